Source: an optimization exercise on an open RTL-to-GDS flow (aim: small area, a short achievable clock period and few clock cycles). Production flows keep margins and buffers that such runs may drop.
The RTL was checked by simulation tests, not by an equivalence proof against the original design.
Runs are listed by start time; runs that overlapped did not see each other's results, and the first one shown may already differ from the original design.
Some runs may be left out. An edit can pass the tests and still lose a function that they never use.

==> design/flow/design.v <==
module rfdc_core (
    input  wire        clk,
    input  wire        rst,
    input  wire        req_valid,
    input  wire        req_write,
    input  wire [5:0]  req_addr,
    input  wire [31:0] req_wdata,
    output reg         rsp_valid,
    output reg  [31:0] rsp_rdata
);
    localparam [7:0] OP_NOP    = 8'h00, OP_GETBIT = 8'h10, OP_SETBIT = 8'h11,
                     OP_FILL   = 8'h12, OP_REVB   = 8'h13, OP_SETLEN = 8'h14,
                     OP_RDBYTE = 8'h15, OP_WRBYTE = 8'h16, OP_MATCH  = 8'h20,
                     OP_SEEK   = 8'h21, OP_LCDEC  = 8'h30, OP_DMDEC  = 8'h40,
                     OP_CRC8   = 8'h50;
    localparam [3:0] E_OK = 4'd0, E_OOB = 4'd1, E_NOTFOUND = 4'd2, E_ILLEGAL = 4'd4;
    localparam [5:0] A_CMD = 6'h00, A_STATUS = 6'h01, A_RES = 6'h02,
                     A_ARG0 = 6'h04, A_ARG1 = 6'h05, A_ARG2 = 6'h06, A_ARG3 = 6'h07,
                     A_DMPREV = 6'h08;
    localparam [3:0] S_IDLE  = 4'd0, S_EXEC = 4'd1, S_FILL = 4'd2, S_MATCH = 4'd3,
                     S_SEEK  = 4'd4, S_LC   = 4'd5, S_DM0  = 4'd6, S_DM1   = 4'd7,
                     S_CRC   = 4'd8;
    reg [31:0] arg [0:3];
    reg [31:0] res;
    reg [3:0]  err;
    reg        fault;
    reg        dmprev;
    reg [31:0] patbits [0:7];
    reg [5:0]  patlen  [0:7];
    reg [8:0]  numbits [0:3];
    reg [0:255] buf0;
    reg [0:127] buf1, buf2, buf3;
    reg [3:0]  state;
    reg [7:0]  c_op;
    reg [1:0]  c_ba, c_bb;
    reg [2:0]  c_pa, c_pb;
    reg [32:0] cur;       
    reg [32:0] lim;       
    reg [8:0]  cnt;       
    reg [5:0]  mi;        
    reg        lc_one;    
    reg [5:0]  fj;        
    reg [7:0]  crc;
    reg        lvl;       
    reg        b0r;       
    integer i;
    function [8:0] capbits;
        input [1:0] b;
        capbits = (b == 2'd0) ? 9'd256 : 9'd128;
    endfunction
    function [5:0] capbytes;
        input [1:0] b;
        capbytes = (b == 2'd0) ? 6'd32 : 6'd16;
    endfunction
    function legal;
        input [31:0] w;
        case (w[7:0])
            OP_NOP:                                 legal = (w[31:8] == 24'd0);
            OP_GETBIT, OP_SETBIT, OP_REVB, OP_SETLEN,
            OP_RDBYTE, OP_WRBYTE, OP_CRC8:          legal = (w[31:10] == 22'd0);
            OP_FILL, OP_MATCH, OP_SEEK:             legal = (w[31:15] == 17'd0) && (w[11:10] == 2'd0);
            OP_LCDEC:                               legal = (w[31:18] == 14'd0);
            OP_DMDEC:                               legal = (w[31:12] == 20'd0);
            default:                                legal = 1'b0;
        endcase
    endfunction
    wire [5:0]  m_plen  = (c_op == OP_LCDEC && lc_one) ? patlen[c_pb] : patlen[c_pa];
    wire [31:0] m_pbits = (c_op == OP_LCDEC && lc_one) ? patbits[c_pb] : patbits[c_pa];
    wire [32:0] m_end   = cur + {27'd0, m_plen};
    wire        m_range = (m_end <= {24'd0, numbits[c_ba]});
    reg [32:0] rd_pos_full;
    always @(*) begin
        case (state)
            S_MATCH: rd_pos_full = cur + {27'd0, mi};
            S_DM1:   rd_pos_full = cur + 33'd1;
            S_EXEC:  rd_pos_full = {1'b0, arg[0]};
            default: rd_pos_full = cur;
        endcase
    end
    wire [7:0] rd_pos = rd_pos_full[7:0];
    reg rd_bit;
    always @(*) begin
        case (c_ba)
            2'd0:    rd_bit = buf0[rd_pos];
            2'd1:    rd_bit = buf1[rd_pos[6:0]];
            2'd2:    rd_bit = buf2[rd_pos[6:0]];
            default: rd_bit = buf3[rd_pos[6:0]];
        endcase
    end
    reg [7:0] rd_byte;
    always @(*) begin
        case (c_ba)
            2'd0:    rd_byte = buf0[8*arg[0][4:0] +: 8];
            2'd1:    rd_byte = buf1[8*arg[0][3:0] +: 8];
            2'd2:    rd_byte = buf2[8*arg[0][3:0] +: 8];
            default: rd_byte = buf3[8*arg[0][3:0] +: 8];
        endcase
    end
    reg [31:0] host_rdata;
    always @(*) begin
        host_rdata = 32'd0;
        case (req_addr)
            A_STATUS: host_rdata = {23'd0, fault, 4'd0, err};
            A_RES:    host_rdata = res;
            A_ARG0:   host_rdata = arg[0];
            A_ARG1:   host_rdata = arg[1];
            A_ARG2:   host_rdata = arg[2];
            A_ARG3:   host_rdata = arg[3];
            A_DMPREV: host_rdata = {31'd0, dmprev};
            6'h10, 6'h12, 6'h14, 6'h16, 6'h18, 6'h1A, 6'h1C, 6'h1E:
                      host_rdata = patbits[req_addr[3:1]];
            6'h11, 6'h13, 6'h15, 6'h17, 6'h19, 6'h1B, 6'h1D, 6'h1F:
                      host_rdata = {26'd0, patlen[req_addr[3:1]]};
            6'h20, 6'h21, 6'h22, 6'h23:
                      host_rdata = {23'd0, numbits[req_addr[1:0]]};
            6'h24, 6'h25, 6'h26, 6'h27:
                      host_rdata = {26'd0, capbytes(req_addr[1:0])};
            default:  host_rdata = 32'd0;
        endcase
    end
    reg       wr_bit_en;
    reg [1:0] wr_buf;
    reg [7:0] wr_pos;
    reg       wr_val;
    reg       wr_byte_en;
    reg       revb_en;
    wire m_done = (state == S_MATCH) && (!m_range || mi == m_plen || rd_bit != m_pbits[mi[4:0]]);
    wire m_ok   = m_range && (mi == m_plen);
    wire dm_stop = (b0r == lvl);
    wire dm_bit  = (b0r == rd_bit);
    wire       crc_fb   = crc[7] ^ rd_bit;
    wire [7:0] crc_next = {crc[6:0], 1'b0} ^ (crc_fb ? arg[3][7:0] : 8'd0);
    always @(*) begin
        wr_bit_en  = 1'b0;
        wr_buf     = c_ba;
        wr_pos     = cnt[7:0];
        wr_val     = 1'b0;
        wr_byte_en = 1'b0;
        revb_en    = 1'b0;
        case (state)
            S_EXEC: begin
                if (c_op == OP_SETBIT && arg[0] < {23'd0, capbits(c_ba)}) begin
                    wr_bit_en = 1'b1;
                    wr_pos    = arg[0][7:0];
                    wr_val    = arg[1][0];
                end
                if (c_op == OP_WRBYTE && arg[0] < {26'd0, capbytes(c_ba)})
                    wr_byte_en = 1'b1;
                if (c_op == OP_REVB)
                    revb_en = 1'b1;
            end
            S_FILL: begin
                wr_bit_en = 1'b1;
                wr_val    = patbits[c_pa][fj[4:0]];
            end
            S_MATCH: begin
                if (c_op == OP_LCDEC && m_done && m_ok) begin
                    wr_bit_en = 1'b1;
                    wr_buf    = c_bb;
                    wr_val    = lc_one;
                end
            end
            S_DM1: begin
                if (!dm_stop) begin
                    wr_bit_en = 1'b1;
                    wr_buf    = c_bb;
                    wr_val    = dm_bit;
                end
            end
            default: ;
        endcase
    end
    always @(posedge clk) begin
        if (rst) begin
            buf0 <= 256'd0;
            buf1 <= 128'd0;
            buf2 <= 128'd0;
            buf3 <= 128'd0;
        end else begin
            if (wr_bit_en) begin
                case (wr_buf)
                    2'd0:    buf0[wr_pos]      <= wr_val;
                    2'd1:    buf1[wr_pos[6:0]] <= wr_val;
                    2'd2:    buf2[wr_pos[6:0]] <= wr_val;
                    default: buf3[wr_pos[6:0]] <= wr_val;
                endcase
            end
            if (wr_byte_en) begin
                case (c_ba)
                    2'd0:    buf0[8*arg[0][4:0] +: 8] <= arg[1][7:0];
                    2'd1:    buf1[8*arg[0][3:0] +: 8] <= arg[1][7:0];
                    2'd2:    buf2[8*arg[0][3:0] +: 8] <= arg[1][7:0];
                    default: buf3[8*arg[0][3:0] +: 8] <= arg[1][7:0];
                endcase
            end
            if (revb_en) begin
                case (c_ba)
                    2'd0:    for (i = 0; i < 32; i = i + 1) buf0[8*i +: 8] <= buf0[8*(31-i) +: 8];
                    2'd1:    for (i = 0; i < 16; i = i + 1) buf1[8*i +: 8] <= buf1[8*(15-i) +: 8];
                    2'd2:    for (i = 0; i < 16; i = i + 1) buf2[8*i +: 8] <= buf2[8*(15-i) +: 8];
                    default: for (i = 0; i < 16; i = i + 1) buf3[8*i +: 8] <= buf3[8*(15-i) +: 8];
                endcase
            end
        end
    end
    always @(posedge clk) begin
        if (rst) begin
            for (i = 0; i < 4; i = i + 1) begin
                arg[i]     <= 32'd0;
                numbits[i] <= 9'd0;
            end
            for (i = 0; i < 8; i = i + 1) begin
                patbits[i] <= 32'd0;
                patlen[i]  <= 6'd0;
            end
            res       <= 32'd0;
            err       <= E_OK;
            fault     <= 1'b0;
            dmprev    <= 1'b0;
            state     <= S_IDLE;
            c_op      <= 8'd0;
            c_ba      <= 2'd0;
            c_bb      <= 2'd0;
            c_pa      <= 3'd0;
            c_pb      <= 3'd0;
            cur       <= 33'd0;
            lim       <= 33'd0;
            cnt       <= 9'd0;
            mi        <= 6'd0;
            lc_one    <= 1'b0;
            fj        <= 6'd0;
            crc       <= 8'd0;
            lvl       <= 1'b0;
            b0r       <= 1'b0;
            rsp_valid <= 1'b0;
            rsp_rdata <= 32'd0;
        end else begin
            rsp_valid <= 1'b0;
            case (state)
                S_IDLE: begin
                    if (req_valid) begin
                        rsp_rdata <= 32'd0;
                        if (!req_write) begin
                            rsp_rdata <= host_rdata;
                            rsp_valid <= 1'b1;
                        end else if (req_addr == A_CMD) begin
                            if (legal(req_wdata)) begin
                                c_op  <= req_wdata[7:0];
                                c_ba  <= req_wdata[9:8];
                                c_bb  <= req_wdata[11:10];
                                c_pa  <= req_wdata[14:12];
                                c_pb  <= req_wdata[17:15];
                                state <= S_EXEC;
                            end else begin
                                err       <= E_ILLEGAL;
                                fault     <= 1'b1;
                                rsp_valid <= 1'b1;
                            end
                        end else begin
                            case (req_addr)
                                A_ARG0:   arg[0] <= req_wdata;
                                A_ARG1:   arg[1] <= req_wdata;
                                A_ARG2:   arg[2] <= req_wdata;
                                A_ARG3:   arg[3] <= req_wdata;
                                A_DMPREV: dmprev <= req_wdata[0];
                                6'h10, 6'h12, 6'h14, 6'h16, 6'h18, 6'h1A, 6'h1C, 6'h1E:
                                    patbits[req_addr[3:1]] <= req_wdata;
                                6'h11, 6'h13, 6'h15, 6'h17, 6'h19, 6'h1B, 6'h1D, 6'h1F:
                                    patlen[req_addr[3:1]] <= (req_wdata > 32'd32) ? 6'd32 : req_wdata[5:0];
                                default: ;
                            endcase
                            rsp_valid <= 1'b1;
                        end
                    end
                end
                S_EXEC: begin
                    state <= S_IDLE;
                    case (c_op)
                        OP_NOP: begin
                            err       <= E_OK;
                            rsp_valid <= 1'b1;
                        end
                        OP_GETBIT: begin
                            if (arg[0] >= {23'd0, capbits(c_ba)}) begin
                                err <= E_OOB; fault <= 1'b1;
                            end else begin
                                res <= {31'd0, rd_bit};
                                err <= E_OK;
                            end
                            rsp_valid <= 1'b1;
                        end
                        OP_SETBIT, OP_WRBYTE: begin
                            if (wr_bit_en || wr_byte_en) begin
                                err <= E_OK;
                            end else begin
                                err <= E_OOB; fault <= 1'b1;
                            end
                            rsp_valid <= 1'b1;
                        end
                        OP_REVB: begin
                            err       <= E_OK;
                            rsp_valid <= 1'b1;
                        end
                        OP_SETLEN: begin
                            if (arg[0] > {23'd0, capbits(c_ba)}) begin
                                err <= E_OOB; fault <= 1'b1;
                            end else begin
                                numbits[c_ba] <= arg[0][8:0];
                                err <= E_OK;
                            end
                            rsp_valid <= 1'b1;
                        end
                        OP_RDBYTE: begin
                            if (arg[0] >= {26'd0, capbytes(c_ba)}) begin
                                err <= E_OOB; fault <= 1'b1;
                            end else begin
                                res <= {24'd0, rd_byte};
                                err <= E_OK;
                            end
                            rsp_valid <= 1'b1;
                        end
                        OP_FILL: begin
                            cnt <= 9'd0;
                            fj  <= 6'd0;
                            if (patlen[c_pa] == 6'd0 || arg[0] == 32'd0) begin
                                res       <= 32'd0;
                                err       <= E_OK;
                                rsp_valid <= 1'b1;
                            end else begin
                                lim   <= (arg[0] > {23'd0, capbits(c_ba)}) ? {24'd0, capbits(c_ba)}
                                                                             : {1'b0, arg[0]};
                                state <= S_FILL;
                            end
                        end
                        OP_MATCH: begin
                            cur   <= {1'b0, arg[0]};
                            mi    <= 6'd0;
                            state <= S_MATCH;
                        end
                        OP_SEEK: begin
                            cur   <= {1'b0, arg[0]};
                            lim   <= {1'b0, arg[0]} + {1'b0, arg[1]};
                            state <= S_SEEK;
                        end
                        OP_LCDEC: begin
                            cur    <= {1'b0, arg[0]};
                            cnt    <= 9'd0;
                            lc_one <= 1'b0;
                            state  <= S_LC;
                        end
                        OP_DMDEC: begin
                            cur   <= {1'b0, arg[0]};
                            cnt   <= 9'd0;
                            lvl   <= dmprev;
                            state <= S_DM0;
                        end
                        OP_CRC8: begin
                            if ({1'b0, arg[0]} + {1'b0, arg[1]} > {27'd0, capbytes(c_ba)}) begin
                                err <= E_OOB; fault <= 1'b1;
                                rsp_valid <= 1'b1;
                            end else if (arg[1] == 32'd0) begin
                                res <= {24'd0, arg[2][7:0]};
                                err <= E_OK;
                                rsp_valid <= 1'b1;
                            end else begin
                                crc   <= arg[2][7:0];
                                cur   <= {arg[0][29:0], 3'b000};
                                lim   <= {arg[0][29:0] + arg[1][29:0], 3'b000};
                                state <= S_CRC;
                            end
                        end
                        default: begin
                            err       <= E_ILLEGAL;
                            fault     <= 1'b1;
                            rsp_valid <= 1'b1;
                        end
                    endcase
                end
                S_FILL: begin
                    cnt <= cnt + 9'd1;
                    fj  <= (fj + 6'd1 == patlen[c_pa]) ? 6'd0 : fj + 6'd1;
                    if ({24'd0, cnt + 9'd1} == lim) begin
                        res       <= {23'd0, cnt + 9'd1};
                        err       <= E_OK;
                        rsp_valid <= 1'b1;
                        state     <= S_IDLE;
                    end
                end
                S_MATCH: begin
                    mi <= mi + 6'd1;
                    if (m_done) begin
                        mi <= 6'd0;
                        case (c_op)
                            OP_MATCH: begin
                                res       <= {31'd0, m_ok};
                                err       <= E_OK;
                                rsp_valid <= 1'b1;
                                state     <= S_IDLE;
                            end
                            OP_SEEK: begin
                                if (m_ok) begin
                                    res       <= cur[31:0];
                                    err       <= E_OK;
                                    rsp_valid <= 1'b1;
                                    state     <= S_IDLE;
                                end else begin
                                    cur   <= cur + 33'd1;
                                    state <= S_SEEK;
                                end
                            end
                            default: begin  
                                if (m_ok) begin
                                    cnt    <= cnt + 9'd1;
                                    cur    <= m_end;
                                    lc_one <= 1'b0;
                                    state  <= S_LC;
                                end else if (!lc_one) begin
                                    lc_one <= 1'b1;
                                end else begin
                                    numbits[c_bb] <= cnt;
                                    res           <= {23'd0, cnt};
                                    err           <= E_OK;
                                    rsp_valid     <= 1'b1;
                                    state         <= S_IDLE;
                                end
                            end
                        endcase
                    end
                end
                S_SEEK: begin
                    if (cur < lim && cur <= {24'd0, numbits[c_ba]}) begin
                        mi    <= 6'd0;
                        state <= S_MATCH;
                    end else begin
                        res       <= 32'hFFFF_FFFF;
                        err       <= E_NOTFOUND;
                        rsp_valid <= 1'b1;
                        state     <= S_IDLE;
                    end
                end
                S_LC: begin
                    if (cnt == capbits(c_bb)) begin
                        numbits[c_bb] <= cnt;
                        res           <= {23'd0, cnt};
                        err           <= E_OK;
                        rsp_valid     <= 1'b1;
                        state         <= S_IDLE;
                    end else begin
                        mi     <= 6'd0;
                        lc_one <= 1'b0;
                        state  <= S_MATCH;
                    end
                end
                S_DM0: begin
                    if (cnt == capbits(c_bb) || cur + 33'd2 > {24'd0, numbits[c_ba]}) begin
                        numbits[c_bb] <= cnt;
                        res           <= {23'd0, cnt};
                        dmprev        <= lvl;
                        err           <= E_OK;
                        rsp_valid     <= 1'b1;
                        state         <= S_IDLE;
                    end else begin
                        b0r   <= rd_bit;
                        state <= S_DM1;
                    end
                end
                S_DM1: begin
                    if (dm_stop) begin
                        numbits[c_bb] <= cnt;
                        res           <= {23'd0, cnt};
                        dmprev        <= lvl;
                        err           <= E_OK;
                        rsp_valid     <= 1'b1;
                        state         <= S_IDLE;
                    end else begin
                        cnt   <= cnt + 9'd1;
                        lvl   <= rd_bit;
                        cur   <= cur + 33'd2;
                        state <= S_DM0;
                    end
                end
                S_CRC: begin
                    crc <= crc_next;
                    cur <= cur + 33'd1;
                    if (cur + 33'd1 == lim) begin
                        res       <= {24'd0, crc_next};
                        err       <= E_OK;
                        rsp_valid <= 1'b1;
                        state     <= S_IDLE;
                    end
                end
                default: state <= S_IDLE;
            endcase
        end
    end
endmodule
==> design/flow/run.sh <==
#!/bin/bash
# synth_recipe.tcl (not shown) runs the flow's synth.tcl, then flattens the netlist and writes it again
# the make line also repeats each setting of config.mk as NAME=value (left out here)
make -C /OpenROAD-flow-scripts/flow DESIGN_CONFIG=/design/flow/config.mk WORK_HOME=/design/flow/orfs CLKGATE_MAP_FILE= SYNTH_SCRIPT=/design/flow/synth_recipe.tcl finish
==> design/flow/config.mk <==
export PLATFORM = sky130hd
export DESIGN_NAME = rfdc_core
export DESIGN_NICKNAME = rfdc_core
export VERILOG_FILES = /design/flow/design.v
export SDC_FILE = /design/flow/constraint.sdc
export NUM_CORES = 4
export LEC_CHECK = 0
export CAP_MARGIN = 20
export CORE_MARGIN = 2
export CORE_UTILIZATION = 25
export PLACE_DENSITY = 0.45
export SLEW_MARGIN = 20
==> design/flow/constraint.sdc <==
create_clock -name core_clock -period 10.0 [get_ports {clk}]
set_input_delay 2.0000 -clock core_clock [delete_from_list [all_inputs] [get_ports {clk}]]
set_output_delay 2.0000 -clock core_clock [all_outputs]
set_load 0.01 [all_outputs]
==> impl_metrics.py, run 1 <==
metrics = {
    "global_route": {
        "overflow": 0,
        "grtUsageTotal_pct": 26.7,
        "grt_max_degree": 136,
        "antenna_found_initial": 21,
        "busiest_layer": "met2",
        "grt_pass1_vias": 91400,
        "met1_usage_pct": 35.5,
        "grt_pass1_wl_um": 735000,
        "use_met2_pct": 39.2,
        "met3_usage_pct": 7.66,
    },
    "logic_synthesis": {
        "synth_area_leaders": "dfxtp_1 21%, edfxtp_1 11%, mux4_2 8.2%",
        "ys_warn_count": 2,
        "synth-seq-area-share_pct": 31.8,
        "netlist_area_um2": 93000,
        "synth_top_cell_by_area": "dfxtp_1",
        "synth_cells": 11200,
        "ys_types": 106,
        "async_flop_share_pct": 0,
        "avgSynthCellArea_um2": 8.29,
        "synth_top_area_share_pct": 20.8,
        "ys.flop_type": "dfxtp_1",
        "synth-edff-count": 340,
        "syn-num-nets": 11400,
        "ys_seq_elements": 1306,
    },
    "routing": {
        "vias": 98500,
        "route.antenna.remaining_nets": 0,
        "drc": 0,
        "firstDrtPassIters": 10,
        "wl_per_cell_um": 33.2,
        "via_per_inst": 6.22,
        "drt_iter0_drc": 14600,
        "wirelength_um": 525000,
    },
    "clock_network": {
        "htree_levels": 4,
        "cts_resized": 0,
        "cts_hold_buffers": 0,
        "cts_setup_buffers": 0,
        "ctsRootBufferMaster": "clkbuf_16",
        "cts_made_buffers": 173,
        "clock_sinks": 1306,
        "path_clk_slew_ns": 0.07,
        "insertion_delay_ns": 0.95,
        "clk_path_buf_depth": 4,
        "cts_tree": "done",
    },
    "critical_path": {
        "crit_path_max_incr_delay_ns": 0.85,
        "critical-path-slowest-cell": "nand3_4",
        "path_max_fanout": 41,
        "cp.required_ns": 10.76,
        "crit_chain": "or4_1 -> nor3_4 -> buf_4 -> mux2i_1 -> ha_1 -> o21a_1 -> o21ai_0 -> nor2_1 -> and4_1 -> o2111ai_1 -> or4_1 -> nor3_1 -> a211oi_1 -> nand3_4 -> buf_12 -> nor2_1 -> a211oi_1",
        "worstReg2RegEnd": "buf0[194]",
        "path_buf_inv": 2,
        "crit_cells": 17,
        "r2r_slack_ns": 1.05,
        "crit_family": "simple AND/OR/NAND/NOR gates",
        "cp.arrival_ns": 9.71,
        "r2r.worst_path.cells": 17,
        "start_kind": "flip-flop",
        "worstSetupPathType": "flip-flop to flip-flop",
        "r2r_start": "c_op[0]",
        "crit_path_end_kind": "flip-flop",
    },
    "floorplanning": {
        "die_area_um2": 377000,
        "die_w_um": 614,
        "rows": 223,
        "core-area_um2": 370000,
        "start_util_pct": 25.2,
        "die_h_um": 614,
        "ioPinCount": 75,
    },
    "timing": {
        "worst_pin_slew_ns": 1.31,
        "setup_viol": 0,
        "max_freq_ghz": 0.112,
        "period_share_pct": 89.5,
        "min_period_ns": 8.95,
        "fin_worst_skew_ns": 0.152,
        "rsz0062_at_grt": "no",
        "max-slew-margin-rel_pct": 11.5,
        "finalHoldViolCount": 0,
        "slew_viol_final": 0,
        "fin_setup_tns_ns": 0,
    },
    "worst_hold_path": {
        "min_from": "buf3[91]",
        "hp-class": "flip-flop to flip-flop",
        "min_to": "buf3[35]",
        "hold_depth": 2,
    },
    "job": {
        "drv_cap": 0,
    },
    "place": {
        "dpl.hpwl_um": 355000,
        "port_buffers": 74,
        "place.gp.congestion": 1.05,
    },
    "layout": {
        "layout_commonest_cell": "nor2_1",
        "nets": 10900,
        "drive_above_1_share_pct": 11.9,
        "final_cell_mix": "1208 x nor2_1, 1149 x nand2_1, 948 x dfxtp_1, 927 x a21oi_1, 547 x a211oi_1",
        "area_delta_synth_final_pct": 13.2,
    },
    "run_status": {
        "status": "complete, no violations",
    },
}
## stage by stage
step | std cells | util (%) | setup slack, ns | cell area (µm²) | hold WS, ns
2_1_floorplan | 11200 | - | 3.08 | 93000 | 0.428
3_3_place_gp | 15500 | 26.9 | 1.31 | 99300 | 0.434
3_5_place_dp | 15500 | 26.9 | 1.31 | 99400 | 0.443
4_1_cts | 15800 | 28.5 | 1.29 | 105000 | 0.426
5_1_grt | 15800 | 28.5 | 0.860 | 105000 | 0.474
6_report | 15800 | 28.5 | 1.05 | 105000 | 0.412
## logic make-up (layout without fill, tap and decap cells)
group / count (synthesis) / count (layout) / synth area share, %
AOI/OAI and AO/OA: 3825 / 3825 / 28.2
and+or+nand+nor: 3805 / 3805 / 18.7
DFF: 1306 / 1306 / 31.8
buffers and inverters: 1247 / 882 / 5.27
muxes: 728 / 728 / 12.5
xor gates and xnor gates: 185 / 185 / 1.75
adders and majority gates: 129 / 129 / 1.76
other: 0 / 20 / 0
## sequential cells by signal, indices dropped and copies added (netlist names), 36 cells and up, named ones only
signal and flops:
patlen 48, patbits 256, numbits 36, arg 128
buf2 128, buf0 256, buf1 128, buf3 128
## cell usage after synthesis, types with 41 or more instances
| library cell | number |
|---|---|
| o31ai_1 | 47 |
| o21ai_0 | 422 |
| dfxtp_1 | 966 |
| and2_1 | 287 |
| a311oi_1 | 41 |
| nand3_1 | 194 |
| and3_1 | 62 |
| o22ai_1 | 192 |
| nor2_1 | 1240 |
| a221oi_1 | 61 |
| mux2i_1 | 312 |
| a21o_1 | 81 |
| edfxtp_1 | 340 |
| mux4_2 | 337 |
| clkbuf_1 | 896 |
| a211oi_1 | 549 |
| ha_1 | 126 |
| xor2_1 | 61 |
| nand2b_1 | 41 |
| a31oi_1 | 64 |
| a22oi_1 | 343 |
| o211ai_1 | 93 |
| nor4_1 | 91 |
| o311ai_0 | 243 |
| a22o_1 | 41 |
| a21oi_1 | 928 |
| a311o_1 | 69 |
| buf_1 | 99 |
| nor3_1 | 404 |
| o21bai_1 | 222 |
| nand2_1 | 1160 |
| inv_1 | 96 |
| o221ai_1 | 97 |
| buf_2 | 138 |
| a211o_1 | 74 |
| nand4_1 | 98 |
| o21a_1 | 48 |
| xnor2_1 | 123 |
| mux2_2 | 78 |
## layout make-up
cell class,count,area (µm²)
inverter,103,389
fill,39600,264000
clock inverter,60,748
sequential,1306,29600
antenna,20,50.0
multi-input combinational,8672,59200
timing repair buffer,464,4070
clock buffer,255,5080
tap,4950,6190
## tightest hold or removal path: stages (launching register included)
cell,delay (ns)
dfxtp_1,0.31
nor2_1,0.10
a211oi_1,0.05
## how the worst max path moves through the flow
stage / slack, ns / startpoint / endpoint
final: 1.05 / c_op[0] / buf0[194]
after global routing: 0.86 / c_op[0] / buf3[16]
after CTS: 1.29 / flip-flop / buf3[16]
after detailed placement: 1.31 / flip-flop / buf0[194]
after global placement: 1.31 / flip-flop / buf1[42]
after floorplan: 3.08 / flip-flop / buf1[31]
## layer usage
layer	vias to the layer above	share of wire (%)
li1	41800	-
met1	49000	41
met2	6396	42
met3	1289	11
met4	14	6.0
met5	-	0.018
Testbench counts, summed over its fixed seeds: cycles 43,179.
Power of run 1 is not shown: the default activity estimate is doubtful for this run.
==> inputs of run 2 (changes only) <==
==> design/flow/design.v (replaced) <==
module rfdc_core (
    input  wire        clk,
    input  wire        rst,
    input  wire        req_valid,
    input  wire        req_write,
    input  wire [5:0]  req_addr,
    input  wire [31:0] req_wdata,
    output wire        rsp_valid,
    output wire [31:0] rsp_rdata
);
    localparam [7:0] OP_NOP    = 8'h00, OP_GETBIT = 8'h10, OP_SETBIT = 8'h11,
                     OP_FILL   = 8'h12, OP_REVB   = 8'h13, OP_SETLEN = 8'h14,
                     OP_RDBYTE = 8'h15, OP_WRBYTE = 8'h16, OP_MATCH  = 8'h20,
                     OP_SEEK   = 8'h21, OP_LCDEC  = 8'h30, OP_DMDEC  = 8'h40,
                     OP_CRC8   = 8'h50;
    localparam [3:0] S_IDLE = 4'd0, S_MCMP = 4'd1, S_SEEK = 4'd2, S_LC  = 4'd3,
                     S_LCR  = 4'd4, S_DM   = 4'd5, S_DQL  = 4'd6, S_CRC = 4'd7,
                     S_FILL = 4'd8, S_REVA = 4'd9, S_REVB = 4'd10;
    integer i;
    reg        rq_v;
    reg        rq_w;
    reg [5:0]  rq_a;
    reg [31:0] rq_d;
    always @(posedge clk) begin
        rq_v <= req_valid & ~rst;
        if (req_valid) begin
            rq_w <= req_write;
            rq_a <= req_addr;
            rq_d <= req_wdata;
        end
    end
    reg [31:0] arg0, arg1, arg2, arg3;
    reg [8:0]  res_lo;           
    reg        res_hi;
    reg [2:0]  err;              
    reg        fault;
    reg        dmprev;
    reg [31:0] patbits [0:7];
    reg [5:0]  patlen  [0:7];
    reg [8:0]  nb0;
    reg [7:0]  nb1, nb2, nb3;
    reg [639:0] mem;             
    reg [3:0]  st;
    reg        done_q;
    reg [9:0]  cur;              
    reg [8:0]  cnt;              
    reg [4:0]  fj;               
    reg        lvl;              
    reg [63:0] W;                
    reg [31:0] DQ;               
    reg [7:0]  crc;
    wire [7:0] op  = rq_d[7:0];
    wire [1:0] cba = rq_d[9:8];
    wire [1:0] cbb = rq_d[11:10];
    wire [2:0] cpa = rq_d[14:12];
    wire [2:0] cpb = rq_d[17:15];
    reg legal;
    always @(*) begin
        case (op)
            OP_NOP:                                 legal = (rq_d[31:8] == 24'd0);
            OP_GETBIT, OP_SETBIT, OP_REVB, OP_SETLEN,
            OP_RDBYTE, OP_WRBYTE, OP_CRC8:          legal = (rq_d[31:10] == 22'd0);
            OP_FILL, OP_MATCH, OP_SEEK:             legal = (rq_d[31:15] == 17'd0) && (rq_d[11:10] == 2'd0);
            OP_LCDEC:                               legal = (rq_d[31:18] == 14'd0);
            OP_DMDEC:                               legal = (rq_d[31:12] == 20'd0);
            default:                                legal = 1'b0;
        endcase
    end
    wire is_fill  = (op == OP_FILL);
    wire is_revb  = (op == OP_REVB);
    wire is_match = (op == OP_MATCH);
    wire is_seek  = (op == OP_SEEK);
    wire is_lc    = (op == OP_LCDEC);
    wire is_dm    = (op == OP_DMDEC);
    wire is_crc   = (op == OP_CRC8);
    wire long_op  = legal & (is_fill | is_revb | is_match | is_seek | is_lc | is_dm | is_crc);
    wire c0     = (st == S_IDLE) & rq_v;                
    wire c0_cmd = c0 & rq_w & (rq_a == 6'd0);
    wire a0_lt32  = (arg0[31:5] == 27'd0);
    wire a0_lt16  = a0_lt32 & ~arg0[4];
    wire a0_lt512 = (arg0[31:9] == 23'd0);
    wire a0_lt256 = a0_lt512 & ~arg0[8];
    wire a0_lt128 = a0_lt256 & ~arg0[7];
    wire ba0      = (cba == 2'd0);
    wire bit_ok   = ba0 ? a0_lt256 : a0_lt128;                        
    wire byte_ok  = ba0 ? a0_lt32  : a0_lt16;                         
    wire len_ok   = ba0 ? (a0_lt256 | (a0_lt512 & arg0[7:0] == 8'd0))
                        : (a0_lt128 | (a0_lt256 & arg0[6:0] == 7'd0));  
    wire [9:0] cur0 = a0_lt512 ? {1'b0, arg0[8:0]} : 10'd511;
    wire a1_le32  = (arg1[31:6] == 26'd0) & ~(arg1[5] & (arg1[4:0] != 5'd0));
    wire a0_le32  = (arg0[31:6] == 26'd0) & ~(arg0[5] & (arg0[4:0] != 5'd0));
    wire [6:0] crc_end = {1'b0, arg0[5:0]} + {1'b0, arg1[5:0]};
    wire crc_ok   = a0_le32 & a1_le32 & (crc_end <= (ba0 ? 7'd32 : 7'd16));
    wire a1_zero  = (arg1 == 32'd0);
    wire [2:0]  sel_pb = is_seek ? cpa : cpb;
    wire [31:0] pA = patbits[cpa];
    wire [5:0]  lA = patlen[cpa];
    wire [31:0] pB = patbits[sel_pb];
    wire [5:0]  lB = patlen[sel_pb];
    function [8:0] nbsel;
        input [1:0] b;
        input [8:0] n0;
        input [7:0] n1, n2, n3;
        case (b)
            2'd0:    nbsel = n0;
            2'd1:    nbsel = {1'b0, n1};
            2'd2:    nbsel = {1'b0, n2};
            default: nbsel = {1'b0, n3};
        endcase
    endfunction
    wire [8:0] nb_src = nbsel(cba, nb0, nb1, nb2, nb3);
    wire       dst0   = (cbb == 2'd0);
    wire [8:0] cap_dst = dst0 ? 9'd256 : 9'd128;
    function [31:0] thermo;
        input [5:0] l;
        integer k;
        for (k = 0; k < 32; k = k + 1) thermo[k] = (k < l);
    endfunction
    function [4:0] wbase;
        input [1:0] b;
        case (b)
            2'd0:    wbase = 5'd0;
            2'd1:    wbase = 5'd8;
            2'd2:    wbase = 5'd12;
            default: wbase = 5'd16;
        endcase
    endfunction
    function [7:0] rev8;
        input [7:0] v;
        integer k;
        for (k = 0; k < 8; k = k + 1) rev8[k] = v[7-k];
    endfunction
    function [31:0] byterev;
        input [31:0] v;
        byterev = {v[7:0], v[15:8], v[23:16], v[31:24]};
    endfunction
    reg [1:0] rd_buf;
    reg [4:0] rd_word;
    wire [2:0] revn = ba0 ? 3'd7 : 3'd3;    
    always @(*) begin
        rd_buf  = cba;
        rd_word = cur[9:5] + 5'd1;
        case (st)
            S_IDLE: rd_word = is_revb ? 5'd0 : (is_crc | (op == OP_RDBYTE)) ? {2'b0, arg0[4:2]}
                                             : {2'b0, arg0[7:5]};
            S_LCR:  rd_word = cur[9:5];
            S_DQL:  begin rd_buf = is_fill ? cba : cbb; rd_word = {1'b0, cnt[8:5]}; end
            S_REVA: rd_word = {2'b0, revn - cnt[2:0]};
            S_REVB: rd_word = {2'b0, cnt[2:0] + 3'd1};
            default: ;
        endcase
    end
    wire [4:0] rd_g  = wbase(rd_buf) + rd_word;
    wire [3:0] ev_i  = rd_g[4:1] + {3'd0, rd_g[0]};
    wire [3:0] od_i  = rd_g[4:1];
    reg [31:0] ev_w, od_w;
    always @(*) begin
        ev_w = 32'd0;
        od_w = 32'd0;
        for (i = 0; i < 10; i = i + 1) begin
            if (ev_i == i) ev_w = mem[64*i      +: 32];
            if (od_i == i) od_w = mem[64*i + 32 +: 32];
        end
    end
    wire [31:0] rd_lo = rd_g[0] ? od_w : ev_w;
    wire [31:0] rd_hi = rd_g[0] ? ev_w : od_w;
    wire [63:0] wsh = W >> cur[4:0];
    wire [32:0] A   = wsh[32:0];
    wire [31:0] winB = is_seek ? A[32:1] : A[31:0];
    wire eqA = (((A[31:0] ^ pA) & thermo(lA)) == 32'd0);
    wire eqB = (((winB    ^ pB) & thermo(lB)) == 32'd0);
    wire [10:0] endA = {1'b0, cur} + {5'd0, lA};
    wire [10:0] endB = {1'b0, cur} + {5'd0, lB} + {10'd0, is_seek};
    wire rngA = (endA <= {2'b0, nb_src});
    wire rngB = (endB <= {2'b0, nb_src});
    wire mA = eqA & rngA;
    wire mB = eqB & rngB;
    wire a1_big = (arg1[31:10] != 22'd0);
    wire kv0 = a1_big | ({1'b0, cnt} < arg1[9:0]);
    wire kv1 = a1_big | ({1'b0, cnt} + 10'd1 < arg1[9:0]);
    wire sv0 = kv0 & rngA;
    wire sv1 = kv1 & rngB;
    wire lc_full = (cnt == cap_dst);
    wire lc_slow = (cba == cbb) & ((lA == 6'd0) | (lB == 6'd0));
    wire [9:0] lc_cur = mA ? cur + {4'd0, lA} : cur + {4'd0, lB};
    wire dm_stop = lc_full | ({1'b0, cur} + 11'd2 > {2'b0, nb_src}) | (A[0] == lvl);
    reg [7:0] crc_nx;
    reg       fb;
    always @(*) begin
        crc_nx = crc;
        for (i = 0; i < 8; i = i + 1) begin
            fb     = crc_nx[7] ^ A[i];
            crc_nx = {crc_nx[6:0], 1'b0} ^ (fb ? arg3[7:0] : 8'd0);
        end
    end
    wire [8:0] fill_m = bit_ok ? arg0[8:0] : (ba0 ? 9'd256 : 9'd128);
    reg        emit;
    reg        emit_v;
    always @(*) begin
        emit   = 1'b0;
        emit_v = 1'b0;
        case (st)
            S_LC:   begin emit = ~lc_full & (mA | mB); emit_v = ~mA; end
            S_DM:   begin emit = ~dm_stop; emit_v = (A[0] == A[1]); end
            S_FILL: begin emit = 1'b1; emit_v = pA[fj]; end
            default: ;
        endcase
    end
    wire        in_idle  = (st == S_IDLE);
    wire [31:0] ins_base = in_idle ? rd_lo : DQ;
    wire [4:0]  ins_pos  = in_idle ? arg0[4:0] : cnt[4:0];
    wire        ins_val  = in_idle ? arg1[0] : emit_v;
    reg  [31:0] ins_word;
    always @(*) begin
        ins_word = ins_base;
        ins_word[ins_pos] = ins_val;
    end
    reg        wr_en;
    reg [4:0]  wr_g;
    reg [3:0]  wr_be;
    reg [31:0] wr_d;
    always @(*) begin
        wr_en = 1'b0;
        wr_g  = wbase(cba) + {2'b0, arg0[7:5]};
        wr_be = 4'hF;
        wr_d  = ins_word;
        case (st)
            S_IDLE: begin
                if (c0_cmd & legal & (op == OP_SETBIT) & bit_ok)
                    wr_en = 1'b1;
                if (c0_cmd & legal & (op == OP_WRBYTE) & byte_ok) begin
                    wr_en = 1'b1;
                    wr_g  = wbase(cba) + {2'b0, arg0[4:2]};
                    wr_be = 4'b0001 << arg0[1:0];
                    wr_d  = {4{rev8(arg1[7:0])}};
                end
            end
            S_LC, S_DM, S_FILL: begin
                wr_en = emit;
                wr_g  = wbase(is_fill ? cba : cbb) + {1'b0, cnt[8:5]};
            end
            S_REVA: begin
                wr_en = 1'b1;
                wr_g  = wbase(cba) + {2'b0, cnt[2:0]};
                wr_d  = byterev(rd_lo);
            end
            S_REVB: begin
                wr_en = 1'b1;
                wr_g  = wbase(cba) + {2'b0, revn - cnt[2:0]};
                wr_d  = byterev(W[31:0]);
            end
            default: ;
        endcase
    end
    wire [5:0] wlen = (rq_d[31:6] != 26'd0 || (rq_d[5] && rq_d[4:0] != 5'd0)) ? 6'd32 : rq_d[5:0];
    wire [31:0] wr_dr = wr_d & {32{~rst}};
    wire [31:0] rq_dr = rq_d & {32{~rst}};
    wire [5:0]  wlen_r = wlen & {6{~rst}};
    wire host_wr = (st == S_IDLE) & rq_v & rq_w;
    always @(posedge clk) begin
        if (rst | (host_wr & (rq_a == 6'h04))) arg0 <= rq_dr;
        if (rst | (host_wr & (rq_a == 6'h05))) arg1 <= rq_dr;
        if (rst | (host_wr & (rq_a == 6'h06))) arg2 <= rq_dr;
        if (rst | (host_wr & (rq_a == 6'h07))) arg3 <= rq_dr;
    end
    genvar gp;
    generate
        for (gp = 0; gp < 8; gp = gp + 1) begin : g_pat
            always @(posedge clk) begin
                if (rst | (host_wr & (rq_a == 6'h10 + 2*gp))) patbits[gp] <= rq_dr;
                if (rst | (host_wr & (rq_a == 6'h11 + 2*gp))) patlen[gp]  <= wlen_r;
            end
        end
    endgenerate
    genvar gw, gb;
    generate
        for (gw = 0; gw < 20; gw = gw + 1) begin : g_word
            for (gb = 0; gb < 4; gb = gb + 1) begin : g_byte
                wire we = (wr_en & (wr_g == gw) & wr_be[gb]) | rst;
                always @(posedge clk)
                    if (we) mem[32*gw + 8*gb +: 8] <= wr_dr[8*gb +: 8];
            end
        end
    endgenerate
    reg [31:0] host_rdata;
    always @(*) begin
        host_rdata = 32'd0;
        case (rq_a)
            6'h01: host_rdata = {23'd0, fault, 5'd0, err};
            6'h02: host_rdata = {{23{res_hi}}, res_lo};
            6'h04: host_rdata = arg0;
            6'h05: host_rdata = arg1;
            6'h06: host_rdata = arg2;
            6'h07: host_rdata = arg3;
            6'h08: host_rdata = {31'd0, dmprev};
            6'h10, 6'h12, 6'h14, 6'h16, 6'h18, 6'h1A, 6'h1C, 6'h1E:
                   host_rdata = patbits[rq_a[3:1]];
            6'h11, 6'h13, 6'h15, 6'h17, 6'h19, 6'h1B, 6'h1D, 6'h1F:
                   host_rdata = {26'd0, patlen[rq_a[3:1]]};
            6'h20: host_rdata = {23'd0, nb0};
            6'h21: host_rdata = {24'd0, nb1};
            6'h22: host_rdata = {24'd0, nb2};
            6'h23: host_rdata = {24'd0, nb3};
            6'h24: host_rdata = 32'd32;
            6'h25, 6'h26, 6'h27: host_rdata = 32'd16;
            default: host_rdata = 32'd0;
        endcase
    end
    assign rsp_rdata = host_rdata;
    assign rsp_valid = (rq_v & (st == S_IDLE) & ~(rq_w & (rq_a == 6'd0) & long_op))
                     | done_q | (st == S_MCMP) | ((st == S_CRC) & (cnt[5:0] == 6'd1));
    always @(posedge clk) begin
        if (rst) begin
            res_lo <= 9'd0;
            res_hi <= 1'b0;
            err    <= 3'd0;
            fault  <= 1'b0;
            dmprev <= 1'b0;
            nb0 <= 9'd0; nb1 <= 8'd0; nb2 <= 8'd0; nb3 <= 8'd0;
            st     <= S_IDLE;
            done_q <= 1'b0;
        end else begin
            done_q <= 1'b0;
            case (st)
                S_IDLE: if (rq_v && rq_w) begin
                    if (rq_a != 6'd0) begin
                        case (rq_a)
                            6'h08: dmprev <= rq_d[0];
                            default: ;
                        endcase
                    end else if (!legal) begin
                        err   <= 3'd4;
                        fault <= 1'b1;
                    end else begin
                        case (op)
                            OP_NOP: err <= 3'd0;
                            OP_GETBIT: begin
                                if (bit_ok) begin
                                    res_lo <= {8'd0, rd_lo[arg0[4:0]]};
                                    res_hi <= 1'b0;
                                    err    <= 3'd0;
                                end else begin
                                    err <= 3'd1; fault <= 1'b1;
                                end
                            end
                            OP_SETBIT: begin
                                if (bit_ok) err <= 3'd0;
                                else begin err <= 3'd1; fault <= 1'b1; end
                            end
                            OP_WRBYTE: begin
                                if (byte_ok) err <= 3'd0;
                                else begin err <= 3'd1; fault <= 1'b1; end
                            end
                            OP_SETLEN: begin
                                if (len_ok) begin
                                    case (cba)
                                        2'd0: nb0 <= arg0[8:0];
                                        2'd1: nb1 <= arg0[7:0];
                                        2'd2: nb2 <= arg0[7:0];
                                        default: nb3 <= arg0[7:0];
                                    endcase
                                    err <= 3'd0;
                                end else begin
                                    err <= 3'd1; fault <= 1'b1;
                                end
                            end
                            OP_RDBYTE: begin
                                if (byte_ok) begin
                                    res_lo <= {1'b0, rev8(rd_lo[8*arg0[1:0] +: 8])};
                                    res_hi <= 1'b0;
                                    err    <= 3'd0;
                                end else begin
                                    err <= 3'd1; fault <= 1'b1;
                                end
                            end
                            OP_FILL: begin
                                if (lA == 6'd0 || arg0 == 32'd0) begin
                                    res_lo <= 9'd0; res_hi <= 1'b0; err <= 3'd0;
                                    done_q <= 1'b1;
                                end else begin
                                    st <= S_DQL;
                                end
                            end
                            OP_REVB: st <= S_REVA;
                            OP_MATCH: st <= S_MCMP;
                            OP_SEEK: st <= S_SEEK;
                            OP_LCDEC: st <= S_DQL;
                            OP_DMDEC: st <= S_DQL;
                            OP_CRC8: begin
                                if (!crc_ok) begin
                                    err <= 3'd1; fault <= 1'b1;
                                    done_q <= 1'b1;
                                end else if (a1_zero) begin
                                    res_lo <= {1'b0, arg2[7:0]}; res_hi <= 1'b0; err <= 3'd0;
                                    done_q <= 1'b1;
                                end else begin
                                    st <= S_CRC;
                                end
                            end
                            default: ;
                        endcase
                    end
                end
                S_MCMP: begin
                    res_lo <= {8'd0, mA};
                    res_hi <= 1'b0;
                    err    <= 3'd0;
                    st     <= S_IDLE;
                end
                S_SEEK: begin
                    if (sv0 & eqA) begin
                        res_lo <= cur[8:0]; res_hi <= 1'b0; err <= 3'd0;
                        st <= S_IDLE; done_q <= 1'b1;
                    end else if (sv1 & eqB) begin
                        res_lo <= cur[8:0] + 9'd1; res_hi <= 1'b0; err <= 3'd0;
                        st <= S_IDLE; done_q <= 1'b1;
                    end else if (!sv1) begin
                        res_lo <= 9'h1FF; res_hi <= 1'b1; err <= 3'd2;
                        st <= S_IDLE; done_q <= 1'b1;
                    end
                end
                S_LC: begin
                    if (emit) begin
                        if (lc_slow) st <= S_LCR;
                        else if (cnt[4:0] == 5'd31) st <= S_DQL;
                    end else begin
                        case (cbb)
                            2'd0: nb0 <= cnt;
                            2'd1: nb1 <= cnt[7:0];
                            2'd2: nb2 <= cnt[7:0];
                            default: nb3 <= cnt[7:0];
                        endcase
                        res_lo <= cnt; res_hi <= 1'b0; err <= 3'd0;
                        st <= S_IDLE; done_q <= 1'b1;
                    end
                end
                S_LCR: st <= (cnt[4:0] == 5'd0) ? S_DQL : S_LC;
                S_DM: begin
                    if (emit) begin
                        if (cnt[4:0] == 5'd31) st <= S_DQL;
                    end else begin
                        case (cbb)
                            2'd0: nb0 <= cnt;
                            2'd1: nb1 <= cnt[7:0];
                            2'd2: nb2 <= cnt[7:0];
                            default: nb3 <= cnt[7:0];
                        endcase
                        res_lo <= cnt; res_hi <= 1'b0; err <= 3'd0;
                        dmprev <= lvl;
                        st <= S_IDLE; done_q <= 1'b1;
                    end
                end
                S_DQL: st <= is_lc ? S_LC : is_dm ? S_DM : S_FILL;
                S_FILL: begin
                    if (cnt + 9'd1 == fill_m) begin
                        res_lo <= fill_m; res_hi <= 1'b0; err <= 3'd0;
                        st <= S_IDLE; done_q <= 1'b1;
                    end else if (cnt[4:0] == 5'd31) begin
                        st <= S_DQL;
                    end
                end
                S_CRC: begin
                    if (cnt[5:0] == 6'd1) begin
                        res_lo <= {1'b0, crc_nx}; res_hi <= 1'b0; err <= 3'd0;
                        st <= S_IDLE;
                    end
                end
                S_REVA: st <= S_REVB;
                S_REVB: begin
                    if (cnt[2:0] == {1'b0, revn[2:1]}) begin
                        err <= 3'd0;
                        st <= S_IDLE; done_q <= 1'b1;
                    end else begin
                        st <= S_REVA;
                    end
                end
                default: st <= S_IDLE;
            endcase
        end
    end
    always @(posedge clk) begin
        case (st)
            S_IDLE: begin
                cur <= is_crc ? {2'b0, arg0[4:0], 3'b000} : cur0;
                cnt <= is_crc ? {3'b0, arg1[5:0]} : 9'd0;
                fj  <= 5'd0;
                lvl <= dmprev;
                crc <= arg2[7:0];
                W   <= {rd_hi, rd_lo};
            end
            S_SEEK: begin
                cur <= cur + 10'd2;
                cnt <= cnt + 9'd2;
                if (cur[4:1] == 4'hF) W <= {rd_hi, rd_lo};
            end
            S_LC: begin
                if (emit) begin
                    cur <= lc_cur;
                    cnt <= cnt + 9'd1;
                    DQ  <= ins_word;
                    if (lc_cur[9:5] != cur[9:5]) W <= {rd_hi, rd_lo};
                end
            end
            S_LCR: W <= {rd_hi, rd_lo};
            S_DM: begin
                if (emit) begin
                    cur <= cur + 10'd2;
                    cnt <= cnt + 9'd1;
                    lvl <= A[1];
                    DQ  <= ins_word;
                    if (cur[4:1] == 4'hF) W <= {rd_hi, rd_lo};
                end
            end
            S_DQL: DQ <= rd_lo;
            S_FILL: begin
                cnt <= cnt + 9'd1;
                fj  <= (fj + 5'd1 == lA[4:0] || lA == 6'd1) ? 5'd0 : fj + 5'd1;
                DQ  <= ins_word;
            end
            S_CRC: begin
                crc <= crc_nx;
                cur <= cur + 10'd8;
                cnt <= cnt - 9'd1;
                if (cur[4:3] == 2'd3) W <= {rd_hi, rd_lo};
            end
            S_REVA: ;
            S_REVB: begin
                cnt <= cnt + 9'd1;
                W[31:0] <= rd_lo;
            end
            default: ;
        endcase
    end
endmodule
==> run 2 against run 1 <==
Flip-flop and latch count shrank 12. Wire length decreased by 35%. Non-clock buffer count fell by 20. Die area decreased by 21%. Critical path depth grew 9. Via count fell by 37%. First-iteration DRC count is 36% lower. Maximum frequency shrank 1.0%. Setup slack got worse by 0.094 ns. Final area fell by 19%.
==> impl_metrics.py, run 2 <==
metrics = {
    "clock_network": {
        "clk_path_buf_depth": 4,
        "path_clk_slew_ns": 0.06,
        "htree_levels": 4,
        "cts_tree": "done",
        "cts_hold_buffers": 0,
        "insertion_delay_ns": 0.86,
        "cts_made_buffers": 155,
        "ctsRootBufferMaster": "clkbuf_16",
        "clock_sinks": 1294,
        "cts_setup_buffers": 0,
        "cts_resized": 0,
    },
    "timing": {
        "slew_viol_final": 0,
        "max_freq_ghz": 0.111,
        "fin_setup_tns_ns": 0,
        "min_period_ns": 9.05,
        "period_share_pct": 90.5,
        "finalHoldViolCount": 0,
        "rsz0062_at_grt": "no",
        "setup_viol": 0,
        "fin_worst_skew_ns": 0.0786,
        "worst_pin_slew_ns": 1.28,
        "max-slew-margin-rel_pct": 12.4,
    },
    "logic_synthesis": {
        "ys_seq_elements": 1294,
        "synth_cells": 6529,
        "synth_top_cell_by_area": "edfxtp_1",
        "syn-num-nets": 6680,
        "synth_top_area_share_pct": 50.5,
        "ys_types": 133,
        "synth-edff-count": 1240,
        "async_flop_share_pct": 0,
        "synth_area_leaders": "edfxtp_1 50%, mux4_2 5.1%, o21ai_0 3.2%",
        "yosysMostFrequentCell": "edfxtp_1",
        "netlist_area_um2": 73800,
        "synth-seq-area-share_pct": 51.9,
        "avgSynthCellArea_um2": 11.3,
        "yosys-top-cells-count": "1240 x edfxtp_1, 564 x nand2_1, 470 x nor2_1",
        "ys.flop_type": "edfxtp_1",
        "ys_warn_count": 3,
    },
    "routing": {
        "met2WireLength_um": 156000,
        "drt-met1-wl_um": 139000,
        "firstDrtPassIters": 28,
        "via_per_inst": 5.78,
        "drt_iter0_drc": 9347,
        "drc": 0,
        "wirelength_um": 340000,
        "wl_met3_um": 27900,
        "vias": 61700,
        "route.antenna.remaining_nets": 0,
        "wl_per_cell_um": 31.8,
        "highest_layer": "met5",
    },
    "critical_path": {
        "critical-path-slowest-cell": "or4b_1",
        "crit_path_end_kind": "flip-flop",
        "worstSetupPathType": "flip-flop to flip-flop",
        "start_kind": "flip-flop",
        "cp.required_ns": 10.47,
        "cpMostUsedCell": "o21a_1",
        "cp.arrival_ns": 9.52,
        "path_max_fanout": 16,
        "crit_path_max_incr_delay_ns": 0.93,
    },
    "job": {
        "drv_cap": 0,
    },
    "layout": {
        "fillers": 30300,
        "drive_above_1_share_pct": 15.5,
        "final_cells": 10700,
        "area_delta_synth_final_pct": 15.9,
        "layout_commonest_cell": "edfxtp_1",
        "top_register": "mem",
        "largest_reg_flops": 640,
        "final_cell_mix": "1240 x edfxtp_1, 558 x nand2_1, 458 x o21ai_0, 457 x nor2_1, 365 x buf_4",
        "nets": 6783,
        "reg_top3": "mem x640, patbits x256, W x64",
    },
    "global_route": {
        "overflow": 0,
        "grt_pass1_wl_um": 474000,
        "grtUsageTotal_pct": 21.8,
        "grt_max_degree": 69,
        "grt_pass1_vias": 58600,
        "antenna_found_initial": 12,
    },
    "floorplanning": {
        "start_util_pct": 25.1,
        "die_h_um": 547,
        "rows": 199,
        "die_area_um2": 299000,
        "ioPinCount": 75,
        "die_w_um": 547,
        "core-area_um2": 294000,
    },
    "worst_hold_path": {
        "hp-class": "flip-flop to flip-flop",
    },
    "place": {
        "place.gp.congestion": 0.970,
        "dpl.hpwl_um": 244000,
        "port_buffers": 74,
        "placed_cells": 10400,
    },
    "run_status": {
        "status": "complete, no violations",
    },
}
## run 2: cell types whose count changed after synthesis, moves of 300 or more
| cell | before | now |
|---|---|---|
| nor3_1 | 404 | 104 |
| clkbuf_1 | 896 | 366 |
| a211oi_1 | 549 | 78 |
| nand2_1 | 1160 | 564 |
| nor2_1 | 1240 | 470 |
| a21oi_1 | 928 | 371 |
| edfxtp_1 | 340 | 1240 |
| dfxtp_1 | 966 | 54 |
## run 2: final cells by class
| cell class | instances | area (µm²) | share of cell area (%) |
|---|---|---|---|
| Antenna cell | 7 | 17.5 | 0.0205 |
| Timing Repair Buffer | 444 | 3550 | 4.15 |
| Multi-Input combinational cell | 4613 | 33500 | 39.1 |
| Clock inverter | 80 | 751 | 0.878 |
| Sequential cell | 1294 | 38300 | 44.8 |
| Tap cell | 3919 | 4900 | 5.74 |
| Inverter | 124 | 469 | 0.549 |
| Clock buffer | 182 | 4000 | 4.68 |
## run 2: worst max-delay path, delay by kind of cell (launching register included)
family | cells | cell delay [ns]
AOI/OAI and AO/OA | 14 | 3.66
and+or+nand+nor | 6 | 2.56
adders and majority gates | 3 | 1.28
DFF | 1 | 0.63
buffers and inverters | 3 | 0.49
## run 2: final timing paths
kind / start / end / slack, ns / cells after the start
setup / recovery: rq_d[6] / mem[166] / 0.95 / 26
hold / removal: fault / fault / 0.46 / 2
setup reg to reg: rq_d[6] / mem[166] / 0.95 / 26
hold reg to reg: fault / fault / 0.46 / 2
## run 2: logic make-up after synthesis
| logic type | Yosys count | share of synthesized area, % |
|---|---|---|
| compound gates | 2034 | 19.0 |
| simple gates | 1809 | 11.7 |
| flops | 1294 | 51.9 |
| buf+inv | 622 | 3.46 |
| mux | 481 | 9.55 |
| xor+xnor | 180 | 2.33 |
| fa+ha+maj | 109 | 1.95 |
## run 2: per-stage QoR
stage	hold WS (ns)	instance area [µm²]	utilization, %	setup slack, ns
finish	0.463	85500	29.1	0.954
global route	0.484	85500	29.1	0.685
CTS	0.460	85400	29.1	0.968
detailed placement	0.452	80700	27.5	1.04
global placement	0.440	80600	27.4	0.931
floorplan	0.425	73800	-	0.570
## run 2: per-layer routing
metal	up-vias	track usage, %
li1	25900	-
met3	695	3.38
met1	31500	29.0
met5	-	0
met2	3599	34.9
met4	8	9.93
Testbench counts for the RTL of run 2, summed over its fixed seeds: cycles 19,910.
Power of run 2 is not shown: the default activity estimate is doubtful for this run.
==> inputs of run 3 (changes only) <==
==> design/flow/design.v (replaced) <==
module rfdc_core (
    input  wire        clk,
    input  wire        rst,
    input  wire        req_valid,
    input  wire        req_write,
    input  wire [5:0]  req_addr,
    input  wire [31:0] req_wdata,
    output wire        rsp_valid,
    output wire [31:0] rsp_rdata
);
    localparam [7:0] OP_NOP    = 8'h00, OP_GETBIT = 8'h10, OP_SETBIT = 8'h11,
                     OP_FILL   = 8'h12, OP_REVB   = 8'h13, OP_SETLEN = 8'h14,
                     OP_RDBYTE = 8'h15, OP_WRBYTE = 8'h16, OP_MATCH  = 8'h20,
                     OP_SEEK   = 8'h21, OP_LCDEC  = 8'h30, OP_DMDEC  = 8'h40,
                     OP_CRC8   = 8'h50;
    localparam [4:0] S_IDLE = 5'd0,  S_MCMP = 5'd1,  S_SEEK = 5'd2,  S_LC   = 5'd3,
                     S_LCR  = 5'd4,  S_DM   = 5'd5,  S_DQL  = 5'd6,  S_CRC  = 5'd7,
                     S_FDBL = 5'd8,  S_REVA = 5'd9,  S_REVB = 5'd10, S_FA1  = 5'd11,
                     S_FW1  = 5'd12, S_FWN  = 5'd13, S_DQ0  = 5'd14, S_LCW  = 5'd15,
                     S_SMP  = 5'd16, S_INIT = 5'd17;
    integer i;
    reg [31:0] arg0, arg1, arg2, arg3;
    reg [8:0]  res_lo;           
    reg        res_hi;
    reg [2:0]  err;              
    reg        fault;
    reg        dmprev;
    reg [31:0] patbits [0:7];
    reg [5:0]  patlen  [0:7];
    reg [8:0]  nb0;
    reg [7:0]  nb1, nb2, nb3;
    reg [639:0] mem;             
    reg        rsp_v_q;
    reg [31:0] rsp_d_q;
    reg [17:0] rq;               
    reg [4:0]  st;
    reg [9:0]  cur;              
    reg [9:0]  cnt;              
    reg [10:0] drem;             
    reg [2:0]  dq_word;          
    reg        lvl;              
    reg [63:0] W;                
    reg [31:0] DQ;               
    reg [7:0]  crc;
    assign rsp_valid = rsp_v_q;
    assign rsp_rdata = rsp_d_q;
    function gtc;
        input [5:0] v;
        input integer c;
        integer b;
        reg eq;
        begin
            gtc = 1'b0;
            eq  = 1'b1;
            for (b = 5; b >= 0; b = b - 1) begin
                if (((c >> b) & 1) == 0) gtc = gtc | (eq & v[b]);
                eq = eq & (v[b] == (((c >> b) & 1) == 1));
            end
        end
    endfunction
    function [31:0] thermo;
        input [5:0] l;
        integer k;
        for (k = 0; k < 32; k = k + 1) thermo[k] = gtc(l, k);
    endfunction
    function [7:0] rev8;
        input [7:0] v;
        integer k;
        for (k = 0; k < 8; k = k + 1) rev8[k] = v[7-k];
    endfunction
    function [31:0] byterev;
        input [31:0] v;
        byterev = {v[7:0], v[15:8], v[23:16], v[31:24]};
    endfunction
    function legal_w;
        input [31:0] w;
        case (w[7:0])
            OP_NOP:                                 legal_w = (w[31:8] == 24'd0);
            OP_GETBIT, OP_SETBIT, OP_REVB, OP_SETLEN,
            OP_RDBYTE, OP_WRBYTE, OP_CRC8:          legal_w = (w[31:10] == 22'd0);
            OP_FILL, OP_MATCH, OP_SEEK:             legal_w = (w[31:15] == 17'd0) && (w[11:10] == 2'd0);
            OP_LCDEC:                               legal_w = (w[31:18] == 14'd0);
            OP_DMDEC:                               legal_w = (w[31:12] == 20'd0);
            default:                                legal_w = 1'b0;
        endcase
    endfunction
    function [8:0] nbsel;
        input [1:0] b;
        input [8:0] n0;
        input [7:0] n1, n2, n3;
        case (b)
            2'd0:    nbsel = n0;
            2'd1:    nbsel = {1'b0, n1};
            2'd2:    nbsel = {1'b0, n2};
            default: nbsel = {1'b0, n3};
        endcase
    endfunction
    wire       idle  = (st == S_IDLE);
    wire       hv    = req_valid & idle;
    wire       hcmd  = hv & req_write & (req_addr == 6'd0);
    wire [7:0] iop   = req_wdata[7:0];
    wire [1:0] iba   = req_wdata[9:8];
    wire [2:0] ipa   = req_wdata[14:12];
    wire       ilegal = legal_w(req_wdata);
    wire       iba0  = (iba == 2'd0);
    wire [7:0] op  = rq[7:0];
    wire [1:0] cba = rq[9:8];
    wire [1:0] cbb = rq[11:10];
    wire [2:0] cpa = rq[14:12];
    wire [2:0] cpb = rq[17:15];
    reg        is_seek, is_lc, is_crc, is_fill, is_revb, is_rdbyte, is_getbit, is_setbit;
    reg [2:0]  sel_pb;
    always @(posedge clk)
        if (hcmd) begin
            is_seek   <= (iop == OP_SEEK);
            is_lc     <= (iop == OP_LCDEC);
            is_crc    <= (iop == OP_CRC8);
            is_fill   <= (iop == OP_FILL);
            is_revb   <= (iop == OP_REVB);
            is_rdbyte <= (iop == OP_RDBYTE);
            is_getbit <= (iop == OP_GETBIT);
            is_setbit <= (iop == OP_SETBIT);
            sel_pb    <= (iop == OP_SEEK) ? ipa : req_wdata[17:15];
        end
    wire       ba0     = (cba == 2'd0);
    wire a0_lt32  = (arg0[31:5] == 27'd0);
    wire a0_lt16  = a0_lt32 & ~arg0[4];
    wire a0_lt512 = (arg0[31:9] == 23'd0);
    wire a0_lt256 = a0_lt512 & ~arg0[8];
    wire a0_lt128 = a0_lt256 & ~arg0[7];
    wire a0_is256 = a0_lt512 & arg0[8] & (arg0[7:0] == 8'd0);
    wire a0_is128 = a0_lt256 & arg0[7] & (arg0[6:0] == 7'd0);
    wire a0_zero  = a0_lt128 & (arg0[6:0] == 7'd0);
    wire ibit_ok  = iba0 ? a0_lt256 : a0_lt128;                   
    wire ibyte_ok = iba0 ? a0_lt32  : a0_lt16;                    
    wire ilen_ok  = iba0 ? (a0_lt256 | a0_is256) : (a0_lt128 | a0_is128);
    wire [9:0] cur0 = a0_lt512 ? {1'b0, arg0[8:0]} : 10'd511;
    wire cbit_ok  = (cba == 2'd0) ? a0_lt256 : a0_lt128;
    wire cbyte_ok = (cba == 2'd0) ? a0_lt32  : a0_lt16;
    wire a1_le32  = (arg1[31:6] == 26'd0) & ~(arg1[5] & (arg1[4:0] != 5'd0));
    wire a0_le32  = (arg0[31:6] == 26'd0) & ~(arg0[5] & (arg0[4:0] != 5'd0));
    wire [6:0] crc_end = {1'b0, arg0[5:0]} + {1'b0, arg1[5:0]};
    wire icrc_ok  = a0_le32 & a1_le32 & (crc_end <= (iba0 ? 7'd32 : 7'd16));
    wire a1_zero  = (arg1 == 32'd0);
    wire [2:0]  psel  = req_write ? ipa : req_addr[3:1];
    wire [31:0] ipA   = patbits[psel];
    wire [5:0]  ilA   = patlen[psel];
    wire       ifill0 = (ilA == 6'd0) | a0_zero;                  
    wire igo_long = ilegal & ((iop == OP_FILL & ~ifill0) | (iop == OP_REVB) | (iop == OP_MATCH) |
                              (iop == OP_SEEK) | (iop == OP_LCDEC) | (iop == OP_DMDEC) |
                              (iop == OP_CRC8 & icrc_ok & ~a1_zero) | (iop == OP_GETBIT) |
                              (iop == OP_SETBIT) | (iop == OP_RDBYTE));
    wire [31:0] pA = patbits[cpa];
    wire [5:0]  lA = patlen[cpa];
    wire [31:0] pB = patbits[sel_pb];
    wire [5:0]  lB = patlen[sel_pb];
    wire [8:0]  nb_src  = nbsel(cba, nb0, nb1, nb2, nb3);
    wire [8:0]  cap_dst = (cbb == 2'd0) ? 9'd256 : 9'd128;
    reg [1:0] rd_buf;
    reg [2:0] rd_word;
    wire [2:0] revn = ba0 ? 3'd7 : 3'd3;    
    always @(*) begin
        rd_buf  = cba;
        rd_word = cur[7:5] + 3'd1;
        case (st)
            S_IDLE: begin
                rd_buf  = iba;
                rd_word = arg0[7:5];
            end
            S_SMP:  rd_word = is_rdbyte ? arg0[4:2] : arg0[7:5];
            S_INIT: rd_word = is_crc ? arg0[4:2] : 3'd0;
            S_LCR:  rd_word = cur[7:5];
            S_DQL, S_DQ0: begin rd_buf = cbb; rd_word = cnt[7:5]; end
            S_FA1, S_FW1, S_FWN: rd_word = cnt[7:5];
            S_REVA: rd_word = revn - cnt[2:0];
            S_REVB: rd_word = cnt[2:0] + 3'd1;
            default: ;
        endcase
    end
    wire [2:0] ev_j = rd_word + 3'd1;
    reg [31:0] ev_b [0:3];
    reg [31:0] od_b [0:3];
    always @(*) begin
        case (ev_j[2:1])
            2'd0:    ev_b[0] = mem[32*0 +: 32];
            2'd1:    ev_b[0] = mem[32*2 +: 32];
            2'd2:    ev_b[0] = mem[32*4 +: 32];
            default: ev_b[0] = mem[32*6 +: 32];
        endcase
        case (rd_word[2:1])
            2'd0:    od_b[0] = mem[32*1 +: 32];
            2'd1:    od_b[0] = mem[32*3 +: 32];
            2'd2:    od_b[0] = mem[32*5 +: 32];
            default: od_b[0] = mem[32*7 +: 32];
        endcase
        for (i = 1; i < 4; i = i + 1) begin
            ev_b[i] = ev_j[1]    ? mem[32*(4*i+6) +: 32] : mem[32*(4*i+4) +: 32];
            od_b[i] = rd_word[1] ? mem[32*(4*i+7) +: 32] : mem[32*(4*i+5) +: 32];
        end
    end
    wire [31:0] ev_w  = ev_b[rd_buf];
    wire [31:0] od_w  = od_b[rd_buf];
    wire [31:0] rd_lo = rd_word[0] ? od_w : ev_w;
    wire [31:0] rd_hi = rd_word[0] ? ev_w : od_w;
    wire [63:0] wsh = W >> cur[4:0];
    wire [32:0] A   = wsh[32:0];
    wire [31:0] winB = is_seek ? A[32:1] : A[31:0];
    wire eqA = (((A[31:0] ^ pA) & thermo(lA)) == 32'd0);
    wire eqB = (((winB    ^ pB) & thermo(lB)) == 32'd0);
    wire d_pos  = ~drem[10];
    wire d_big  = d_pos & (drem[9:6] != 4'd0);
    wire rngA = d_big | (d_pos & (drem[5:0] >= lA));
    wire rngB = d_big | (d_pos & (is_seek ? (drem[5:0] > lB) : (drem[5:0] >= lB)));
    wire mA = eqA & rngA;
    wire mB = eqB & rngB;
    wire a1_big = (arg1[31:10] != 22'd0);
    wire kv0 = (cnt != 10'd0);
    wire kv1 = (cnt[9:1] != 9'd0);
    wire sv0 = kv0 & rngA;
    wire sv1 = kv1 & rngB;
    wire lc_full = (cnt[8:0] == cap_dst);
    wire lc_slow = (cba == cbb) & ((lA == 6'd0) | (lB == 6'd0));
    wire [9:0] curA = cur + {4'd0, lA};
    wire [9:0] curB = cur + {4'd0, lB};
    wire [10:0] dremA = drem - {5'd0, lA};
    wire [10:0] dremB = drem - {5'd0, lB};
    wire [9:0]  lc_cur  = (curA & {10{mA}}) | (curB & {10{~mA}});
    wire [10:0] lc_dist = (dremA & {11{mA}}) | (dremB & {11{~mA}});
    wire crossA = ({1'b0, cur[4:0]} + lA) >= 6'd32;
    wire crossB = ({1'b0, cur[4:0]} + lB) >= 6'd32;
    wire lc_emit = ~lc_full & (mA | mB);
    wire dm_stop = lc_full | ~(d_big | (d_pos & (drem[5:1] != 5'd0))) | (A[0] == lvl);
    wire dm_two  = ~dm_stop & (cnt[8:0] + 9'd1 != cap_dst) & (d_big | (d_pos & (drem[5:2] != 4'd0)))
                 & (A[2] != A[1]) & (cnt[4:0] != 5'd31);
    wire [9:0] dm_cur = cur + (dm_two ? 10'd4 : 10'd2);
    wire [9:0] dm_cnt = cnt + (dm_two ? 10'd2 : 10'd1);
    wire [7:0] crc_byte = W[8*cur[4:3] +: 8];
    reg  [7:0] crc_nx;
    reg        fb;
    always @(*) begin
        crc_nx = crc;
        for (i = 0; i < 8; i = i + 1) begin
            fb     = crc_nx[7] ^ crc_byte[i];
            crc_nx = {crc_nx[6:0], 1'b0} ^ (fb ? arg3[7:0] : 8'd0);
        end
    end
    wire [8:0]  fill_m   = (ba0 ? a0_lt256 : a0_lt128) ? arg0[8:0] : (ba0 ? 9'd256 : 9'd128);
    wire [31:0] fill_x0  = pA & thermo(lA);
    wire [4:0]  fill_o0  = 5'd0 - lA[4:0];                   
    wire [4:0]  fill_od  = {cur[3:0], 1'b0};                 
    wire [31:0] fill_xd  = W[63:32] | A[31:0];
    wire [9:0]  fill_rem = drem[9:0];                        
    wire        fill_last = (fill_rem[9:6] == 4'd0) & ~(fill_rem[5] & (fill_rem[4:0] != 5'd0));
    wire [31:0] fill_new = (st == S_FA1) ? W[31:0] : A[31:0];
    wire [31:0] fill_msk = fill_last ? thermo(fill_rem[5:0]) : 32'hFFFF_FFFF;
    wire [31:0] fill_wd  = (fill_new & fill_msk) | (rd_lo & ~fill_msk);
    reg         ins_en;
    reg         ins_v;
    always @(*) begin
        ins_en = 1'b0;
        ins_v  = 1'b0;
        case (st)
            S_LC: begin ins_en = lc_emit;  ins_v = ~mA; end
            S_DM: begin ins_en = ~dm_stop; ins_v = (A[0] == A[1]); end
            default: ;
        endcase
    end
    reg  [31:0] set_word;
    always @(*) begin
        set_word = rd_lo;
        set_word[arg0[4:0]] = arg1[0];
    end
    wire        ins_two  = (st == S_DM) & dm_two;
    reg  [31:0] ins_word;
    always @(*) begin
        ins_word = DQ;
        if (ins_en)  ins_word[cnt[4:0]] = ins_v;
        if (ins_two) ins_word[cnt[4:0] + 5'd1] = (A[2] == A[3]);
    end
    reg        wr_en;
    reg [1:0]  wr_buf;
    reg [2:0]  wr_word;
    reg [3:0]  wr_be;
    reg [31:0] wr_d;
    always @(*) begin
        wr_en   = 1'b0;
        wr_buf  = cba;
        wr_word = cnt[7:5];
        wr_be   = 4'hF;
        wr_d    = set_word;
        case (st)
            S_IDLE: begin
                wr_en   = hcmd & ilegal & (iop == OP_WRBYTE) & ibyte_ok;
                wr_buf  = iba;
                wr_word = arg0[4:2];
                wr_be   = 4'b0001 << arg0[1:0];
                wr_d    = {4{rev8(arg1[7:0])}};
            end
            S_SMP: begin
                wr_en   = is_setbit & cbit_ok;
                wr_word = arg0[7:5];
            end
            S_LC, S_DM, S_DQL, S_LCW, S_LCR: begin
                wr_en   = ~lc_full | (st == S_DQL);
                wr_buf  = cbb;
                wr_word = dq_word;
                wr_d    = DQ;
            end
            S_FA1, S_FW1, S_FWN: begin
                wr_en = 1'b1;
                wr_d  = fill_wd;
            end
            S_REVA: begin
                wr_en   = 1'b1;
                wr_word = cnt[2:0];
                wr_d    = byterev(rd_lo);
            end
            S_REVB: begin
                wr_en   = 1'b1;
                wr_word = revn - cnt[2:0];
                wr_d    = byterev(W[31:0]);
            end
            default: ;
        endcase
    end
    wire [31:0] wr_dr = wr_d & {32{~rst}};
    wire [31:0] id_r  = req_wdata & {32{~rst}};
    wire [5:0]  wlen  = (req_wdata[31:6] != 26'd0 || (req_wdata[5] && req_wdata[4:0] != 5'd0))
                        ? 6'd32 : req_wdata[5:0];
    wire [5:0]  wlen_r = wlen & {6{~rst}};
    wire        hwr   = hv & req_write;
    genvar gw, gb, gp;
    generate
        for (gw = 0; gw < 20; gw = gw + 1) begin : g_word
            localparam integer BUFI = (gw < 8) ? 0 : (gw < 12) ? 1 : (gw < 16) ? 2 : 3;
            localparam integer WI   = (gw < 8) ? gw : (gw - 8) % 4;
            wire wsel = wr_en & (wr_buf == BUFI) & (wr_word == WI);
            for (gb = 0; gb < 4; gb = gb + 1) begin : g_byte
                wire we = (wsel & wr_be[gb]) | rst;
                always @(posedge clk)
                    if (we) mem[32*gw + 8*gb +: 8] <= wr_dr[8*gb +: 8];
            end
        end
        for (gp = 0; gp < 8; gp = gp + 1) begin : g_pat
            always @(posedge clk) begin
                if (rst | (hwr & (req_addr == 6'h10 + 2*gp))) patbits[gp] <= id_r;
                if (rst | (hwr & (req_addr == 6'h11 + 2*gp))) patlen[gp]  <= wlen_r;
            end
        end
    endgenerate
    always @(posedge clk) begin
        if (rst | (hwr & (req_addr == 6'h04))) arg0 <= id_r;
        if (rst | (hwr & (req_addr == 6'h05))) arg1 <= id_r;
        if (rst | (hwr & (req_addr == 6'h06))) arg2 <= id_r;
        if (rst | (hwr & (req_addr == 6'h07))) arg3 <= id_r;
        if (hcmd) rq <= req_wdata[17:0];
    end
    reg [31:0] host_rdata;
    always @(*) begin
        host_rdata = 32'd0;
        case (req_addr)
            6'h01: host_rdata = {23'd0, fault, 5'd0, err};
            6'h02: host_rdata = {{23{res_hi}}, res_lo};
            6'h04: host_rdata = arg0;
            6'h05: host_rdata = arg1;
            6'h06: host_rdata = arg2;
            6'h07: host_rdata = arg3;
            6'h08: host_rdata = {31'd0, dmprev};
            6'h10, 6'h12, 6'h14, 6'h16, 6'h18, 6'h1A, 6'h1C, 6'h1E:
                   host_rdata = ipA;
            6'h11, 6'h13, 6'h15, 6'h17, 6'h19, 6'h1B, 6'h1D, 6'h1F:
                   host_rdata = {26'd0, ilA};
            6'h20: host_rdata = {23'd0, nb0};
            6'h21: host_rdata = {24'd0, nb1};
            6'h22: host_rdata = {24'd0, nb2};
            6'h23: host_rdata = {24'd0, nb3};
            6'h24: host_rdata = 32'd32;
            6'h25, 6'h26, 6'h27: host_rdata = 32'd16;
            default: host_rdata = 32'd0;
        endcase
    end
    always @(posedge clk) rsp_d_q <= host_rdata;
    always @(posedge clk) begin
        if (rst) begin
            res_lo  <= 9'd0;
            res_hi  <= 1'b0;
            err     <= 3'd0;
            fault   <= 1'b0;
            dmprev  <= 1'b0;
            nb0 <= 9'd0; nb1 <= 8'd0; nb2 <= 8'd0; nb3 <= 8'd0;
            st      <= S_IDLE;
            rsp_v_q <= 1'b0;
        end else begin
            rsp_v_q <= 1'b0;
            case (st)
                S_IDLE: if (hv) begin
                    rsp_v_q <= ~(hcmd & igo_long);
                    if (hwr & (req_addr == 6'h08)) dmprev <= req_wdata[0];
                    if (hcmd) begin
                        if (!ilegal) begin
                            err   <= 3'd4;
                            fault <= 1'b1;
                        end else begin
                            case (iop)
                                OP_NOP: err <= 3'd0;
                                OP_GETBIT, OP_SETBIT, OP_RDBYTE: st <= S_SMP;
                                OP_WRBYTE: begin
                                    if (ibyte_ok) err <= 3'd0;
                                    else begin err <= 3'd1; fault <= 1'b1; end
                                end
                                OP_SETLEN: begin
                                    if (ilen_ok) begin
                                        case (iba)
                                            2'd0: nb0 <= arg0[8:0];
                                            2'd1: nb1 <= arg0[7:0];
                                            2'd2: nb2 <= arg0[7:0];
                                            default: nb3 <= arg0[7:0];
                                        endcase
                                        err <= 3'd0;
                                    end else begin
                                        err <= 3'd1; fault <= 1'b1;
                                    end
                                end
                                OP_FILL: begin
                                    if (ifill0) begin
                                        res_lo <= 9'd0; res_hi <= 1'b0; err <= 3'd0;
                                    end else begin
                                        st <= S_INIT;
                                    end
                                end
                                OP_REVB:  st <= S_INIT;
                                OP_MATCH: st <= S_MCMP;
                                OP_SEEK:  st <= S_SEEK;
                                OP_LCDEC: st <= S_DQ0;
                                OP_DMDEC: st <= S_DQ0;
                                OP_CRC8: begin
                                    if (!icrc_ok) begin
                                        err <= 3'd1; fault <= 1'b1;
                                    end else if (a1_zero) begin
                                        res_lo <= {1'b0, arg2[7:0]}; res_hi <= 1'b0; err <= 3'd0;
                                    end else begin
                                        st <= S_INIT;
                                    end
                                end
                                default: ;
                            endcase
                        end
                    end
                end
                S_SMP: begin
                    if (is_rdbyte ? cbyte_ok : cbit_ok) begin
                        if (is_getbit) begin
                            res_lo <= {8'd0, rd_lo[arg0[4:0]]};
                            res_hi <= 1'b0;
                        end
                        if (is_rdbyte) begin
                            res_lo <= {1'b0, rev8(rd_lo[8*arg0[1:0] +: 8])};
                            res_hi <= 1'b0;
                        end
                        err <= 3'd0;
                    end else begin
                        err <= 3'd1; fault <= 1'b1;
                    end
                    st <= S_IDLE; rsp_v_q <= 1'b1;
                end
                S_INIT: st <= is_crc ? S_CRC : is_revb ? S_REVA :
                              (lA == 6'd32) ? S_FA1 : S_FDBL;
                S_MCMP: begin
                    res_lo <= {8'd0, mA};
                    res_hi <= 1'b0;
                    err    <= 3'd0;
                    st     <= S_IDLE;
                    rsp_v_q <= 1'b1;
                end
                S_SEEK: begin
                    if (sv0 & eqA) begin
                        res_lo <= cur[8:0]; res_hi <= 1'b0; err <= 3'd0;
                        st <= S_IDLE; rsp_v_q <= 1'b1;
                    end else if (sv1 & eqB) begin
                        res_lo <= cur[8:0] + 9'd1; res_hi <= 1'b0; err <= 3'd0;
                        st <= S_IDLE; rsp_v_q <= 1'b1;
                    end else if (!sv1) begin
                        res_lo <= 9'h1FF; res_hi <= 1'b1; err <= 3'd2;
                        st <= S_IDLE; rsp_v_q <= 1'b1;
                    end
                end
                S_LC: begin
                    if (lc_emit) begin
                        if (lc_slow) st <= S_LCW;
                        else if (cnt[4:0] == 5'd31) st <= S_DQL;
                    end else begin
                        case (cbb)
                            2'd0: nb0 <= cnt[8:0];
                            2'd1: nb1 <= cnt[7:0];
                            2'd2: nb2 <= cnt[7:0];
                            default: nb3 <= cnt[7:0];
                        endcase
                        res_lo <= cnt[8:0]; res_hi <= 1'b0; err <= 3'd0;
                        st <= S_IDLE; rsp_v_q <= 1'b1;
                    end
                end
                S_LCW: st <= S_LCR;
                S_LCR: st <= (cnt[4:0] == 5'd0) ? S_DQL : S_LC;
                S_DM: begin
                    if (!dm_stop) begin
                        if (dm_cnt[4:0] == 5'd0) st <= S_DQL;
                    end else begin
                        case (cbb)
                            2'd0: nb0 <= cnt[8:0];
                            2'd1: nb1 <= cnt[7:0];
                            2'd2: nb2 <= cnt[7:0];
                            default: nb3 <= cnt[7:0];
                        endcase
                        res_lo <= cnt[8:0]; res_hi <= 1'b0; err <= 3'd0;
                        dmprev <= lvl;
                        st <= S_IDLE; rsp_v_q <= 1'b1;
                    end
                end
                S_DQL, S_DQ0: st <= is_lc ? S_LC : S_DM;
                S_FDBL: if (cur[4:0] <= 5'd16) st <= S_FA1;
                S_FA1, S_FW1, S_FWN: begin
                    if (fill_last) begin
                        res_lo <= fill_m; res_hi <= 1'b0; err <= 3'd0;
                        st <= S_IDLE; rsp_v_q <= 1'b1;
                    end else begin
                        st <= (st == S_FA1) ? S_FW1 : S_FWN;
                    end
                end
                S_CRC: begin
                    if (cnt[5:0] == 6'd1) begin
                        res_lo <= {1'b0, crc_nx}; res_hi <= 1'b0; err <= 3'd0;
                        st <= S_IDLE; rsp_v_q <= 1'b1;
                    end
                end
                S_REVA: st <= S_REVB;
                S_REVB: begin
                    if (cnt[2:0] == {1'b0, revn[2:1]}) begin
                        err <= 3'd0;
                        st <= S_IDLE; rsp_v_q <= 1'b1;
                    end else begin
                        st <= S_REVA;
                    end
                end
                default: st <= S_IDLE;
            endcase
        end
    end
    always @(posedge clk) begin
        case (st)
            S_IDLE: begin
                cur <= cur0;
                cnt <= (iop == OP_SEEK) ? (a1_big ? 10'h3FF : arg1[9:0]) : 10'd0;
                drem <= {2'b0, nbsel(iba, nb0, nb1, nb2, nb3)} - {1'b0, cur0};
                lvl <= dmprev;
                W   <= {rd_hi, rd_lo};
            end
            S_INIT: begin
                cur  <= is_crc ? {2'b0, arg0[4:0], 3'b000} : {5'd0, fill_o0};
                cnt  <= is_crc ? {4'b0, arg1[5:0]} : 10'd0;
                drem <= {2'b0, fill_m};
                crc <= arg2[7:0];
                if (is_fill)
                    W <= (lA == 6'd32) ? {32'd0, pA} : {fill_x0, 32'd0};
                else
                    W <= {rd_hi, rd_lo};
            end
            S_SEEK: begin
                cur  <= cur + 10'd2;
                cnt  <= cnt - 10'd2;
                drem <= drem - 11'd2;
                if (cur[4:1] == 4'hF) W <= {rd_hi, rd_lo};
            end
            S_LC: begin
                if (lc_emit) begin
                    cur  <= lc_cur;
                    drem <= lc_dist;
                    cnt  <= cnt + 10'd1;
                    if (mA ? crossA : crossB) W <= {rd_hi, rd_lo};
                end
                DQ <= ins_word;
            end
            S_LCR: W <= {rd_hi, rd_lo};
            S_DM: begin
                if (!dm_stop) begin
                    cur  <= dm_cur;
                    drem <= drem - (dm_two ? 11'd4 : 11'd2);
                    cnt  <= dm_cnt;
                    lvl <= dm_two ? A[3] : A[1];
                    if (dm_cur[9:5] != cur[9:5]) W <= {rd_hi, rd_lo};
                end
                DQ <= ins_word;
            end
            S_DQL, S_DQ0: begin
                DQ      <= rd_lo;
                dq_word <= cnt[7:5];
            end
            S_FDBL: begin
                if (cur[4:0] >= 5'd16) cur[4:0] <= fill_od;
                W <= (cur[4:0] > 5'd16) ? {fill_xd, 32'd0} : {32'd0, fill_xd};
            end
            S_FA1: begin
                drem <= drem - 11'd32;
                cnt <= cnt + 10'd32;
                W[63:32] <= A[31:0];
            end
            S_FW1: begin
                drem <= drem - 11'd32;
                cnt <= cnt + 10'd32;
                cur[4:0] <= {cur[3:0], 1'b0};
                W[63:32] <= A[31:0];
            end
            S_FWN: begin
                drem <= drem - 11'd32;
                cnt <= cnt + 10'd32;
                W <= {A[31:0], W[63:32]};
            end
            S_CRC: begin
                crc <= crc_nx;
                cur <= cur + 10'd8;
                cnt <= cnt - 10'd1;
                if (cur[4:3] == 2'd3) W <= {rd_hi, rd_lo};
            end
            S_REVB: begin
                cnt <= cnt + 10'd1;
                W[31:0] <= rd_lo;
            end
            default: ;
        endcase
    end
endmodule
--- a/design/flow/config.mk
+++ b/design/flow/config.mk
@@ -9,4 +9,6 @@
 export CORE_MARGIN = 2
 export CORE_UTILIZATION = 25
 export PLACE_DENSITY = 0.45
+export SETUP_SLACK_MARGIN = 5.0
 export SLEW_MARGIN = 20
+export TNS_END_PERCENT = 20
==> run 3 against run 2 <==
Still clean. Final area is 18% higher. Area after synthesis increased by 5.1%. Critical path depth decreased by 5. Clock skew decreased by 0.017 ns. Die area rose by 5.0%. Register-to-register slack better by 3.3 ns. First-iteration DRC count up 28%. Cell count up 13%. Wire length increased by 25%. Setup slack better by 3.3 ns. Global-route usage is 3.9 points higher. Highest routed layer unchanged.
==> impl_metrics.py, run 3 <==
metrics = {
    "layout": {
        "final_util_pct": 32.6,
        "fillers": 31000,
        "largest_reg_flops": 640,
        "reg_top3": "mem x640, patbits x256, W x64",
        "drive_above_1_share_pct": 26.6,
        "area_delta_synth_final_pct": 29.7,
        "final_cells": 12000,
        "top_register": "mem",
        "nets": 7887,
        "layout_commonest_cell": "edfxtp_1",
        "multi_input_area_um2": 41100,
        "regArea_um2": 38600,
        "final_cell_mix": "1228 x edfxtp_1, 772 x nand2_1, 588 x buf_4, 494 x nor2_1, 344 x a21oi_1",
    },
    "critical_path": {
        "path_max_fanout": 21,
        "crit_path_end_kind": "flip-flop",
        "worstSetupStartpoint": "st[2]",
        "start_kind": "flip-flop",
        "cp.required_ns": 10.50,
        "worstReg2RegEnd": "mem[612]",
        "r2r_start": "st[2]",
        "cp.arrival_ns": 6.21,
        "crit_end": "mem[612]",
        "worstSetupPathType": "flip-flop to flip-flop",
        "r2r.worst_path.cells": 21,
        "r2r_slack_ns": 4.29,
    },
    "clock_network": {
        "cts_made_buffers": 159,
        "htree_levels": 4,
        "cts_tree": "done",
        "insertion_delay_ns": 0.87,
        "clk_path_buf_depth": 4,
        "path_clk_slew_ns": 0.06,
        "cts_hold_buffers": 0,
        "ctsRootBufferMaster": "clkbuf_16",
        "clock_sinks": 1314,
    },
    "timing": {
        "fin_worst_skew_ns": 0.0612,
        "period_share_pct": 57.1,
        "max_freq_ghz": 0.175,
        "rsz0062_at_grt": "yes",
        "fin_setup_tns_ns": 0,
        "finalHoldViolCount": 0,
        "setup_viol": 0,
        "final.setup.worst_slack_ns": 4.29,
        "slew_viol_final": 0,
        "max-slew-margin-rel_pct": 14.1,
        "min_period_ns": 5.71,
        "worst_pin_slew_ns": 1.29,
    },
    "logic_synthesis": {
        "synth_area_leaders": "edfxtp_1 48%, mux4_2 4.6%, mux2i_1 4.3%",
        "synth_top_cell_by_area": "edfxtp_1",
        "ys_seq_elements": 1314,
        "ys_warn_count": 5,
        "synth-seq-area-share_pct": 49.8,
        "synth_cells": 7167,
        "synth_top_area_share_pct": 47.6,
        "ys.flop_type": "edfxtp_1",
        "syn-num-nets": 7302,
        "yosysMostFrequentCell": "edfxtp_1",
        "avgSynthCellArea_um2": 10.8,
        "yosys-top-cells-count": "1228 x edfxtp_1, 816 x nand2_1, 547 x nor2_1",
        "ys_types": 111,
        "synth-edff-count": 1228,
        "async_flop_share_pct": 0,
        "netlist_area_um2": 77500,
    },
    "worst_hold_path": {
        "min_from": "fault",
        "hp-class": "flip-flop to flip-flop",
    },
    "run_status": {
        "status": "complete, no violations",
    },
    "global_route": {
        "grt_max_degree": 82,
        "overflow": 0,
        "antenna_found_initial": 19,
        "grtUsageTotal_pct": 25.7,
        "grt_pass1_vias": 67200,
        "grt_pass1_wl_um": 573000,
    },
    "place": {
        "placed_cells": 11200,
        "dp_slack_ns": 1.92,
        "dpl.hpwl_um": 283000,
        "port_buffers": 74,
        "place.gp.congestion": 1.03,
    },
    "routing": {
        "wl_per_cell_um": 35.4,
        "route.antenna.remaining_nets": 0,
        "wirelength_um": 425000,
        "drt_iter0_drc": 11900,
        "firstDrtPassIters": 10,
        "via_per_inst": 6.03,
        "drc": 0,
        "vias": 72400,
    },
    "floorplanning": {
        "rows": 204,
        "die_w_um": 561,
        "start_util_pct": 25.1,
        "core-area_um2": 309000,
        "die_area_um2": 315000,
        "ioPinCount": 75,
        "die_h_um": 561,
    },
    "job": {
        "drv_cap": 0,
    },
}
run 3: cell types whose count changed after synthesis, sizes merged, moves of 60 or more:
cell,previous run,this run
a221oi,122,182
nor2,473,549
a311oi,12,72
nand4,90,30
nand2,565,816
o21ai,494,392
mux2i,214,331
run 3: critical path, cell delays in order (launching register included):
cell	delay, ns
dfxtp_2	0.48
buf_6	0.27
or4_4	0.25
a21oi_1	0.08
a22oi_1	0.21
o221ai_1	0.21
a211oi_4	0.38
buf_8	0.28
inv_2	0.09
ha_4	0.30
buf_12	0.16
buf_4	0.14
buf_16	0.15
mux2i_1	0.13
a21oi_1	0.30
o221ai_2	0.20
a22o_2	0.42
nand3_1	0.12
nand3_1	0.08
o211ai_1	0.17
a21oi_2	0.10
nor3_4	0.78
run 3: cell families after synthesis:
| family | after synthesis | share of synthesized area, % |
|---|---|---|
| AOI/OAI and AO/OA | 2076 | 18.7 |
| xor gates and xnor gates | 197 | 2.37 |
| adders and majority gates | 96 | 1.64 |
| buffers and inverters | 673 | 3.51 |
| DFF | 1314 | 49.8 |
| muxes | 626 | 11.0 |
| and+or+nand+nor | 2185 | 13.0 |
run 3: worst min-delay path by stage:
stage,to,slack (ns),depth (start not counted)
3_5_place_dp,fault,0.49,2
2_1_floorplan,fault,0.42,2
6_report,fault,0.49,2
4_1_cts,fault,0.49,2
5_1_grt,fault,0.51,2
3_3_place_gp,rsp_d_q[23],0.48,2
run 3: routing by layer:
layer,vias up,wire (µm),track usage (%)
met3,1155,47000,6.45
met5,-,69,0
met4,10,26400,12.5
met2,5126,182000,38.5
li1,29300,-,-
met1,36800,170000,34.3
run 3: area by class of cell:
type                    count  share of cell area, %
inverters                 125                  0.549
diodes                     13                 0.0324
repair inverters            2                 0.0324
repair buffers            938                   9.80
well taps                4120                   5.13
clock buffers             203                   4.32
multi-input cells        5212                   40.9
flip-flops and latches   1314                   38.4
clock inverters            76                  0.804
run 3: what timing repair did:
| item | in CTS | in global routing |
|---|---|---|
| gates resized for setup | 594 | 478 |
| endpoints found under the setup margin | 1656 | 1516 |
| gates cloned | 62 | 12 |
| setup buffers | 301 | 150 |
| pin swaps | 134 | 146 |
run 3: per-stage QoR:
stage / instance area, µm² / hold slack, ns
after floorplan: 78600 / 0.425
after global placement: 85000 / 0.481
after detailed placement: 85100 / 0.485
after CTS: 96900 / 0.492
after global routing: 100000 / 0.513
final: 101000 / 0.493
Testbench counts for the RTL of run 3, summed over its fixed seeds: cycles 18,583.
Power of run 3 is not shown: the default activity estimate is doubtful for this run.
==> inputs of run 4 (changes only) <==
--- a/design/flow/design.v
+++ b/design/flow/design.v
@@ -17,7 +17,7 @@
                      S_LCR  = 5'd4,  S_DM   = 5'd5,  S_DQL  = 5'd6,  S_CRC  = 5'd7,
                      S_FDBL = 5'd8,  S_REVA = 5'd9,  S_REVB = 5'd10, S_FA1  = 5'd11,
                      S_FW1  = 5'd12, S_FWN  = 5'd13, S_DQ0  = 5'd14, S_LCW  = 5'd15,
-                     S_SMP  = 5'd16, S_INIT = 5'd17;
+                     S_SMP  = 5'd16, S_INIT = 5'd17, S_PRD  = 5'd18;
     integer i;
     reg [31:0] arg0, arg1, arg2, arg3;
     reg [8:0]  res_lo;           
@@ -142,14 +142,13 @@
     wire [6:0] crc_end = {1'b0, arg0[5:0]} + {1'b0, arg1[5:0]};
     wire icrc_ok  = a0_le32 & a1_le32 & (crc_end <= (iba0 ? 7'd32 : 7'd16));
     wire a1_zero  = (arg1 == 32'd0);
-    wire [2:0]  psel  = req_write ? ipa : req_addr[3:1];
-    wire [31:0] ipA   = patbits[psel];
-    wire [5:0]  ilA   = patlen[psel];
+    wire [5:0]  ilA   = patlen[ipa];
+    wire        hprd  = hv & ~req_write & (req_addr[5:4] == 2'b01);
+    reg         prd_len;
     wire       ifill0 = (ilA == 6'd0) | a0_zero;                  
     wire igo_long = ilegal & ((iop == OP_FILL & ~ifill0) | (iop == OP_REVB) | (iop == OP_MATCH) |
                               (iop == OP_SEEK) | (iop == OP_LCDEC) | (iop == OP_DMDEC) |
-                              (iop == OP_CRC8 & icrc_ok & ~a1_zero) | (iop == OP_GETBIT) |
-                              (iop == OP_SETBIT) | (iop == OP_RDBYTE));
+                              (iop == OP_CRC8 & icrc_ok & ~a1_zero) | (iop == OP_SETBIT));
     wire [31:0] pA = patbits[cpa];
     wire [5:0]  lA = patlen[cpa];
     wire [31:0] pB = patbits[sel_pb];
@@ -165,7 +164,7 @@
         case (st)
             S_IDLE: begin
                 rd_buf  = iba;
-                rd_word = arg0[7:5];
+                rd_word = req_wdata[2] ? arg0[4:2] : arg0[7:5];
             end
             S_SMP:  rd_word = is_rdbyte ? arg0[4:2] : arg0[7:5];
             S_INIT: rd_word = is_crc ? arg0[4:2] : 3'd0;
@@ -354,6 +353,10 @@
         if (rst | (hwr & (req_addr == 6'h06))) arg2 <= id_r;
         if (rst | (hwr & (req_addr == 6'h07))) arg3 <= id_r;
         if (hcmd) rq <= req_wdata[17:0];
+        else if (hprd) begin
+            rq[14:12] <= req_addr[3:1];
+            prd_len   <= req_addr[0];
+        end
     end
     reg [31:0] host_rdata;
     always @(*) begin
@@ -366,10 +369,6 @@
             6'h06: host_rdata = arg2;
             6'h07: host_rdata = arg3;
             6'h08: host_rdata = {31'd0, dmprev};
-            6'h10, 6'h12, 6'h14, 6'h16, 6'h18, 6'h1A, 6'h1C, 6'h1E:
-                   host_rdata = ipA;
-            6'h11, 6'h13, 6'h15, 6'h17, 6'h19, 6'h1B, 6'h1D, 6'h1F:
-                   host_rdata = {26'd0, ilA};
             6'h20: host_rdata = {23'd0, nb0};
             6'h21: host_rdata = {24'd0, nb1};
             6'h22: host_rdata = {24'd0, nb2};
@@ -379,7 +378,19 @@
             default: host_rdata = 32'd0;
         endcase
     end
-    always @(posedge clk) rsp_d_q <= host_rdata;
+    reg         sh_v;
+    wire        sh_ok  = is_rdbyte ? cbyte_ok : cbit_ok;
+    wire [8:0]  sh_res = is_getbit ? {8'd0, W[arg0[4:0]]} : {1'b0, rev8(W[8*arg0[1:0] +: 8])};
+    always @(posedge clk) begin
+        if (st == S_PRD)
+            rsp_d_q <= prd_len ? {26'd0, lA} : pA;
+        else if (sh_v & (req_addr == 6'h01))
+            rsp_d_q <= {23'd0, fault | ~sh_ok, 5'd0, sh_ok ? 3'd0 : 3'd1};
+        else if (sh_v & (req_addr == 6'h02))
+            rsp_d_q <= sh_ok ? {23'd0, sh_res} : {{23{res_hi}}, res_lo};
+        else
+            rsp_d_q <= host_rdata;
+    end
     always @(posedge clk) begin
         if (rst) begin
             res_lo  <= 9'd0;
@@ -390,11 +401,21 @@
             nb0 <= 9'd0; nb1 <= 8'd0; nb2 <= 8'd0; nb3 <= 8'd0;
             st      <= S_IDLE;
             rsp_v_q <= 1'b0;
+            sh_v    <= 1'b0;
         end else begin
             rsp_v_q <= 1'b0;
+            sh_v    <= hcmd & ilegal & ((iop == OP_GETBIT) | (iop == OP_RDBYTE));
+            if (sh_v) begin
+                if (sh_ok) begin
+                    res_lo <= sh_res; res_hi <= 1'b0; err <= 3'd0;
+                end else begin
+                    err <= 3'd1; fault <= 1'b1;
+                end
+            end
             case (st)
                 S_IDLE: if (hv) begin
-                    rsp_v_q <= ~(hcmd & igo_long);
+                    rsp_v_q <= ~(hcmd & igo_long) & ~hprd;
+                    if (hprd) st <= S_PRD;
                     if (hwr & (req_addr == 6'h08)) dmprev <= req_wdata[0];
                     if (hcmd) begin
                         if (!ilegal) begin
@@ -403,7 +424,7 @@
                         end else begin
                             case (iop)
                                 OP_NOP: err <= 3'd0;
-                                OP_GETBIT, OP_SETBIT, OP_RDBYTE: st <= S_SMP;
+                                OP_SETBIT: st <= S_SMP;
                                 OP_WRBYTE: begin
                                     if (ibyte_ok) err <= 3'd0;
                                     else begin err <= 3'd1; fault <= 1'b1; end
@@ -465,6 +486,9 @@
                 end
                 S_INIT: st <= is_crc ? S_CRC : is_revb ? S_REVA :
                               (lA == 6'd32) ? S_FA1 : S_FDBL;
+                S_PRD: begin
+                    st <= S_IDLE; rsp_v_q <= 1'b1;
+                end
                 S_MCMP: begin
                     res_lo <= {8'd0, mA};
                     res_hi <= 1'b0;
--- a/design/flow/config.mk
+++ b/design/flow/config.mk
@@ -7,8 +7,8 @@
 export LEC_CHECK = 0
 export CAP_MARGIN = 20
 export CORE_MARGIN = 2
-export CORE_UTILIZATION = 25
-export PLACE_DENSITY = 0.45
+export CORE_UTILIZATION = 40
+export PLACE_DENSITY = 0.6
 export SETUP_SLACK_MARGIN = 5.0
 export SLEW_MARGIN = 20
 export TNS_END_PERCENT = 20
==> run 4 against run 3 <==
Still clean. Global-route usage up 12 points. Count of clock-buffer cells in the layout down 23. Clock skew up 0.022 ns. Core utilization up 17 points. Flip-flop and latch count up 2. Non-clock buffer count down 54. Area after synthesis about the same. Maximum frequency down 0.80%. Critical path type is now input pin to flip-flop. Critical endpoint is now mem[484]. Largest cell class unchanged. Highest routed layer unchanged.
==> impl_metrics.py, run 4 <==
metrics = {
    "layout": {
        "multi_input_area_um2": 40000,
        "regArea_um2": 38600,
        "fillers": 16900,
        "largest_reg_flops": 640,
        "drive_above_1_share_pct": 26.3,
        "area_delta_synth_final_pct": 24.4,
        "nets": 7599,
        "final_cells": 10100,
        "layout_commonest_cell": "edfxtp_1",
        "reg_top3": "mem x640, patbits x256, W x64",
        "final_cell_mix": "1229 x edfxtp_1, 559 x buf_4, 550 x nand2_1, 478 x nor2_1, 397 x o21ai_0",
        "stdcell_area_um2": 96400,
        "top_register": "mem",
    },
    "logic_synthesis": {
        "syn-num-nets": 7081,
        "synth_comb_area_leader": "compound AO/OA/AOI/OAI gates",
        "synth_top_cell_by_area": "edfxtp_1",
        "async_flop_share_pct": 0,
        "synth-compound-area-share_pct": 19.1,
        "netlist_area_um2": 77500,
        "ys_warn_count": 5,
        "yosys-top-cells-count": "1229 x edfxtp_1, 587 x nand2_1, 525 x nor2_1",
        "yosys.area_share.adder_pct": 1.61,
        "synth_cells": 6945,
        "synth_top_area_share_pct": 47.6,
        "synth_area_leaders": "edfxtp_1 48%, mux4_2 5.8%, mux2i_1 4.2%",
        "synth-seq-area-share_pct": 49.9,
        "yosysMostFrequentCell": "edfxtp_1",
        "avgSynthCellArea_um2": 11.2,
        "synth-edff-count": 1229,
        "ys_types": 109,
        "synth.area.mux_share_pct": 12.2,
        "ys_seq_elements": 1316,
        "synth_xor_area_share_pct": 2.22,
        "ys.flop_type": "edfxtp_1",
        "yosys.area_share.simple_pct": 11.4,
    },
    "floorplanning": {
        "die_h_um": 444,
        "die_area_um2": 197000,
        "rows": 161,
        "ioPinCount": 75,
        "start_util_pct": 40.2,
        "core-area_um2": 193000,
        "die_w_um": 444,
    },
    "timing": {
        "final.setup.worst_slack_ns": 4.24,
        "setup_viol": 0,
        "fin_worst_skew_ns": 0.0830,
        "period_share_pct": 57.6,
        "max_freq_ghz": 0.174,
        "min_period_ns": 5.76,
        "slew_viol_final": 0,
        "max-slew-margin-rel_pct": 14.4,
        "fin_setup_tns_ns": 0,
        "finalHoldViolCount": 0,
        "worst_pin_slew_ns": 1.28,
        "rsz0062_at_grt": "yes",
    },
    "clock_network": {
        "cts_tree": "done",
        "path_clk_slew_ns": 0.06,
        "cts_hold_buffers": 0,
        "clk_path_buf_depth": 3,
        "clock_sinks": 1316,
        "ctsRootBufferMaster": "clkbuf_16",
        "cts_made_buffers": 145,
        "htree_levels": 4,
        "insertion_delay_ns": 0.87,
    },
    "critical_path": {
        "start_kind": "input pin",
        "path_max_fanout": 6,
        "cp.required_ns": 10.71,
        "r2r_slack_ns": 4.32,
        "crit_chain": "buf_12 -> mux2i_4 -> o32ai_4 -> a22o_1 -> o31ai_4 -> clkinv_2 -> ha_4 -> or4_4 -> nand4_1 -> buf_12 -> buf_8 -> buf_12 -> buf_12 -> mux4_2 -> a211oi_2 -> nor2_1 -> o22ai_2 -> buf_6 -> o22ai_1 -> nand2_1 -> a221oi_4 -> buf_4",
        "cp.arrival_ns": 6.46,
        "crit_path_end_kind": "flip-flop",
        "cpMostUsedCell": "buf_12",
        "critical-path-slowest-cell": "a221oi_4",
        "path_buf_inv": 8,
        "worstSetupPathType": "input pin to flip-flop",
        "crit_path_max_incr_delay_ns": 0.72,
        "crit_family": "compound AO/OA/AOI/OAI gates",
    },
    "routing": {
        "wirelength_um": 389000,
        "wl_met3_um": 56500,
        "route.antenna.remaining_nets": 0,
        "via_per_inst": 7.14,
        "met2WireLength_um": 159000,
        "drt-met1-wl_um": 141000,
        "wl_per_cell_um": 38.4,
        "drt_iter0_drc": 12700,
        "firstDrtPassIters": 14,
        "vias": 72300,
        "highest_layer": "met5",
        "drc": 0,
    },
    "global_route": {
        "grt_pass1_vias": 65200,
        "overflow": 0,
        "antenna_found_initial": 40,
        "grt_pass1_wl_um": 523000,
        "grt_max_degree": 59,
        "grtUsageTotal_pct": 37.4,
    },
    "place": {
        "dpl_cell_area_um2": 82600,
        "dpl.hpwl_um": 258000,
        "placed_cells": 9378,
        "place.gp.congestion": 1.08,
        "port_buffers": 74,
        "dp_slack_ns": 1.10,
    },
    "worst_hold_path": {
        "hp-class": "flip-flop to flip-flop",
    },
    "job": {
        "drv_cap": 0,
    },
    "run_status": {
        "status": "complete, no violations",
    },
}
-- run 4: cell type report --
type / count / area share [%]
multi-input cells: 4991 / 41.5
repair buffers: 884 / 9.45
clock buffers: 180 / 4.01
repair inverters: 1 / 0.00909
well taps: 2526 / 3.28
diodes: 18 / 0.0467
inverters: 124 / 0.565
flip-flops and latches: 1316 / 40.1
clock inverters: 82 / 0.980
-- run 4: worst min-delay path, stage by stage (launching register included) --
cell,delay (ns)
dfxtp_1,0.32
nand2_1,0.06
a21oi_1,0.05
-- run 4: logic make-up after synthesis --
kind of cell,count (synthesis)
DFF,1316
AOI/OAI and AO/OA,2136
buffers and inverters,657
adders and majority gates,94
and+or+nand+nor,1880
muxes,667
xor gates and xnor gates,195
-- run 4: path summary, 6_finish.rpt --
check	from	end	cells after the start
worst min register to register	dmprev	dmprev	2
worst max-delay path	req_wdata[2]	mem[484]	22
worst min-delay path	dmprev	dmprev	2
worst max register to register	st[1]	mem[484]	23
-- run 4: per-stage QoR --
step / hold WS (ns) / util, %
after floorplan: 0.445 / -
after global placement: 0.462 / 42.8
after detailed placement: 0.479 / 42.9
after CTS: 0.485 / 48.2
after global routing: 0.501 / 50.0
final: 0.486 / 50.0
-- run 4: timing repair --
item	CTS	global route
setup endpoints to repair	1584	1550
hold endpoints to repair	0	0
pin swaps	114	117
setup buffers	208	181
gates cloned	46	27
resized for setup	585	383
-- run 4: layer usage --
metal / vias up / track usage [%]
met5: - / 0
met4: 50 / 22.2
met3: 1663 / 13.8
met2: 6187 / 53.6
met1: 35900 / 48.3
li1: 28500 / -
Testbench counts for the RTL of run 4, summed over its fixed seeds: cycles 17,920.
Power of run 4 is not shown: the default activity estimate is doubtful for this run.
==> inputs of run 5 (changes only) <==
--- a/design/flow/design.v
+++ b/design/flow/design.v
@@ -17,7 +17,8 @@
                      S_LCR  = 5'd4,  S_DM   = 5'd5,  S_DQL  = 5'd6,  S_CRC  = 5'd7,
                      S_FDBL = 5'd8,  S_REVA = 5'd9,  S_REVB = 5'd10, S_FA1  = 5'd11,
                      S_FW1  = 5'd12, S_FWN  = 5'd13, S_DQ0  = 5'd14, S_LCW  = 5'd15,
-                     S_SMP  = 5'd16, S_INIT = 5'd17, S_PRD  = 5'd18;
+                     S_SMP  = 5'd16, S_INIT = 5'd17, S_PRD  = 5'd18, S_SMW  = 5'd19,
+                     S_REVC = 5'd20;
     integer i;
     reg [31:0] arg0, arg1, arg2, arg3;
     reg [8:0]  res_lo;           
@@ -149,10 +150,13 @@
     wire igo_long = ilegal & ((iop == OP_FILL & ~ifill0) | (iop == OP_REVB) | (iop == OP_MATCH) |
                               (iop == OP_SEEK) | (iop == OP_LCDEC) | (iop == OP_DMDEC) |
                               (iop == OP_CRC8 & icrc_ok & ~a1_zero) | (iop == OP_SETBIT));
-    wire [31:0] pA = patbits[cpa];
-    wire [5:0]  lA = patlen[cpa];
-    wire [31:0] pB = patbits[sel_pb];
-    wire [5:0]  lB = patlen[sel_pb];
+    reg  [31:0] pbr;
+    reg  [5:0]  lbr;
+    wire [2:0]  psel_a = (st == S_DQ0) ? cpb : cpa;
+    wire [31:0] pA = patbits[psel_a];
+    wire [5:0]  lA = patlen[psel_a];
+    wire [31:0] pB = is_seek ? pA : pbr;
+    wire [5:0]  lB = is_seek ? lA : lbr;
     wire [8:0]  nb_src  = nbsel(cba, nb0, nb1, nb2, nb3);
     wire [8:0]  cap_dst = (cbb == 2'd0) ? 9'd256 : 9'd128;
     reg [1:0] rd_buf;
@@ -166,13 +170,13 @@
                 rd_buf  = iba;
                 rd_word = req_wdata[2] ? arg0[4:2] : arg0[7:5];
             end
-            S_SMP:  rd_word = is_rdbyte ? arg0[4:2] : arg0[7:5];
-            S_INIT: rd_word = is_crc ? arg0[4:2] : 3'd0;
+            S_SMP:  rd_word = arg0[7:5];
+            S_INIT, S_FDBL: rd_word = is_crc ? arg0[4:2] : 3'd0;
             S_LCR:  rd_word = cur[7:5];
             S_DQL, S_DQ0: begin rd_buf = cbb; rd_word = cnt[7:5]; end
-            S_FA1, S_FW1, S_FWN: rd_word = cnt[7:5];
+            S_FA1, S_FW1, S_FWN: rd_word = cnt[7:5] + 3'd1;
             S_REVA: rd_word = revn - cnt[2:0];
-            S_REVB: rd_word = cnt[2:0] + 3'd1;
+            S_REVC: rd_word = cnt[2:0] + 3'd1;
             default: ;
         endcase
     end
@@ -252,7 +256,7 @@
     wire        fill_last = (fill_rem[9:6] == 4'd0) & ~(fill_rem[5] & (fill_rem[4:0] != 5'd0));
     wire [31:0] fill_new = (st == S_FA1) ? W[31:0] : A[31:0];
     wire [31:0] fill_msk = fill_last ? thermo(fill_rem[5:0]) : 32'hFFFF_FFFF;
-    wire [31:0] fill_wd  = (fill_new & fill_msk) | (rd_lo & ~fill_msk);
+    wire [31:0] fill_wd  = (fill_new & fill_msk) | (DQ & ~fill_msk);    
     reg         ins_en;
     reg         ins_v;
     always @(*) begin
@@ -266,7 +270,7 @@
     end
     reg  [31:0] set_word;
     always @(*) begin
-        set_word = rd_lo;
+        set_word = DQ;
         set_word[arg0[4:0]] = arg1[0];
     end
     wire        ins_two  = (st == S_DM) & dm_two;
@@ -295,8 +299,8 @@
                 wr_be   = 4'b0001 << arg0[1:0];
                 wr_d    = {4{rev8(arg1[7:0])}};
             end
-            S_SMP: begin
-                wr_en   = is_setbit & cbit_ok;
+            S_SMW: begin
+                wr_en   = cbit_ok;
                 wr_word = arg0[7:5];
             end
             S_LC, S_DM, S_DQL, S_LCW, S_LCR: begin
@@ -309,12 +313,12 @@
                 wr_en = 1'b1;
                 wr_d  = fill_wd;
             end
-            S_REVA: begin
+            S_REVB: begin
                 wr_en   = 1'b1;
                 wr_word = cnt[2:0];
-                wr_d    = byterev(rd_lo);
+                wr_d    = byterev(DQ);
             end
-            S_REVB: begin
+            S_REVC: begin
                 wr_en   = 1'b1;
                 wr_word = revn - cnt[2:0];
                 wr_d    = byterev(W[31:0]);
@@ -468,20 +472,10 @@
                         end
                     end
                 end
-                S_SMP: begin
-                    if (is_rdbyte ? cbyte_ok : cbit_ok) begin
-                        if (is_getbit) begin
-                            res_lo <= {8'd0, rd_lo[arg0[4:0]]};
-                            res_hi <= 1'b0;
-                        end
-                        if (is_rdbyte) begin
-                            res_lo <= {1'b0, rev8(rd_lo[8*arg0[1:0] +: 8])};
-                            res_hi <= 1'b0;
-                        end
-                        err <= 3'd0;
-                    end else begin
-                        err <= 3'd1; fault <= 1'b1;
-                    end
+                S_SMP: st <= S_SMW;
+                S_SMW: begin
+                    if (cbit_ok) err <= 3'd0;
+                    else begin err <= 3'd1; fault <= 1'b1; end
                     st <= S_IDLE; rsp_v_q <= 1'b1;
                 end
                 S_INIT: st <= is_crc ? S_CRC : is_revb ? S_REVA :
@@ -557,7 +551,8 @@
                     end
                 end
                 S_REVA: st <= S_REVB;
-                S_REVB: begin
+                S_REVB: st <= S_REVC;
+                S_REVC: begin
                     if (cnt[2:0] == {1'b0, revn[2:1]}) begin
                         err <= 3'd0;
                         st <= S_IDLE; rsp_v_q <= 1'b1;
@@ -578,7 +573,9 @@
                 lvl <= dmprev;
                 W   <= {rd_hi, rd_lo};
             end
+            S_SMP, S_REVA: DQ <= rd_lo;
             S_INIT: begin
+                DQ   <= rd_lo;
                 cur  <= is_crc ? {2'b0, arg0[4:0], 3'b000} : {5'd0, fill_o0};
                 cnt  <= is_crc ? {4'b0, arg1[5:0]} : 10'd0;
                 drem <= {2'b0, fill_m};
@@ -615,25 +612,33 @@
                 DQ <= ins_word;
             end
             S_DQL, S_DQ0: begin
+                if (st == S_DQ0) begin
+                    pbr <= pA;
+                    lbr <= lA;
+                end
                 DQ      <= rd_lo;
                 dq_word <= cnt[7:5];
             end
             S_FDBL: begin
+                DQ <= rd_lo;
                 if (cur[4:0] >= 5'd16) cur[4:0] <= fill_od;
                 W <= (cur[4:0] > 5'd16) ? {fill_xd, 32'd0} : {32'd0, fill_xd};
             end
             S_FA1: begin
+                DQ <= rd_lo;
                 drem <= drem - 11'd32;
                 cnt <= cnt + 10'd32;
                 W[63:32] <= A[31:0];
             end
             S_FW1: begin
+                DQ <= rd_lo;
                 drem <= drem - 11'd32;
                 cnt <= cnt + 10'd32;
                 cur[4:0] <= {cur[3:0], 1'b0};
                 W[63:32] <= A[31:0];
             end
             S_FWN: begin
+                DQ <= rd_lo;
                 drem <= drem - 11'd32;
                 cnt <= cnt + 10'd32;
                 W <= {A[31:0], W[63:32]};
@@ -644,7 +649,7 @@
                 cnt <= cnt - 10'd1;
                 if (cur[4:3] == 2'd3) W <= {rd_hi, rd_lo};
             end
-            S_REVB: begin
+            S_REVC: begin
                 cnt <= cnt + 10'd1;
                 W[31:0] <= rd_lo;
             end
--- a/design/flow/config.mk
+++ b/design/flow/config.mk
@@ -7,8 +7,8 @@
 export LEC_CHECK = 0
 export CAP_MARGIN = 20
 export CORE_MARGIN = 2
-export CORE_UTILIZATION = 40
-export PLACE_DENSITY = 0.6
+export CORE_UTILIZATION = 35
+export PLACE_DENSITY = 0.55
 export SETUP_SLACK_MARGIN = 5.0
 export SLEW_MARGIN = 20
 export TNS_END_PERCENT = 20
==> run 5 against run 4 <==
Core utilization is 5.5 points lower. Global-route usage is 5.9 points lower. Wire length shrank 7.6%. First-iteration DRC count decreased by 12%. Cell count rose by 0.30%. Final area shrank 1.1%. Area after synthesis is 2.9% lower. Sequential share of layout area up 1.6 points. Maximum frequency down 0.58%. Critical endpoint is now cur[5]. Highest routed layer unchanged.
==> impl_metrics.py, run 5 <==
metrics = {
    "worst_hold_path": {
        "min_to": "res_hi",
        "min_from": "res_hi",
        "hp-class": "flip-flop to flip-flop",
        "hold_depth": 2,
    },
    "critical_path": {
        "cp.required_ns": 10.59,
        "path_max_fanout": 8,
        "crit_path_end_kind": "flip-flop",
        "cp.arrival_ns": 6.38,
        "r2r_start": "st[4]",
        "r2r.worst_path.cells": 32,
        "r2r_slack_ns": 4.21,
        "worstReg2RegEnd": "cur[5]",
        "critical-path-slowest-cell": "a221oi_1",
        "worstSetupPathType": "flip-flop to flip-flop",
        "start_kind": "flip-flop",
        "cpMostUsedCell": "buf_6",
        "crit_path_max_incr_delay_ns": 0.59,
    },
    "clock_network": {
        "insertion_delay_ns": 0.87,
        "ctsRootBufferMaster": "clkbuf_16",
        "htree_levels": 4,
        "path_clk_slew_ns": 0.07,
        "cts_tree": "done",
        "clock_sinks": 1353,
        "clk_path_buf_depth": 3,
        "cts_made_buffers": 152,
    },
    "layout": {
        "largest_reg_flops": 640,
        "drive_above_1_share_pct": 26.8,
        "reg_top3": "mem x640, patbits x256, W x64",
        "top_register": "mem",
        "area_delta_synth_final_pct": 26.7,
        "layout_commonest_cell": "edfxtp_1",
        "final_cell_mix": "1266 x edfxtp_1, 620 x nand2_1, 558 x buf_4, 456 x nor2_1, 354 x a21oi_1",
        "nets": 7317,
        "final_util_pct": 44.5,
        "fillers": 19500,
    },
    "logic_synthesis": {
        "synth-seq-area-share_pct": 52.8,
        "ys_types": 123,
        "yosys.area_share.simple_pct": 11.6,
        "synth_top_area_share_pct": 50.5,
        "synth-edff-count": 1266,
        "synth_cells": 6667,
        "synth_xor_area_share_pct": 2.71,
        "yosys.area_share.adder_pct": 1.71,
        "ys.flop_type": "edfxtp_1",
        "yosysMostFrequentCell": "edfxtp_1",
        "ys_warn_count": 5,
        "synth.area.mux_share_pct": 9.15,
        "syn-num-nets": 6805,
        "synth-compound-area-share_pct": 18.7,
        "synth_top_cell_by_area": "edfxtp_1",
        "synth_area_leaders": "edfxtp_1 51%, mux4_2 5.6%, nand2_1 3.2%",
        "async_flop_share_pct": 0,
        "yosys-top-cells-count": "1266 x edfxtp_1, 651 x nand2_1, 519 x nor2_1",
        "synth_comb_area_leader": "compound AO/OA/AOI/OAI gates",
        "netlist_area_um2": 75300,
        "avgSynthCellArea_um2": 11.3,
        "ys_seq_elements": 1353,
    },
    "floorplanning": {
        "die_w_um": 468,
        "die_h_um": 468,
        "start_util_pct": 35.1,
        "ioPinCount": 75,
        "die_area_um2": 219000,
        "rows": 170,
        "core-area_um2": 214000,
    },
    "global_route": {
        "grt_max_degree": 108,
        "met1_usage_pct": 43.9,
        "use_met2_pct": 43.3,
        "grtUsageTotal_pct": 31.6,
        "grt_pass1_wl_um": 491000,
        "grt_pass1_vias": 61600,
        "met3_usage_pct": 11.3,
        "antenna_found_initial": 37,
        "busiest_layer": "met1",
        "overflow": 0,
    },
    "timing": {
        "finalHoldViolCount": 0,
        "period_share_pct": 57.9,
        "max_freq_ghz": 0.173,
        "rsz0062_at_grt": "yes",
        "fin_setup_tns_ns": 0,
        "setup_viol": 0,
        "min_period_ns": 5.79,
        "worst_pin_slew_ns": 1.26,
        "max-slew-margin-rel_pct": 14.8,
        "fin_worst_skew_ns": 0.0961,
        "slew_viol_final": 0,
    },
    "run_status": {
        "status": "complete, no violations",
    },
    "routing": {
        "wirelength_um": 359000,
        "wl_per_cell_um": 35.4,
        "route.antenna.remaining_nets": 0,
        "vias": 66400,
        "firstDrtPassIters": 10,
        "drc": 0,
        "via_per_inst": 6.54,
        "drt_iter0_drc": 11100,
    },
    "place": {
        "dpl.hpwl_um": 246000,
        "place.gp.congestion": 1.06,
        "port_buffers": 74,
    },
    "job": {
        "drv_cap": 0,
    },
}
## run 5: cell types whose count changed in the layout (fill, tap and decap cells not counted), moves of 42 or more
cell      before  now
mux2i_1      307  184
a221oi_1     171   55
a21o_1        55  107
o21ai_0      397  337
a22oi_1      100  143
mux2_2       129   38
nand2_1      550  620
o211ai_1      82   40
nor3_1       129   77
## run 5: layout make-up
| type | count | area, µm² | share of cell area (%) |
|---|---|---|---|
| Antenna cell | 13 | 32.5 | 0.0341 |
| Clock buffer | 178 | 3990 | 4.18 |
| Clock inverter | 98 | 1420 | 1.49 |
| Inverter | 127 | 557 | 0.584 |
| Multi-Input combinational cell | 4705 | 37500 | 39.3 |
| Sequential cell | 1353 | 39800 | 41.7 |
| Tap cell | 2838 | 3550 | 3.72 |
| Timing Repair Buffer | 839 | 8530 | 8.95 |
| Timing Repair inverter | 1 | 5.00 | 0.00525 |
## run 5: how the worst max path moves through the flow
stage / from / to / slack [ns] / cells after the start
floorplan: req_wdata[2] / DQ[3] / 4.33 / 19
global placement: req_wdata[26] / mem[324] / 0.90 / 12
detailed placement: req_wdata[1] / mem[344] / 1.55 / 15
CTS: st[4] / W[33] / 4.37 / 29
global route: st[3] / drem[8] / 4.16 / 36
finish: st[4] / cur[5] / 4.21 / 32
## run 5: logic make-up after synthesis
family,count (synthesis)
mux,450
simple gates,1879
flops,1353
compound gates,2044
buf+inv,616
xor+xnor,228
fa+ha+maj,97
## run 5: what timing repair did
action                      CTS  global route
pin swaps                   176           134
gates resized for setup     674           300
setup endpoints to repair  1037          1217
setup buffers               341           126
hold buffers                  0             0
cloned                       28             9
## run 5: critical path, delay by kind of cell (launching register included)
kind / cells / cell delay (ns)
AOI/OAI and AO/OA: 9 / 2.27
DFF: 1 / 0.37
buffers and inverters: 11 / 1.42
and+or+nand+nor: 11 / 1.22
adders and majority gates: 1 / 0.21
## run 5: routing by layer
layer  vias up  share of wire, %
met4        30               5.5
met2      5052                40
met3       974                14
li1      27000                 -
met1     33300                40
met5         -             0.057
## run 5: metrics by stage
| stage | area (µm²) | hold WS, ns | std cells | setup slack [ns] |
|---|---|---|---|---|
| 2_1_floorplan | 76000 | 0.454 | 6667 | 4.33 |
| 6_report | 95300 | 0.515 | 10200 | 4.21 |
| 4_1_cts | 92700 | 0.504 | 10000 | 4.37 |
| 5_1_grt | 95300 | 0.513 | 10100 | 4.16 |
| 3_5_place_dp | 80600 | 0.494 | 9358 | 1.55 |
| 3_3_place_gp | 80600 | 0.482 | 9357 | 0.903 |
Testbench counts for the RTL of run 5, summed over its fixed seeds: cycles 17,953.
Power of run 5 is not shown: the default activity estimate is doubtful for this run.
==> inputs of run 6 (changes only) <==
--- a/design/flow/config.mk
+++ b/design/flow/config.mk
@@ -7,8 +7,8 @@
 export LEC_CHECK = 0
 export CAP_MARGIN = 20
 export CORE_MARGIN = 2
-export CORE_UTILIZATION = 35
-export PLACE_DENSITY = 0.55
+export CORE_UTILIZATION = 30
+export PLACE_DENSITY = 0.5
 export SETUP_SLACK_MARGIN = 5.0
 export SLEW_MARGIN = 20
 export TNS_END_PERCENT = 20
==> run 6 against run 5 <==
Register-to-register slack hardly changed. Core utilization is 6.4 points lower. Setup slack worse by 0.0016 ns. Count of clock-buffer cells in the layout is 18 higher. Sequential share of layout area is 0.23 points higher. Final area is 0.55% lower. Synthesized cell count stayed put. Cell count is 4.4% higher. Die area increased by 17%. Area after synthesis unchanged. Non-clock buffer count down 53. Critical path depth fell by 10.
==> impl_metrics.py, run 6 <==
metrics = {
    "critical_path": {
        "crit_chain": "and2b_4 -> buf_12 -> nand2_8 -> inv_12 -> buf_4 -> o31ai_1 -> a22oi_1 -> o21ai_0 -> o22ai_1 -> buf_4 -> xor2_1 -> a221oi_1 -> o21ai_0 -> nand4_2 -> buf_4 -> nor4_4 -> nor3b_4 -> buf_12 -> buf_12 -> or3_4 -> o311a_1 -> a2bb2oi_1",
        "path_max_fanout": 6,
        "start_kind": "flip-flop",
        "crit_end": "DQ[16]",
        "path_buf_inv": 7,
        "r2r_start": "st[0]",
        "r2r.worst_path.cells": 22,
        "worstSetupPathType": "flip-flop to flip-flop",
        "worstSetupStartpoint": "st[0]",
        "worstReg2RegEnd": "DQ[16]",
        "crit_path_max_incr_delay_ns": 0.83,
        "crit_path_end_kind": "flip-flop",
        "cp.arrival_ns": 6.37,
        "r2r_slack_ns": 4.21,
        "critical-path-slowest-cell": "o31ai_1",
        "crit_family": "compound AO/OA/AOI/OAI gates",
        "crit_cells": 22,
        "cp.required_ns": 10.58,
    },
    "timing": {
        "fin_worst_skew_ns": 0.0867,
        "worst_pin_slew_ns": 1.18,
        "slew_viol_final": 0,
        "max_freq_ghz": 0.173,
        "max-slew-margin-rel_pct": 21.0,
        "finalHoldViolCount": 0,
        "setup_viol": 0,
        "rsz0062_at_grt": "yes",
        "period_share_pct": 57.9,
        "fin_setup_tns_ns": 0,
        "min_period_ns": 5.79,
    },
    "clock_network": {
        "insertion_delay_ns": 0.86,
        "htree_levels": 4,
        "path_clk_slew_ns": 0.06,
        "cts_made_buffers": 157,
        "cts_hold_buffers": 0,
        "ctsRootBufferMaster": "clkbuf_16",
        "clock_sinks": 1353,
        "clk_path_buf_depth": 3,
        "cts_tree": "done",
    },
    "logic_synthesis": {
        "synth_top_cell_by_area": "edfxtp_1",
        "ys_seq_elements": 1353,
        "synth_area_leaders": "edfxtp_1 51%, mux4_2 5.6%, nand2_1 3.2%",
        "yosys-top-cells-count": "1266 x edfxtp_1, 651 x nand2_1, 519 x nor2_1",
        "synth_comb_area_leader": "compound AO/OA/AOI/OAI gates",
        "yosys.area_share.simple_pct": 11.6,
        "avgSynthCellArea_um2": 11.3,
        "async_flop_share_pct": 0,
        "synth-compound-area-share_pct": 18.7,
        "ys_types": 123,
        "netlist_area_um2": 75300,
        "yosys.area_share.adder_pct": 1.71,
        "yosysMostFrequentCell": "edfxtp_1",
        "synth.area.mux_share_pct": 9.15,
        "synth-seq-area-share_pct": 52.8,
        "synth_top_area_share_pct": 50.5,
        "synth_xor_area_share_pct": 2.71,
        "syn-num-nets": 6805,
        "ys.flop_type": "edfxtp_1",
        "ys_warn_count": 5,
        "synth-edff-count": 1266,
        "synth_cells": 6667,
    },
    "layout": {
        "fillers": 24100,
        "multi_input_area_um2": 36900,
        "layout_commonest_cell": "edfxtp_1",
        "top_register": "mem",
        "final_cells": 10600,
        "largest_reg_flops": 640,
        "regArea_um2": 39800,
        "final_cell_mix": "1266 x edfxtp_1, 627 x nand2_1, 525 x buf_4, 458 x nor2_1, 361 x a21oi_1",
        "reg_top3": "mem x640, patbits x256, W x64",
        "drive_above_1_share_pct": 25.2,
        "nets": 7267,
        "area_delta_synth_final_pct": 26.0,
    },
    "place": {
        "placed_cells": 9845,
        "place.gp.congestion": 1.06,
        "dpl.hpwl_um": 250000,
        "port_buffers": 74,
    },
    "floorplanning": {
        "start_util_pct": 30.2,
        "ioPinCount": 75,
        "core-area_um2": 249000,
        "die_h_um": 505,
        "die_area_um2": 255000,
        "rows": 183,
        "die_w_um": 505,
    },
    "job": {
        "drv_cap": 0,
    },
    "routing": {
        "via_per_inst": 6.27,
        "firstDrtPassIters": 14,
        "drc": 0,
        "vias": 66500,
        "wirelength_um": 366000,
        "wl_per_cell_um": 34.5,
        "drt_iter0_drc": 10800,
        "route.antenna.remaining_nets": 0,
    },
    "global_route": {
        "grtUsageTotal_pct": 27.5,
        "grt_pass1_vias": 61900,
        "antenna_found_initial": 34,
        "grt_pass1_wl_um": 502000,
        "grt_max_degree": 71,
        "overflow": 0,
    },
    "run_status": {
        "status": "complete, no violations",
    },
    "worst_hold_path": {
        "hp-class": "flip-flop to flip-flop",
    },
}
==> run 6: stage by stage <==
stage | setup WS [ns] | instance area [µm²] | utilization (%) | hold slack, ns
after CTS | 4.33 | 93200 | 37.4 | 0.489
after floorplan | 4.33 | 76000 | - | 0.454
final | 4.21 | 94800 | 38.1 | 0.491
after detailed placement | 1.55 | 81200 | 32.6 | 0.480
after global routing | 4.17 | 94800 | 38.0 | 0.506
after global placement | 1.64 | 81200 | 32.6 | 0.479
==> run 6: final cells by class <==
type / instances / share of cell area [%]
Clock buffer: 196 / 4.45
Multi-Input combinational cell: 4704 / 38.9
Inverter: 127 / 0.585
Antenna cell: 14 / 0.0370
Clock inverter: 91 / 1.10
Sequential cell: 1353 / 42.0
Tap cell: 3330 / 4.39
Timing Repair Buffer: 786 / 8.55
==> run 6: worst register-to-register path, delay by kind of cell (launching register included) <==
| kind | cells | cell delay (ns) |
|---|---|---|
| flops | 1 | 0.43 |
| simple gates | 6 | 1.23 |
| buf+inv | 7 | 1.14 |
| xor+xnor | 1 | 0.21 |
| compound gates | 8 | 2.55 |
==> run 6: worst min-delay path by stage <==
stage	start	end	slack (ns)	cells after the start
after floorplan	err[1]	err[1]	0.45	2
after global placement	err[1]	err[1]	0.48	2
after detailed placement	err[1]	err[1]	0.48	2
after CTS	err[1]	err[1]	0.49	2
after global routing	err[1]	err[1]	0.51	2
final	err[1]	err[1]	0.49	2
==> run 6: cell families (layout without fill, tap and decap cells) <==
logic type | after synthesis | in the layout
buf+inv | 616 | 1200
flops | 1353 | 1353
xor+xnor | 228 | 228
mux | 450 | 450
fa+ha+maj | 97 | 97
compound gates | 2044 | 2045
simple gates | 1879 | 1884
other cells | 0 | 14
==> run 6: timing repair <==
| item | 4_1_cts | 5_1_grt |
|---|---|---|
| cloned | 28 | 3 |
| endpoints found under the setup margin | 1013 | 1183 |
| pin swaps | 164 | 108 |
| gates resized for setup | 682 | 142 |
| setup buffers | 331 | 91 |
==> run 6: layer usage <==
layer | vias up | part of all wire (%) | global-route usage (%)
li1 | 26900 | - | -
met1 | 33500 | 39 | 36.9
met2 | 4912 | 42 | 39.7
met3 | 1170 | 12 | 7.94
met4 | 36 | 6.7 | 15.0
met5 | - | 0.12 | 0.526
Power of run 6 is not shown: the default activity estimate is doubtful for this run.

==> afterwards: timing with drivers on the ports <==
No port has a modelled driver above. Below, the same layouts with a new extraction and two added sets of constraints.
Step 1: set_driving_cell puts a clkbuf_16 on clk and a buf_2 on each other input, an assumption about the parent block.
Step 2 moves the port delays by t, midway between the first and last clock arrival at a register: inputs arrive t later, outputs are due t later. That takes back most of the time a late clock gives input paths.
Three values: ideal, step 1, step 2; two values: the first two.
| run | t (ns) | setup WS [ns] | slew at the worst register clock pin (ns) |
|---|---|---|---|
| run 1 | 0.980 | 1.049 / 1.049 / 1.049 | 0.08 / 0.08 |
| run 2 | 0.920 | 0.954 / 0.954 / 0.954 | 0.07 / 0.07 |
| run 3 | 0.934 | 4.289 / 4.289 / 3.541 | 0.07 / 0.07 |
| run 4 | 0.917 | 4.243 / 4.281 / 3.363 | 0.07 / 0.07 |
| run 5 | 0.903 | 4.210 / 4.210 / 3.738 | 0.07 / 0.07 |
| run 6 | 0.922 | 4.208 / 4.208 / 3.624 | 0.07 / 0.07 |
After both steps setup and hold are still met in every run listed. For run 4, which loses most, drivers alone change the setup slack by +0.038 ns; drivers and shift together by -0.880 ns.
